From an optimization exercise on the open Yosys and OpenROAD flow, aimed at small area, a short achievable clock period and few clock cycles; shortcuts taken in it are not production practice. Where RTL was checked, it was by simulation tests only, not by an equivalence proof against the original. Runs are listed by start time; runs that overlapped did not see each other's results, and the first one shown may already differ from the original design. Some runs may be left out. An edit can pass the tests and still lose a function that they never use. The RTL of runs 2 and 3 was laid out without a check of its function.

[design/flow/design.v]
module dat_huff (
    input  wire        clk,
    input  wire        rst,
    input  wire        cmd_valid,
    output wire        cmd_ready,
    input  wire [2:0]  cmd_op,
    input  wire [15:0] cmd_arg,
    input  wire        in_valid,
    output wire        in_ready,
    input  wire [31:0] in_data,
    output reg         sym_valid,
    input  wire        sym_ready,
    output reg  [8:0]  sym_data,
    output reg  [1:0]  err
);
    localparam MAX_SYMBOLS = 285;
    localparam MAX_LEN     = 31;
    localparam OP_NOP    = 3'd0;
    localparam OP_CLEAR  = 3'd1;
    localparam OP_SETLEN = 3'd2;
    localparam OP_BUILD  = 3'd3;
    localparam OP_INIT   = 3'd4;
    localparam OP_DECODE = 3'd5;
    localparam ERR_INVALID = 2'd1;
    localparam ERR_CORRUPT = 2'd2;
    localparam S_IDLE  = 3'd0;
    localparam S_BUILD = 3'd1;
    localparam S_BFIN  = 3'd2;
    localparam S_DEC   = 3'd3;
    localparam S_DRAIN = 3'd4;
    reg [2:0] state;
    reg [4:0] len_tab [0:MAX_SYMBOLS-1];
    reg [8:0]  symarr   [0:MAX_SYMBOLS-1];
    reg [30:0] first_lo [1:MAX_LEN];
    reg [8:0]  cnt_l    [1:MAX_LEN];
    reg [8:0]  off_l    [1:MAX_LEN];
    reg        empty;
    reg [4:0]         b_len;
    reg [8:0]         b_sym;
    reg [8:0]         b_off;
    reg [8:0]         b_start;
    reg               b_started;
    reg signed [33:0] b_code;
    reg [63:0] win;
    reg [6:0]  bits;
    reg [15:0] dec_left;
    assign cmd_ready = (state == S_IDLE);
    assign in_ready  = (state == S_DEC) && (err == 2'd0) && (dec_left != 16'd0) &&
                       !empty && (bits < 7'd32);
    wire [31:0] w = win[63:32];
    reg        d_hit;
    reg [4:0]  d_len;
    reg [8:0]  d_idx;
    reg [31:0] d_code;
    reg [31:0] d_k;
    integer    l;
    always @(*) begin
        d_hit = 1'b0;
        d_len = 5'd0;
        d_idx = 9'd0;
        for (l = 1; l <= MAX_LEN; l = l + 1) begin
            d_code = w >> (32 - l);
            d_k    = d_code - {1'b0, first_lo[l]};
            if (cnt_l[l] != 9'd0 && d_code >= {1'b0, first_lo[l]} &&
                d_k < {23'd0, cnt_l[l]}) begin
                d_hit = 1'b1;
                d_len = l[4:0];
                d_idx = off_l[l] + d_k[8:0];
            end
        end
    end
    wire [8:0] d_sym = symarr[d_idx];
    wire [8:0]         b_n     = b_off - b_start;
    wire signed [33:0] b_c1    = b_started ? (((b_code + 34'sd1) >>> 1) - 34'sd1) : b_code;
    wire signed [33:0] b_top   = (34'sd1 <<< b_len) - 34'sd1;
    wire signed [33:0] b_hi    = b_started ? b_c1 : b_top;
    wire signed [33:0] b_lo    = b_hi - $signed({25'd0, b_n}) + 34'sd1;
    integer i;
    always @(posedge clk) begin
        if (rst) begin
            state     <= S_IDLE;
            err       <= 2'd0;
            empty     <= 1'b1;
            win       <= 64'd0;
            bits      <= 7'd0;
            sym_valid <= 1'b0;
            sym_data  <= 9'd0;
            dec_left  <= 16'd0;
            for (i = 0; i < MAX_SYMBOLS; i = i + 1)
                len_tab[i] <= 5'd0;
        end else begin
            if (sym_valid && sym_ready)
                sym_valid <= 1'b0;
            case (state)
            S_IDLE: begin
                if (cmd_valid && err == 2'd0) begin
                    case (cmd_op)
                    OP_NOP: ;
                    OP_CLEAR:
                        for (i = 0; i < MAX_SYMBOLS; i = i + 1)
                            len_tab[i] <= 5'd0;
                    OP_SETLEN:
                        if (cmd_arg[8:0] >= MAX_SYMBOLS)
                            err <= ERR_INVALID;
                        else
                            len_tab[cmd_arg[8:0]] <= cmd_arg[13:9];
                    OP_BUILD: begin
                        state     <= S_BUILD;
                        b_len     <= MAX_LEN[4:0];
                        b_sym     <= MAX_SYMBOLS - 1;
                        b_off     <= 9'd0;
                        b_start   <= 9'd0;
                        b_started <= 1'b0;
                        b_code    <= 34'sd0;
                    end
                    OP_INIT: begin
                        win  <= 64'd0;
                        bits <= 7'd0;
                    end
                    OP_DECODE: begin
                        state    <= S_DEC;
                        dec_left <= cmd_arg;
                    end
                    default:
                        err <= ERR_INVALID;
                    endcase
                end
            end
            S_BUILD: begin
                if (len_tab[b_sym] == b_len) begin
                    symarr[b_off] <= b_sym;
                    b_off         <= b_off + 9'd1;
                end
                if (b_sym == 9'd0)
                    state <= S_BFIN;
                else
                    b_sym <= b_sym - 9'd1;
            end
            S_BFIN: begin
                cnt_l[b_len] <= b_n;
                off_l[b_len] <= b_start;
                b_start      <= b_off;
                b_sym        <= MAX_SYMBOLS - 1;
                b_len        <= b_len - 5'd1;
                state        <= S_BUILD;
                if (b_n != 9'd0) begin
                    first_lo[b_len] <= b_lo[30:0];
                    b_code          <= b_lo - 34'sd1;
                    b_started       <= 1'b1;
                end else begin
                    b_code <= b_c1;
                end
                if (b_n != 9'd0 && b_lo < 0) begin
                    err   <= ERR_CORRUPT;
                    state <= S_IDLE;
                end else if (b_len == 5'd1) begin
                    state <= S_IDLE;
                    empty <= (b_off == 9'd0);
                end
            end
            S_DEC: begin
                if (dec_left == 16'd0) begin
                    state <= S_DRAIN;
                end else if (empty) begin
                    err   <= ERR_CORRUPT;
                    state <= S_DRAIN;
                end else if (bits < 7'd32) begin
                    if (in_valid) begin
                        win  <= win | ({32'd0, in_data} << (7'd32 - bits));
                        bits <= bits + 7'd32;
                    end
                end else if (!sym_valid || sym_ready) begin
                    if (!d_hit) begin
                        err   <= ERR_CORRUPT;
                        state <= S_DRAIN;
                    end else begin
                        sym_valid <= 1'b1;
                        sym_data  <= d_sym;
                        win       <= win << d_len;
                        bits      <= bits - {2'd0, d_len};
                        dec_left  <= dec_left - 16'd1;
                    end
                end
            end
            S_DRAIN: begin
                if (!sym_valid || sym_ready)
                    state <= S_IDLE;
            end
            default:
                state <= S_IDLE;
            endcase
        end
    end
endmodule
[design/flow/run.sh]
#!/bin/bash
# synth_recipe.tcl (not shown) runs the flow's synth.tcl, then flattens the netlist and writes it again
# the make line also repeats each setting of config.mk as NAME=value (left out here)
make -C /OpenROAD-flow-scripts/flow DESIGN_CONFIG=/design/flow/config.mk WORK_HOME=/design/flow/orfs CLKGATE_MAP_FILE= SYNTH_SCRIPT=/design/flow/synth_recipe.tcl finish
[design/flow/config.mk]
export PLATFORM = sky130hd
export DESIGN_NAME = dat_huff
export DESIGN_NICKNAME = dat_huff
export VERILOG_FILES = /design/flow/design.v
export SDC_FILE = /design/flow/constraint.sdc
export NUM_CORES = 8
export LEC_CHECK = 0
export CAP_MARGIN = 20
export CORE_MARGIN = 2
export CORE_UTILIZATION = 40
export SLEW_MARGIN = 20
[design/flow/constraint.sdc]
create_clock -name core_clock -period 20.0 [get_ports {clk}]
set_input_delay 4.0000 -clock core_clock [delete_from_list [all_inputs] [get_ports {clk}]]
set_output_delay 4.0000 -clock core_clock [all_outputs]
set_load 0.01 [all_outputs]
==> impl_metrics.toml, run 1 <==
[critical_path]
cp.required_ns = 21.03
r2r_setup_slack_ns = 7.88
slowest_delay_ns = 0.97
critPathArrivalTime_ns = 13.15
path_class = "reg -> reg"
crit-reg2reg-launch = "win[51]"
slowest_stage = "a2111oi_0"
r2r_end = "sym_data[1]"
rr_worst_depth = 31
critPathMaxFanout = 28
endpoint_kind = "flip-flop"
cp-start-kind = "flip-flop"
crit_top_cell = "buf_4"

[yosys]
async_flop_share_pct = 0
synth_compound_area_share_pct = 8.93
ys_types = 116
synth_area_mm2 = 0.332
ys_seq_area_share_pct = 61.4
synth_edf_count = 6711
synthMuxAreaShare_pct = 9.62
yosys.area_share.xor_xnor_pct = 1.80
syn_inst = 25500
avgSynthCellArea_um2 = 13.0
yosys_warnings = 1
synth_fa_ha_area_share_pct = 4.40
synth_simple_gate_area_share_pct = 10.7
synth_ff_type = "edfxtp_1"
synth_comb_area_leader = "simple AND/OR/NAND/NOR gates"
ys_ff_latch = 6823

[min_path]
hold_start = "dec_left[1]"
hold_end = "dec_left[1]"
min_path_type = "reg -> reg"
worstHoldPathCells = 2

[global_routing]
grt_pass1_vias = 217000
grt_overflow = 0
grt_first_pass_wirelength_mm = 1600
grt_max_degree = 207
antenna_found_initial = 139
grt.total_usage_pct = 26.3

[sta]
slew_headroom_pct = 10.8
fin_crit_sh_pct = 60.6
finalSetupViolCount = 0
rsz0062_at_grt = "no"
fmax_ghz = 0.0825
setup_tns_ns = 0
worst_pin_slew_ns = 1.32
fin_skew_ns = 0.128
finalMaxSlewViolations = 0
finalHoldViolCount = 0
post-route-min-period_ns = 12.12

[route]
avgRoutedWirePerCell_um = 29.8
wl_mm = 1140
antenna_left = 0
num_vias = 230000
firstDrtPassIters = 7
drc_errors = 0
dr.first_iter.drc_count = 34300
viasPerCell = 6.01

[run_status]
status = "finished clean"

[die]
core-area_mm2 = 0.827
start_util_pct = 40.1
pin_count = 70
die_x_um = 915
die_area_mm2 = 0.836
fp-row-count = 334
die_h_um = 915

[clock_tree]
clk_pin_slew_ns = 0.06
insertion_delay_ns = 1.18
cts.path.max_buffers = 4
cts_htree_levels = 6
cts.sink_count = 6823
cts_resized = 0
cts_hold_buf = 0
post_cts_buffers = 0
cts_tree = "done"
cts_root_buf = "clkbuf_16"
cts_made_buffers = 725

[placed_design]
globalplace.congestion = 0.982
io_buffers = 69
hpwl_mm = 734

[layout]
drive_above_1_share_pct = 11.0
nets = 27800
seq_area_mm2 = 0.204
nFillCells = 74100
synthToLayoutAreaGrowth_pct = 12.8
multi_input_area_mm2 = 0.123

[run]
drv_cap = 0
[critical path, delay by kind of cell (launching register included)]
family	cells	cell delay (ns)
simple gates	5	1.93
xor+xnor	1	0.20
buf+inv	6	2.64
fa+ha+maj	2	0.62
compound gates	17	5.70
flops	1	0.76
[how the worst max path moves through the flow]
stage / from / to / slack (ns) / depth (start not counted)
floorplan: win[60] / sym_data[8] / 12.04 / 32
global placement: win[62] / sym_data[6] / 7.94 / 30
detailed placement: win[50] / sym_data[1] / 8.31 / 31
CTS: win[50] / sym_data[1] / 8.25 / 31
global route: win[50] / sym_data[7] / 7.62 / 31
finish: win[51] / sym_data[1] / 7.88 / 31
[routing by layer]
layer  track usage, %  vias to the layer above  part of all wire [%]
met5                0                        -                 0.019
met4             10.7                       32                   4.6
met3             5.75                     2297                    12
met2             39.8                    13600                    44
met1             36.9                   116000                    40
li1                 -                    98200                     -
[cells in the mapped netlist (all sizes together), types with 318 or more instances]
master | n | share of area (%)
edfxtp | 6711 | 61
nor2 | 2761 | 3.1
nand2 | 2122 | 2.4
inv | 1247 | 1.4
o21ai | 1093 | 1.7
mux2i | 1083 | 3.3
ha | 1065 | 4.0
a21oi | 972 | 1.5
clkbuf | 881 | 1.0
mux4 | 881 | 6.0
nand3 | 753 | 1.1
buf | 443 | 0.70
xnor2 | 419 | 1.1
nor3 | 381 | 0.58
a211oi | 318 | 0.72
[cell families after synthesis]
logic type | count (synthesis)
adder cells (fa/ha/maj) | 1129
buffers and inverters | 2575
XOR/XNOR | 681
other | 1
multiplexers | 2072
AND/OR/NAND/NOR | 7700
AO/OA/AOI/OAI | 4498
flip-flops | 6823
[cell type report]
cell class / instances / share of cell area (%)
antenna: 80 / 0.0535
clock buffer: 891 / 5.08
sequential: 6823 / 54.5
tap: 10900 / 3.65
multi-input combinational: 17200 / 32.9
clock inverter: 442 / 1.15
inverter: 1251 / 1.26
timing repair buffer: 625 / 1.40
[through the flow]
stage,utilization (%),worst slack (ns),instances,hold slack (ns),instance area (um^2)
floorplan,-,12.04,26600,0.441,336000
global placement,42.4,7.94,36800,0.456,350000
detailed placement,42.4,8.31,36800,0.455,351000
CTS,45.2,8.25,38200,0.464,374000
global route,45.2,7.62,38200,0.495,374000
finish,45.3,7.88,38200,0.463,374000
[registers in the layout, indices dropped and copies added (netlist names), named ones only]
name       cells
first_lo     961
b_off          9
state          3
b_code        34
b_started      1
sym_valid      1
b_sym          9
b_start        9
err            2
len_tab     2560
b_len          5
symarr      2565
bits           7
sym_data       9
empty          1
dec_left      16
win           64
cnt_l        279
off_l        279
[cells in the final DEF (no fill, tap or decap), types with 185 or more instances in the layout]
master	count
nor2_1	2684
o21ai_0	1063
clkbuf_16	734
inv_1	1238
o21a_1	198
nor3_1	374
a21oi_1	969
ha_1	1063
edfxtp_1	6711
clkinv_1	189
o22ai_1	201
mux4_2	881
buf_4	520
nor2b_1	185
a21o_1	259
a211oi_1	312
nand3_1	741
conb_1	1135
xnor2_1	400
xor2_1	249
nor4_1	289
mux2i_1	1083
nand2_1	2041
Testbench counts, summed over its fixed seeds: cycles 397,933.
Power of run 1 is not shown: the default activity estimate is doubtful for this run.
==> run 2: changes to the inputs <==
==> design/flow/design.v (replaced) <==
module dat_huff (
    input  wire        clk,
    input  wire        rst,
    input  wire        cmd_valid,
    output wire        cmd_ready,
    input  wire [2:0]  cmd_op,
    input  wire [15:0] cmd_arg,
    input  wire        in_valid,
    output wire        in_ready,
    input  wire [31:0] in_data,
    output reg         sym_valid,
    input  wire        sym_ready,
    output reg  [8:0]  sym_data,
    output reg  [1:0]  err
);
    localparam NS = 285;             
    localparam NG = 36;              
    localparam OP_NOP    = 3'd0;
    localparam OP_CLEAR  = 3'd1;
    localparam OP_SETLEN = 3'd2;
    localparam OP_BUILD  = 3'd3;
    localparam OP_INIT   = 3'd4;
    localparam OP_DECODE = 3'd5;
    localparam ERR_INVALID = 2'd1;
    localparam ERR_CORRUPT = 2'd2;
    localparam S_IDLE  = 3'd0;
    localparam S_BWAIT = 3'd1;
    localparam S_WALK  = 3'd2;
    localparam S_SCAN  = 3'd3;
    localparam S_DEC   = 3'd4;
    reg [2:0] state;
    reg       rdy;
    reg       empty;
    assign cmd_ready = rdy;
    wire acc   = cmd_valid & rdy;
    wire ok    = (err == 2'd0);
    reg        c_clr;                
    reg        c_set;                
    reg  [8:0] c_sym;
    reg  [4:0] c_len;
    wire [5*288-1:0] lenv;
    assign lenv[5*288-1:5*NS] = {(5*(288-NS)){1'b0}};
    wire len_clr = rst | c_clr;
    genvar gs;
    generate
        for (gs = 0; gs < NS; gs = gs + 1) begin : g_len
            reg [4:0] q;
            always @(posedge clk)
                if (len_clr)
                    q <= 5'd0;
                else if (c_set && c_sym == gs)
                    q <= c_len;
            assign lenv[5*gs +: 5] = q;
        end
    endgenerate
    reg  [5:0]  sc_g;                
    wire        in_scan = (state == S_SCAN);
    wire [5:0]  rd_g    = in_scan ? sc_g : c_sym[8:3];
    wire [39:0] rd_grp  = lenv[40*rd_g +: 40];
    wire [4:0]  old_len = rd_grp[5*c_sym[2:0] +: 5];
    reg        su_v;
    reg  [4:0] su_old;
    reg  [4:0] su_new;
    reg  [8:0] cnt [1:31];
    genvar gl;
    generate
        for (gl = 1; gl <= 31; gl = gl + 1) begin : g_cnt
            wire inc = su_v && su_new == gl;
            wire dec = su_v && su_old == gl;
            always @(posedge clk)
                if (len_clr)
                    cnt[gl] <= 9'd0;
                else if (inc && !dec)
                    cnt[gl] <= cnt[gl] + 9'd1;
                else if (dec && !inc)
                    cnt[gl] <= cnt[gl] - 9'd1;
        end
    endgenerate
    reg  [8:0] T [1:31];
    reg  [8:0] P [1:31];
    reg  [4:0] wl;
    reg  [8:0] wa;                   
    reg  [8:0] wv;                   
    wire [8:0] w_n  = cnt[wl];
    wire [9:0] w_t  = {1'b0, wv} + {1'b0, w_n};
    wire [8:0] w_a  = wa + w_n;
    wire       w_over = (w_n != 9'd0) && (wl <= 5'd8) && (w_t > (10'd1 << wl));
    reg  [39:0] sc_buf;
    reg  [7:0]  sc_m;
    reg  [5:0]  sc_bg;
    reg         pl_v;
    reg  [4:0]  pl_l;
    reg  [8:0]  pl_s;
    wire [7:0]  sc_low  = sc_m & (~sc_m + 8'd1);
    wire [7:0]  sc_rest = sc_m & ~sc_low;
    wire [2:0]  sc_j    = {|(sc_low & 8'hF0), |(sc_low & 8'hCC), |(sc_low & 8'hAA)};
    wire [7:0]  rd_pres;
    genvar ge_;
    generate
        for (ge_ = 0; ge_ < 8; ge_ = ge_ + 1) begin : g_pres
            assign rd_pres[ge_] = |rd_grp[5*ge_ +: 5];
        end
    endgenerate
    wire [8:0] pl_idx = P[pl_l];
    generate
        for (gl = 1; gl <= 31; gl = gl + 1) begin : g_tab
            always @(posedge clk) begin
                if (state == S_WALK && wl == gl) begin
                    T[gl] <= w_t[8:0];
                    P[gl] <= wa;
                end else if (pl_v && pl_l == gl) begin
                    P[gl] <= pl_idx + 9'd1;
                end
            end
        end
    endgenerate
    wire [9*NS-1:0] sav;
    generate
        for (gs = 0; gs < NS; gs = gs + 1) begin : g_sa
            reg [8:0] q;
            always @(posedge clk)
                if (pl_v && pl_idx == gs)
                    q <= pl_s;
            assign sav[9*gs +: 9] = q;
        end
    endgenerate
    reg  [31:0] W0;
    reg  [31:0] W1;
    reg         w1v;
    reg  [5:0]  p;
    reg         need;                
    reg  [15:0] dec_left;
    assign in_ready = need;
    wire [31:0] W1f = W1 | {32{~w1v}};
    wire [63:0] cat = {W0, W1f};
    wire [63:0] sh  = cat << p[4:0];
    wire [31:0] w   = p[5] ? W1f : sh[63:32];
    wire [32:1] ge;
    wire [32:1] gapc;
    wire [8:0]  noff [1:31];
    wire [31:1] kn_ok;
    assign ge[32]   = 1'b0;
    assign gapc[32] = 1'b0;
    generate
        for (gl = 1; gl <= 31; gl = gl + 1) begin : g_dec
            wire [8:0] tq = T[gl];
            assign kn_ok[gl] = ({1'b0, p} + gl) <= 7'd32;
            if (gl < 9) begin : g_s
                wire [gl-1:0] code = w[31 -: gl];
                wire [gl:0]   s    = {1'b0, code} + tq[gl:0];
                assign ge[gl]   = s[gl];
                assign gapc[gl] = (s == {1'b0, {gl{1'b1}}}) & tq[0];
                if (gl == 8) begin : g_n8
                    assign noff[gl] = {1'b1, ~s[gl-1:0]};
                end else begin : g_n
                    assign noff[gl] = {{(9-gl){1'b1}}, ~s[gl-1:0]};
                end
            end else if (gl == 9) begin : g_9
                wire [8:0] code = w[31 -: 9];
                wire [9:0] s    = {1'b0, code} + {1'b0, tq};
                assign ge[gl]   = s[9];
                assign gapc[gl] = (s == 10'd511) & tq[0];
                assign noff[gl] = ~s[8:0];
            end else begin : g_l
                wire [8:0] code = w[40-gl -: 9];
                wire       ones = &w[31 -: (gl-9)];
                wire [9:0] s    = {1'b0, code} + {1'b0, tq};
                assign ge[gl]   = ones & s[9];
                assign gapc[gl] = ones & (s == 10'd511) & tq[0];
                assign noff[gl] = ~s[8:0];
            end
        end
    endgenerate
    wire [31:1] oh = ge[31:1] & ~ge[32:2];
    wire        d_any = ge[1];
    wire        d_gap = |(oh & gapc[32:2]);
    wire        d_hit = d_any & ~d_gap;
    reg  [4:0] d_len;
    reg  [8:0] d_p;
    reg  [8:0] d_n;
    integer k;
    always @(*) begin
        d_len = 5'd0;
        d_p   = 9'd0;
        d_n   = 9'd0;
        for (k = 1; k <= 31; k = k + 1) begin
            d_len = d_len | ({5{oh[k]}} & k[4:0]);
            d_p   = d_p   | ({9{oh[k]}} & P[k]);
            d_n   = d_n   | ({9{oh[k]}} & noff[k]);
        end
    end
    wire d_valid = w1v | (d_any ? |(oh & kn_ok) : ~p[5]);
    reg        r1v;
    reg  [8:0] r1p;
    reg  [8:0] r1n;
    reg  [1:0] fcnt;
    reg  [8:0] fsk;
    wire cr_ok  = r1v ? (fcnt < 2'd2) : 1'b1;
    wire fire   = (state == S_DEC) && (dec_left != 16'd0) && cr_ok && d_valid;
    wire f_hit  = fire && d_hit;
    wire f_miss = fire && !d_hit;
    wire [6:0] pn    = {1'b0, p} + {2'b0, d_len};
    wire       wcross = w1v && pn[5];
    wire [8:0] s2_idx = r1p + r1n;
    wire [8:0] s2_sym = sav[9*s2_idx +: 9];
    wire       mv     = r1v && (fcnt != 2'd2);
    wire       pop    = sym_valid && sym_ready;
    wire dec_done = (dec_left == 16'd0) && !need && !r1v &&
                    (fcnt == 2'd0 || (fcnt == 2'd1 && pop));
    wire        a_dec  = acc && ok && cmd_op == OP_DECODE && cmd_arg != 16'd0;
    wire        a_inv  = acc && ok && (cmd_op[2:1] == 2'b11 ||
                         (cmd_op == OP_SETLEN && cmd_arg[8:0] >= NS));
    always @(posedge clk) begin
        if (rst) begin
            state    <= S_IDLE;
            rdy      <= 1'b1;
            err      <= 2'd0;
            empty    <= 1'b1;
            c_clr    <= 1'b0;
            c_set    <= 1'b0;
            su_v     <= 1'b0;
            p        <= 6'd32;
            w1v      <= 1'b0;
            need     <= 1'b0;
            dec_left <= 16'd0;
            r1v      <= 1'b0;
            fcnt     <= 2'd0;
            sym_valid <= 1'b0;
            pl_v     <= 1'b0;
        end else begin
            c_clr <= acc && ok && cmd_op == OP_CLEAR;
            c_set <= acc && ok && cmd_op == OP_SETLEN && cmd_arg[8:0] < NS;
            c_sym <= cmd_arg[8:0];
            c_len <= cmd_arg[13:9];
            if (a_inv)
                err <= ERR_INVALID;
            if (acc && ok && cmd_op == OP_INIT) begin
                p   <= 6'd32;
                w1v <= 1'b0;
            end
            if (acc && ok && cmd_op == OP_BUILD) begin
                state <= S_BWAIT;
                rdy   <= 1'b0;
            end
            if (a_dec) begin
                if (empty) begin
                    err <= ERR_CORRUPT;
                end else begin
                    state    <= S_DEC;
                    rdy      <= 1'b0;
                    dec_left <= cmd_arg;
                    need     <= ~w1v && p != 6'd0;
                end
            end
            su_v   <= c_set;
            su_old <= old_len;
            su_new <= c_len;
            if (c_clr)
                su_v <= 1'b0;
            pl_v <= 1'b0;
            case (state)
            S_BWAIT: begin
                state <= S_WALK;
                wl    <= 5'd31;
                wa    <= 9'd0;
                wv    <= 9'd0;
            end
            S_WALK: begin
                wa <= w_a;
                wv <= w_t[9:1] + {8'd0, w_t[0]};
                wl <= wl - 5'd1;
                if (w_over) begin
                    err   <= ERR_CORRUPT;
                    state <= S_IDLE;
                    rdy   <= 1'b1;
                end else if (wl == 5'd1) begin
                    empty <= (w_a == 9'd0);
                    if (w_a == 9'd0) begin
                        state <= S_IDLE;
                        rdy   <= 1'b1;
                    end else begin
                        state <= S_SCAN;
                        sc_g  <= 6'd0;
                        sc_m  <= 8'd0;
                    end
                end
            end
            S_SCAN: begin
                if (sc_m != 8'd0) begin
                    pl_v <= 1'b1;
                    pl_l <= sc_buf[5*sc_j +: 5];
                    pl_s <= {sc_bg, sc_j};
                end
                if (sc_rest == 8'd0) begin
                    if (sc_g != NG) begin
                        sc_buf <= rd_grp;
                        sc_m   <= rd_pres;
                        sc_bg  <= sc_g;
                        sc_g   <= sc_g + 6'd1;
                    end else begin
                        sc_m  <= 8'd0;
                        state <= S_IDLE;
                        rdy   <= 1'b1;
                    end
                end else begin
                    sc_m <= sc_rest;
                end
            end
            default: ;
            endcase
            if (need && in_valid) begin
                W1   <= in_data;
                w1v  <= 1'b1;
                need <= 1'b0;
            end
            if (f_hit) begin
                dec_left <= dec_left - 16'd1;
                if (wcross) begin
                    W0   <= W1;
                    w1v  <= 1'b0;
                    p    <= {1'b0, pn[4:0]};
                    need <= (dec_left != 16'd1) && pn[4:0] != 5'd0;
                end else begin
                    p <= pn[5:0];
                    if (!w1v && !need && dec_left != 16'd1)
                        need <= 1'b1;
                end
            end
            if (f_miss) begin
                dec_left <= 16'd0;
                err      <= ERR_CORRUPT;
            end
            if (f_hit) begin
                r1v <= 1'b1;
                r1p <= d_p;
                r1n <= d_n;
            end else if (mv) begin
                r1v <= 1'b0;
            end
            case (fcnt)
            2'd0: if (mv) begin
                      sym_data  <= s2_sym;
                      sym_valid <= 1'b1;
                      fcnt      <= 2'd1;
                  end
            2'd1: begin
                      if (mv && pop) begin
                          sym_data <= s2_sym;
                      end else if (mv) begin
                          fsk  <= s2_sym;
                          fcnt <= 2'd2;
                      end else if (pop) begin
                          sym_valid <= 1'b0;
                          fcnt      <= 2'd0;
                      end
                  end
            default: if (pop) begin
                      sym_data <= fsk;
                      fcnt     <= 2'd1;
                  end
            endcase
            if (state == S_DEC && dec_done) begin
                state <= S_IDLE;
                rdy   <= 1'b1;
            end
        end
    end
endmodule
==> impl_metrics.toml, run 2 <==
[min_path]
min_path_type = "reg -> reg"

[sta]
rsz0062_at_grt = "no"
finalMaxSlewViolations = 0
finalHoldViolCount = 0
fin_crit_sh_pct = 46.4
fin_skew_ns = 0.105
worst_pin_slew_ns = 1.24
fmax_ghz = 0.108
slew_headroom_pct = 16.9
setup_tns_ns = 0
post-route-min-period_ns = 9.28
finalSetupViolCount = 0

[global_routing]
grt_overflow = 0
use_met1_pct = 35.7
busiest_layer = "met2"
antenna_found_initial = 36
grt_first_pass_wirelength_mm = 1100
grt.met3_usage_pct = 4.12
grt_max_degree = 221
grtUsageMet2_pct = 37.2
grt.total_usage_pct = 24.5
grt_pass1_vias = 157000

[die]
core-area_mm2 = 0.586
start_util_pct = 40.2
die_h_um = 772
die_area_mm2 = 0.596
pin_count = 70
fp-row-count = 281
die_x_um = 772

[layout]
largest_reg_flops = 2565
drive_above_1_share_pct = 13.5
nets = 20000
nFillCells = 53300
final_common_cell = "edfxtp_1"
synthToLayoutAreaGrowth_pct = 11.2
top_register = "g_sa.q"
final_area_mm2 = 0.262
layout_common_cells = "3316 x edfxtp_1, 2464 x nand2_1, 2262 x a21oi_1"
reg_top3 = "g_sa.q (2565), g_len.q (1425)"

[yosys]
yosysTopAreaCell = "edfxtp_1"
synth_ff_type = "edfxtp_1"
ys_top_cells_by_count = "3316 x edfxtp_1, 2466 x nand2_1, 2264 x a21oi_1"
synth_area_mm2 = 0.236
avgSynthCellArea_um2 = 12.0
synth_edf_count = 3316
synth_top_area_share_pct = 42.2
ys_types = 113
synth_area_leaders = "edfxtp_1 42%, dfxtp_1 15%, mux4_2 11%"
ys_seq_area_share_pct = 57.0
syn_inst = 19700
ys_ff_latch = 5059
yosysMostFrequentCell = "edfxtp_1"
yosys_warnings = 22
async_flop_share_pct = 0

[route]
num_vias = 166000
viasPerCell = 6.03
wl_mm = 754
dr.first_iter.drc_count = 19800
firstDrtPassIters = 10
avgRoutedWirePerCell_um = 27.4
antenna_left = 0
drc_errors = 0

[clock_tree]
cts_tree = "done"
cts_htree_levels = 6
cts.sink_count = 5059
clk_pin_slew_ns = 0.06
cts_hold_buf = 0
insertion_delay_ns = 1.10
cts_root_buf = "clkbuf_16"
cts_resized = 0
cts.path.max_buffers = 4
post_cts_buffers = 0
cts_made_buffers = 546

[critical_path]
crit_top_cell = "buf_4"
cp.required_ns = 20.66
critPathMaxFanout = 58
path_class = "reg -> reg"
critPathArrivalTime_ns = 9.94
critPathTopFamily = "simple AND/OR/NAND/NOR gates"
cp-start-kind = "flip-flop"
endpoint_kind = "flip-flop"
crit_chain = "buf_4 -> mux2i_1 -> mux4_2 -> a22oi_1 -> nand2_1 -> inv_1 -> ha_1 -> inv_1 -> fa_1 -> nand2b_1 -> a21oi_1 -> xnor2_1 -> and2_1 -> a211oi_1 -> o41a_1 -> nor4b_1 -> nand3_1 -> a2111o_1 -> nor2_1 -> nand3_2 -> buf_4 -> nor4_2 -> buf_4"
slowest_delay_ns = 0.87
slowest_stage = "dfxtp_4"
critical_path_buf_inv_count = 5

[placed_design]
dpl_cell_area_mm2 = 0.244
io_buffers = 69
hpwl_mm = 489
globalplace.congestion = 0.992

[run]
drv_cap = 0

[run_status]
status = "finished clean"
## run 2: cell type report
cell class                      instances  area [um^2]  share of cell area (%)
Tap cell                             7782         9740                    3.72
Clock buffer                          722        15000                    5.73
Inverter                              317         1190                   0.454
Clock inverter                        245         2420                   0.922
Antenna cell                            7         17.5                 0.00668
Sequential cell                      5059       134000                    51.3
Multi-Input combinational cell      12900        95200                    36.3
Timing Repair Buffer                  465         3920                    1.50
## run 2: logic make-up (layout without fill, tap and decap cells)
| group | count (synthesis) | count (layout) | synth area share [%] |
|---|---|---|---|
| buffers and inverters | 1764 | 1749 | 2.93 |
| multiplexers | 1478 | 1478 | 12.7 |
| other | 0 | 7 | 0 |
| AO/OA/AOI/OAI | 4363 | 4363 | 11.0 |
| adder cells (fa/ha/maj) | 633 | 633 | 3.57 |
| flip-flops | 5059 | 5059 | 57.0 |
| AND/OR/NAND/NOR | 5935 | 5935 | 11.0 |
| XOR/XNOR | 482 | 482 | 1.79 |
## run 2: layer usage
metal / share of wire [%] / vias up
li1: - / 73100
met1: 43 / 83900
met3: 8.7 / 1303
met5: 0.011 / -
met4: 3.7 / 14
met2: 45 / 7571
## run 2: worst paths after layout
kind / from / endpoint / slack, ns / depth (start not counted)
setup / recovery: p[1] / W0[28] / 10.72 / 23
hold reg to reg: g_len[166].q[4] / g_len[166].q[4] / 0.45 / 2
setup reg to reg: p[1] / W0[28] / 10.72 / 23
hold / removal: g_len[166].q[4] / g_len[166].q[4] / 0.45 / 2
## run 2: per-stage QoR
step                util (%)  worst slack, ns  instances  hold WS (ns)
floorplan                  -             9.37      19700         0.400
global placement        41.7            10.80      26500         0.417
detailed placement      41.7            10.74      26500         0.412
CTS                     44.7            10.69      27500         0.451
global route            44.7            10.22      27500         0.466
finish                  44.7            10.72      27500         0.451
## run 2: worst register-to-register path, cell delays in order, from the launching register on
cell and delay [ns]:
dfxtp_4 0.87, buf_4 0.69, mux2i_1 0.34, mux4_2 0.59
a22oi_1 0.49, nand2_1 0.34, inv_1 0.57, ha_1 0.31
inv_1 0.07, fa_1 0.41, nand2b_1 0.16, a21oi_1 0.15
xnor2_1 0.16, and2_1 0.53, a211oi_1 0.41, o41a_1 0.20
nor4b_1 0.42, nand3_1 0.27, a2111o_1 0.47, nor2_1 0.29
nand3_2 0.11, buf_4 0.31, nor4_2 0.31, buf_4 0.44
Power of run 2 is not shown: the default activity estimate is doubtful for this run.
==> run 3: changes to the inputs <==
--- a/design/flow/design.v
+++ b/design/flow/design.v
@@ -36,2 +36,3 @@
     wire ok    = (err == 2'd0);
+    genvar gs, gl, gj;
     reg        c_clr;                
@@ -43,3 +44,2 @@
     wire len_clr = rst | c_clr;
-    genvar gs;
     generate
@@ -64,3 +64,2 @@
     reg  [8:0] cnt [1:31];
-    genvar gl;
     generate
@@ -78,4 +77,5 @@
     endgenerate
-    reg  [8:0] T [1:31];
-    reg  [8:0] P [1:31];
+    reg  [8:0] lo [1:31];            
+    reg  [8:0] Q  [1:31];            
+    reg  [4:0] lmax;
     reg  [4:0] wl;
@@ -83,6 +83,8 @@
     reg  [8:0] wv;                   
-    wire [8:0] w_n  = cnt[wl];
-    wire [9:0] w_t  = {1'b0, wv} + {1'b0, w_n};
-    wire [8:0] w_a  = wa + w_n;
+    reg        wst;                  
+    wire [8:0] w_n    = cnt[wl];
+    wire [9:0] w_t    = {1'b0, wv} + {1'b0, w_n};
+    wire [8:0] w_a    = wa + w_n;
     wire       w_over = (w_n != 9'd0) && (wl <= 5'd8) && (w_t > (10'd1 << wl));
+    wire [8:0] w_lo   = (wl >= 5'd9) ? (9'd0 - w_t[8:0]) : ((9'd1 << wl) - w_t[8:0]);
     reg  [39:0] sc_buf;
@@ -97,9 +99,9 @@
     wire [7:0]  rd_pres;
-    genvar ge_;
     generate
-        for (ge_ = 0; ge_ < 8; ge_ = ge_ + 1) begin : g_pres
-            assign rd_pres[ge_] = |rd_grp[5*ge_ +: 5];
+        for (gj = 0; gj < 8; gj = gj + 1) begin : g_pres
+            assign rd_pres[gj] = |rd_grp[5*gj +: 5];
         end
     endgenerate
-    wire [8:0] pl_idx = P[pl_l];
+    wire [8:0] pl_q   = Q[pl_l];
+    wire [8:0] pl_idx = pl_q - lo[pl_l];
     generate
@@ -108,6 +110,6 @@
                 if (state == S_WALK && wl == gl) begin
-                    T[gl] <= w_t[8:0];
-                    P[gl] <= wa;
+                    lo[gl] <= w_lo;
+                    Q[gl]  <= wa + w_lo;
                 end else if (pl_v && pl_l == gl) begin
-                    P[gl] <= pl_idx + 9'd1;
+                    Q[gl]  <= pl_q + 9'd1;
                 end
@@ -126,6 +128,6 @@
     endgenerate
-    reg  [31:0] W0;
-    reg  [31:0] W1;
-    reg         w1v;
-    reg  [5:0]  p;
+    reg  [31:0] S0;
+    reg  [31:0] S1;
+    reg  [1:0]  sv;
+    reg  [5:0]  cp;
     reg         need;                
@@ -133,32 +135,31 @@
     assign in_ready = need;
-    wire [31:0] W1f = W1 | {32{~w1v}};
-    wire [63:0] cat = {W0, W1f};
-    wire [63:0] sh  = cat << p[4:0];
-    wire [31:0] w   = p[5] ? W1f : sh[63:32];
-    wire [32:1] ge;
-    wire [32:1] gapc;
-    wire [8:0]  noff [1:31];
-    wire [31:1] kn_ok;
-    assign ge[32]   = 1'b0;
-    assign gapc[32] = 1'b0;
+    wire         cur_v  = cp[5] ? sv[1] : sv[0];      
+    wire         oth_v  = cp[5] ? sv[0] : sv[1];      
+    wire [6:0]   known  = (cur_v ? (7'd32 - {2'b0, cp[4:0]}) : 7'd0) + (oth_v ? 7'd32 : 7'd0);
+    wire         tgt    = cur_v ? ~cp[5] : cp[5];      
+    wire [63:0]  B   = {S0 | {32{~sv[0]}}, S1 | {32{~sv[1]}}};
+    wire [127:0] BB  = {B, B} << cp;
+    wire [31:0]  w   = BB[127:96];
+    wire [32:1] ge;                  
+    wire [32:1] eqx;                 
+    wire [8:0]  c9 [1:31];           
+    wire [31:1] kn_ok;               
+    wire [31:1] lmask;
+    assign ge[32]  = 1'b0;
+    assign eqx[32] = 1'b0;
     generate
         for (gl = 1; gl <= 31; gl = gl + 1) begin : g_dec
-            wire [8:0] tq = T[gl];
-            assign kn_ok[gl] = ({1'b0, p} + gl) <= 7'd32;
-            if (gl < 9) begin : g_s
+            wire [8:0] lq = lo[gl];
+            assign kn_ok[gl] = known >= gl;
+            assign lmask[gl] = lmax >= gl;
+            if (gl <= 9) begin : g_s
                 wire [gl-1:0] code = w[31 -: gl];
-                wire [gl:0]   s    = {1'b0, code} + tq[gl:0];
-                assign ge[gl]   = s[gl];
-                assign gapc[gl] = (s == {1'b0, {gl{1'b1}}}) & tq[0];
-                if (gl == 8) begin : g_n8
-                    assign noff[gl] = {1'b1, ~s[gl-1:0]};
+                assign c9[gl]  = code;
+                assign ge[gl]  = lmask[gl] & (code >= lq[gl-1:0]);
+                if (gl == 1) begin : g_1
+                    assign eqx[gl] = lmask[gl] & lq[0] & ~code[0];
                 end else begin : g_n
-                    assign noff[gl] = {{(9-gl){1'b1}}, ~s[gl-1:0]};
+                    assign eqx[gl] = lmask[gl] & lq[0] & ~code[0] &
+                                     (code[gl-1:1] == lq[gl-1:1]);
                 end
-            end else if (gl == 9) begin : g_9
-                wire [8:0] code = w[31 -: 9];
-                wire [9:0] s    = {1'b0, code} + {1'b0, tq};
-                assign ge[gl]   = s[9];
-                assign gapc[gl] = (s == 10'd511) & tq[0];
-                assign noff[gl] = ~s[8:0];
             end else begin : g_l
@@ -166,6 +167,6 @@
                 wire       ones = &w[31 -: (gl-9)];
-                wire [9:0] s    = {1'b0, code} + {1'b0, tq};
-                assign ge[gl]   = ones & s[9];
-                assign gapc[gl] = ones & (s == 10'd511) & tq[0];
-                assign noff[gl] = ~s[8:0];
+                assign c9[gl]  = code;
+                assign ge[gl]  = lmask[gl] & ones & (code >= lq);
+                assign eqx[gl] = lmask[gl] & ones & lq[0] & ~code[0] &
+                                 (code[8:1] == lq[8:1]);
             end
@@ -173,9 +174,9 @@
     endgenerate
-    wire [31:1] oh = ge[31:1] & ~ge[32:2];
+    wire [31:1] oh    = ge[31:1] & ~ge[32:2];
     wire        d_any = ge[1];
-    wire        d_gap = |(oh & gapc[32:2]);
+    wire        d_gap = |(oh & eqx[32:2]);
     wire        d_hit = d_any & ~d_gap;
     reg  [4:0] d_len;
-    reg  [8:0] d_p;
-    reg  [8:0] d_n;
+    reg  [8:0] d_q;
+    reg  [8:0] d_c;
     integer k;
@@ -183,25 +184,25 @@
         d_len = 5'd0;
-        d_p   = 9'd0;
-        d_n   = 9'd0;
+        d_q   = 9'd0;
+        d_c   = 9'd0;
         for (k = 1; k <= 31; k = k + 1) begin
             d_len = d_len | ({5{oh[k]}} & k[4:0]);
-            d_p   = d_p   | ({9{oh[k]}} & P[k]);
-            d_n   = d_n   | ({9{oh[k]}} & noff[k]);
+            d_q   = d_q   | ({9{oh[k]}} & Q[k]);
+            d_c   = d_c   | ({9{oh[k]}} & c9[k]);
         end
     end
-    wire d_valid = w1v | (d_any ? |(oh & kn_ok) : ~p[5]);
+    wire [8:0] d_idx = d_q + ~d_c;
+    wire d_valid = d_any ? |(oh & kn_ok) : (known != 7'd0);
     reg        r1v;
-    reg  [8:0] r1p;
-    reg  [8:0] r1n;
+    reg  [8:0] r1i;
     reg  [1:0] fcnt;
     reg  [8:0] fsk;
-    wire cr_ok  = r1v ? (fcnt < 2'd2) : 1'b1;
-    wire fire   = (state == S_DEC) && (dec_left != 16'd0) && cr_ok && d_valid;
+    wire mv     = r1v && (fcnt != 2'd2);
+    wire r1_ld  = !r1v || mv;
+    wire fire   = (state == S_DEC) && (dec_left != 16'd0) && r1_ld && d_valid;
     wire f_hit  = fire && d_hit;
     wire f_miss = fire && !d_hit;
-    wire [6:0] pn    = {1'b0, p} + {2'b0, d_len};
-    wire       wcross = w1v && pn[5];
-    wire [8:0] s2_idx = r1p + r1n;
-    wire [8:0] s2_sym = sav[9*s2_idx +: 9];
-    wire       mv     = r1v && (fcnt != 2'd2);
+    wire [5:0] qn     = cp + {1'b0, d_len};
+    wire       wcross = qn[5] != cp[5];
+    wire       more   = (dec_left != 16'd1);
+    wire [8:0] s2_sym = sav[9*r1i +: 9];
     wire       pop    = sym_valid && sym_ready;
@@ -209,5 +210,5 @@
                     (fcnt == 2'd0 || (fcnt == 2'd1 && pop));
-    wire        a_dec  = acc && ok && cmd_op == OP_DECODE && cmd_arg != 16'd0;
-    wire        a_inv  = acc && ok && (cmd_op[2:1] == 2'b11 ||
-                         (cmd_op == OP_SETLEN && cmd_arg[8:0] >= NS));
+    wire a_dec = acc && ok && cmd_op == OP_DECODE && cmd_arg != 16'd0;
+    wire a_inv = acc && ok && (cmd_op[2:1] == 2'b11 ||
+                 (cmd_op == OP_SETLEN && cmd_arg[8:0] >= NS));
     always @(posedge clk) begin
@@ -221,4 +222,4 @@
             su_v     <= 1'b0;
-            p        <= 6'd32;
-            w1v      <= 1'b0;
+            cp       <= 6'd0;
+            sv       <= 2'b00;
             need     <= 1'b0;
@@ -237,4 +238,4 @@
             if (acc && ok && cmd_op == OP_INIT) begin
-                p   <= 6'd32;
-                w1v <= 1'b0;
+                cp <= 6'd0;
+                sv <= 2'b00;
             end
@@ -251,3 +252,3 @@
                     dec_left <= cmd_arg;
-                    need     <= ~w1v && p != 6'd0;
+                    need     <= !(cur_v && (oth_v || cp[4:0] == 5'd0));
                 end
@@ -266,2 +267,3 @@
                 wv    <= 9'd0;
+                wst   <= 1'b0;
             end
@@ -271,2 +273,6 @@
                 wl <= wl - 5'd1;
+                if (w_n != 9'd0 && !wst) begin
+                    wst  <= 1'b1;
+                    lmax <= wl;
+                end
                 if (w_over) begin
@@ -311,5 +317,8 @@
             if (need && in_valid) begin
-                W1   <= in_data;
-                w1v  <= 1'b1;
-                need <= 1'b0;
+                if (tgt)
+                    S1 <= in_data;
+                else
+                    S0 <= in_data;
+                sv[tgt] <= 1'b1;
+                need    <= 1'b0;
             end
@@ -317,12 +326,7 @@
                 dec_left <= dec_left - 16'd1;
-                if (wcross) begin
-                    W0   <= W1;
-                    w1v  <= 1'b0;
-                    p    <= {1'b0, pn[4:0]};
-                    need <= (dec_left != 16'd1) && pn[4:0] != 5'd0;
-                end else begin
-                    p <= pn[5:0];
-                    if (!w1v && !need && dec_left != 16'd1)
-                        need <= 1'b1;
-                end
+                cp       <= qn;
+                if (wcross)
+                    sv[cp[5]] <= 1'b0;
+                if (!need && more && (oth_v ? (wcross && qn[4:0] != 5'd0) : 1'b1))
+                    need <= 1'b1;
             end
@@ -332,8 +336,5 @@
             end
-            if (f_hit) begin
-                r1v <= 1'b1;
-                r1p <= d_p;
-                r1n <= d_n;
-            end else if (mv) begin
-                r1v <= 1'b0;
+            if (r1_ld) begin
+                r1v <= f_hit;
+                r1i <= d_idx;
             end
==> design/flow/flow/run.sh (new file) <==
#!/bin/bash
# Standard layout, with timing repair aimed at a 14 ns setup margin.
set -euo pipefail
export SETUP_SLACK_MARGIN=14
bash standard.sh > standard.log 2>&1
==> design/flow/standard.sh (new file) <==
#!/bin/bash
# synth_recipe.tcl (not shown) runs the flow's synth.tcl, then flattens the netlist and writes it again
# the make line also repeats each setting of config.mk as NAME=value (left out here)
make -C /OpenROAD-flow-scripts/flow DESIGN_CONFIG=/design/flow/config.mk WORK_HOME=/design/flow/orfs CLKGATE_MAP_FILE= SYNTH_SCRIPT=/design/flow/synth_recipe.tcl "${@:-finish}"
removed: design/flow/run.sh
==> impl_metrics.toml, run 3 <==
[yosys]
synth_area_mm2 = 0.234
ys_ff_latch = 5085
syn_inst = 19400
avgSynthCellArea_um2 = 12.1
synth_ff_type = "edfxtp_1"
synth_edf_count = 3341
synth_top_area_share_pct = 42.8
yosys_warnings = 31
yosysTopAreaCell = "edfxtp_1"
ys_types = 97
ys_seq_area_share_pct = 57.7
yosysMostFrequentCell = "edfxtp_1"
ys_top_cells_by_count = "3341 x edfxtp_1, 2345 x nand2_1, 2156 x a21oi_1"
async_flop_share_pct = 0
synth_area_leaders = "edfxtp_1 43%, dfxtp_1 15%, mux4_2 11%"

[route]
firstDrtPassIters = 14
num_vias = 169000
dr.first_iter.drc_count = 21700
antenna_left = 0
drc_errors = 0
wl_mm = 797
viasPerCell = 6.08
avgRoutedWirePerCell_um = 28.6

[placed_design]
io_buffers = 69
globalplace.congestion = 0.998
hpwl_mm = 493

[critical_path]
critPathArrivalTime_ns = 8.09
path_class = "reg -> reg"
cp-start-kind = "flip-flop"
endpoint_kind = "flip-flop"
rr_worst_depth = 31
slowest_stage = "mux4_2"
cp.required_ns = 20.80
slowest_delay_ns = 0.51
critPathMaxFanout = 7

[sta]
fin_skew_ns = 0.103
setup_tns_ns = 0
rsz0062_at_grt = "yes"
finalMaxSlewViolations = 0
worst_pin_slew_ns = 1.35
slew_headroom_pct = 9.74
fmax_ghz = 0.137
fin_crit_sh_pct = 36.4
finalSetupViolCount = 0
post-route-min-period_ns = 7.28
finalHoldViolCount = 0

[clock_tree]
clk_pin_slew_ns = 0.06
cts_tree = "done"
cts_made_buffers = 555
cts.path.max_buffers = 4
cts.sink_count = 5085
cts_htree_levels = 6
insertion_delay_ns = 1.12
cts_root_buf = "clkbuf_16"

[die]
die_x_um = 769
pin_count = 70
start_util_pct = 40.1
die_h_um = 769
fp-row-count = 281
die_area_mm2 = 0.592
core-area_mm2 = 0.584

[layout]
nets = 20300
multi_input_area_mm2 = 0.0993
seq_area_mm2 = 0.135
top_register = "g_sa.q"
synthToLayoutAreaGrowth_pct = 18.3
layout_common_cells = "3341 x edfxtp_1, 2306 x nand2_1, 2070 x a21oi_1"
reg_top3 = "g_sa.q (2565), g_len.q (1425)"
largest_reg_flops = 2565
fin_util_pct = 47.4
nFillCells = 51300
drive_above_1_share_pct = 21.1
final_common_cell = "edfxtp_1"

[min_path]
min_path_type = "reg -> reg"
worstHoldPathCells = 0

[global_routing]
grt_max_degree = 233
grt_pass1_vias = 161000
antenna_found_initial = 34
grt.total_usage_pct = 25.7
grt_first_pass_wirelength_mm = 1140
grt_overflow = 0

[run_status]
status = "finished clean"

[run]
drv_cap = 0
-- run 3: cell count changes in the layout (fill, tap and decap cells not counted), sizes merged, moves of 69 or more --
cell    before   now
a21oi     2265  2158
o21ai      734   568
xnor2      325   238
buf        397  1026
mux2i      184   281
inv        344   466
xor2       157    88
a22oi      153   232
nand2     2466  2349
a221oi     107   232
-- run 3: kinds of logic (layout without fill, tap and decap cells) --
kind of cell	after synthesis	in the layout	synth area share, %
xor+xnor	326	326	1.22
fa+ha+maj	611	611	3.38
other cells	0	16	0
flops	5085	5085	57.7
mux	1551	1551	13.0
compound gates	4152	4155	10.8
buf+inv	1930	2579	3.16
simple gates	5768	5776	10.7
-- run 3: worst paths after layout --
kind / from / to / slack (ns)
max: cp[0] / r1i[8] / 12.72
min: sc_bg[4] / pl_s[7] / 0.42
max reg2reg: cp[0] / r1i[8] / 12.72
min reg2reg: sc_bg[4] / pl_s[7] / 0.42
-- run 3: cell type report --
| type | instances | area share [%] |
|---|---|---|
| Multi-Input combinational cell | 12400 | 35.8 |
| Sequential cell | 5085 | 48.8 |
| Tap cell | 7782 | 3.51 |
| Clock buffer | 730 | 5.46 |
| Clock inverter | 266 | 1.10 |
| Inverter | 453 | 0.645 |
| Timing Repair inverter | 1 | 0.00316 |
| Timing Repair Buffer | 1129 | 4.64 |
| Antenna cell | 16 | 0.0144 |
-- run 3: metal layers --
| metal | part of all wire [%] | GRT usage, % | wire length [um] |
|---|---|---|---|
| met5 | 0.0065 | 0 | 52 |
| met1 | 41 | 35.5 | 323000 |
| met2 | 45 | 39.8 | 359000 |
| met4 | 5.2 | 11.0 | 41700 |
| met3 | 9.2 | 4.89 | 73100 |
-- run 3: critical path: cells and delay by family, from the launching register on --
| kind | cells | cell delay (ns) |
|---|---|---|
| xor gates and xnor gates | 2 | 0.28 |
| muxes | 3 | 0.99 |
| adders and majority gates | 2 | 0.76 |
| AOI/OAI and AO/OA | 11 | 2.35 |
| and+or+nand+nor | 4 | 0.88 |
| DFF | 1 | 0.42 |
| buffers and inverters | 9 | 1.31 |
-- run 3: through the flow --
stage,hold WS (ns),cell area (um^2),cells,setup WS (ns)
final,0.417,277000,27900,12.72
after global routing,0.434,277000,27900,12.66
after CTS,0.430,272000,27600,12.96
after detailed placement,0.413,244000,26200,11.10
after global placement,0.405,244000,26200,11.08
after floorplan,0.400,235000,19400,13.59
-- run 3: timing repair --
| item | 4_1_cts | 5_1_grt |
|---|---|---|
| setup buffers | 325 | 250 |
| endpoints found under the setup margin | 4157 | 3103 |
| pin swaps | 219 | 327 |
| hold buffers | 0 | 0 |
| gates resized for setup | 1396 | 422 |
| cloned | 47 | 20 |
Power of run 3 is not shown: the default activity estimate is doubtful for this run.
==> run 4: changes to the inputs <==
--- a/design/flow/design.v
+++ b/design/flow/design.v
@@ -33,2 +33,3 @@
     reg       empty;
+    reg       rst_r;                 
     assign cmd_ready = rdy;
@@ -38,8 +39,10 @@
     reg        c_clr;                
-    reg        c_set;                
-    reg  [8:0] c_sym;
+    reg  [8:0] c_sym;                
     reg  [4:0] c_len;
+    reg  [4:0] c_dh;                 
+    reg  [7:0] c_dm;                 
+    reg  [7:0] c_dl;                 
     wire [5*288-1:0] lenv;
     assign lenv[5*288-1:5*NS] = {(5*(288-NS)){1'b0}};
-    wire len_clr = rst | c_clr;
+    wire len_clr = rst_r | c_clr;
     generate
@@ -50,3 +53,3 @@
                     q <= 5'd0;
-                else if (c_set && c_sym == gs)
+                else if (c_dh[gs/64] && c_dm[(gs/8)%8] && c_dl[gs%8])
                     q <= c_len;
@@ -56,3 +59,3 @@
     reg  [5:0]  sc_g;                
-    wire        in_scan = (state == S_SCAN);
+    reg         in_scan;
     wire [5:0]  rd_g    = in_scan ? sc_g : c_sym[8:3];
@@ -61,16 +64,22 @@
     reg        su_v;
-    reg  [4:0] su_old;
+    reg        su_oldp;              
     reg  [4:0] su_new;
+    reg        dirty;                
     reg  [8:0] cnt [1:31];
+    reg        pl_v;                 
+    reg        pl_c;                 
+    reg  [4:0] pl_l;
+    reg  [8:0] pl_s;
+    wire       in_walk = (state == S_WALK);
+    wire       dirty_n = dirty || (su_v && su_oldp);    
+    wire       cnt_clr = len_clr || (state == S_BWAIT && dirty_n);
+    wire [4:0] ci_l    = pl_c ? pl_l : su_new;
+    wire       ci_en   = pl_c ? pl_v : (su_v && !su_oldp);
+    wire [8:0] c_rd    = cnt[in_walk ? wl : ci_l];
+    wire [8:0] ci_bus  = cnt_clr ? 9'd0 : (c_rd + 9'd1);
     generate
         for (gl = 1; gl <= 31; gl = gl + 1) begin : g_cnt
-            wire inc = su_v && su_new == gl;
-            wire dec = su_v && su_old == gl;
             always @(posedge clk)
-                if (len_clr)
-                    cnt[gl] <= 9'd0;
-                else if (inc && !dec)
-                    cnt[gl] <= cnt[gl] + 9'd1;
-                else if (dec && !inc)
-                    cnt[gl] <= cnt[gl] - 9'd1;
+                if (cnt_clr || (ci_en && ci_l == gl))
+                    cnt[gl] <= ci_bus;
         end
@@ -84,7 +93,13 @@
     reg        wst;                  
-    wire [8:0] w_n    = cnt[wl];
+    reg        wrd;                  
+    reg  [4:0] wlb;
+    reg  [8:0] wn;
+    wire [8:0] w_n    = wn;
     wire [9:0] w_t    = {1'b0, wv} + {1'b0, w_n};
     wire [8:0] w_a    = wa + w_n;
-    wire       w_over = (w_n != 9'd0) && (wl <= 5'd8) && (w_t > (10'd1 << wl));
-    wire [8:0] w_lo   = (wl >= 5'd9) ? (9'd0 - w_t[8:0]) : ((9'd1 << wl) - w_t[8:0]);
+    wire       w_over = (w_n != 9'd0) && (wlb <= 5'd8) && (w_t > (10'd1 << wlb));
+    wire [8:0] w_pow  = 9'd1 << wlb;                         
+    wire [8:0] w_msk  = (wlb >= 5'd9) ? 9'h1FF : (w_pow - 9'd1);
+    wire [8:0] w_lo   = (w_pow + ~wv + ~wn + 9'd2) & w_msk;     
+    wire [8:0] w_q    = wa + w_pow + ~wv + ~wn + 9'd2;          
     reg  [39:0] sc_buf;
@@ -92,5 +107,6 @@
     reg  [5:0]  sc_bg;
-    reg         pl_v;
-    reg  [4:0]  pl_l;
-    reg  [8:0]  pl_s;
+    reg  [4:0]  pw_h;                
+    reg  [7:0]  pw_m;
+    reg  [7:0]  pw_l;
+    reg  [8:0]  pw_s;
     wire [7:0]  sc_low  = sc_m & (~sc_m + 8'd1);
@@ -106,11 +122,12 @@
     wire [8:0] pl_idx = pl_q - lo[pl_l];
+    wire       pl_p   = pl_v && !pl_c;   
+    wire [8:0] q_bus  = in_walk ? w_q : (pl_q + 9'd1);
     generate
         for (gl = 1; gl <= 31; gl = gl + 1) begin : g_tab
+            localparam [8:0] LO_MASK = (gl >= 9) ? 9'h1FF : ((9'd1 << gl) - 9'd1);
             always @(posedge clk) begin
-                if (state == S_WALK && wl == gl) begin
-                    lo[gl] <= w_lo;
-                    Q[gl]  <= wa + w_lo;
-                end else if (pl_v && pl_l == gl) begin
-                    Q[gl]  <= pl_q + 9'd1;
-                end
+                if (in_walk && wrd && wlb == gl)
+                    lo[gl] <= w_lo & LO_MASK;
+                if ((in_walk && wrd && wlb == gl) || (pl_p && pl_l == gl))
+                    Q[gl]  <= q_bus;
             end
@@ -123,4 +140,4 @@
             always @(posedge clk)
-                if (pl_v && pl_idx == gs)
-                    q <= pl_s;
+                if (pw_h[gs/64] && pw_m[(gs/8)%8] && pw_l[gs%8])
+                    q <= pw_s;
             assign sav[9*gs +: 9] = q;
@@ -128,6 +145,6 @@
     endgenerate
-    reg  [31:0] S0;
-    reg  [31:0] S1;
-    reg  [1:0]  sv;
-    reg  [5:0]  cp;
+    reg  [63:0] wr;
+    reg  [6:0]  kc;                  
+    reg  [31:0] pw;                  
+    reg         pwv;
     reg         need;                
@@ -135,9 +152,3 @@
     assign in_ready = need;
-    wire         cur_v  = cp[5] ? sv[1] : sv[0];      
-    wire         oth_v  = cp[5] ? sv[0] : sv[1];      
-    wire [6:0]   known  = (cur_v ? (7'd32 - {2'b0, cp[4:0]}) : 7'd0) + (oth_v ? 7'd32 : 7'd0);
-    wire         tgt    = cur_v ? ~cp[5] : cp[5];      
-    wire [63:0]  B   = {S0 | {32{~sv[0]}}, S1 | {32{~sv[1]}}};
-    wire [127:0] BB  = {B, B} << cp;
-    wire [31:0]  w   = BB[127:96];
+    wire [31:0] w = wr[63:32];
     wire [32:1] ge;                  
@@ -152,3 +163,3 @@
             wire [8:0] lq = lo[gl];
-            assign kn_ok[gl] = known >= gl;
+            assign kn_ok[gl] = kc >= gl;
             assign lmask[gl] = lmax >= gl;
@@ -192,19 +203,83 @@
     end
-    wire [8:0] d_idx = d_q + ~d_c;
-    wire d_valid = d_any ? |(oh & kn_ok) : (known != 7'd0);
+    wire d_valid = d_any ? |(oh & kn_ok) : (kc != 7'd0);
+    wire [63:0] pw_al = ~({~pw, 32'd0} >> kc);
+    wire [63:0] wr_m  = pwv ? (wr & pw_al) : wr;
+    wire [7:0] sh_b;
+    wire [3:0] sh_a;
+    generate
+        for (gj = 0; gj < 8; gj = gj + 1) begin : g_shb
+            if (gj == 0) begin : g_b0
+                assign sh_b[gj] = oh[8] | oh[16] | oh[24] | ~d_any;
+            end else begin : g_bn
+                assign sh_b[gj] = oh[gj] | oh[gj+8] | oh[gj+16] | (gj < 8 ? oh[gj+24] : 1'b0);
+            end
+        end
+        for (gj = 0; gj < 4; gj = gj + 1) begin : g_sha
+            if (gj == 0) begin : g_a0
+                assign sh_a[gj] = |oh[7:1] | ~d_any;
+            end else if (gj == 3) begin : g_a3
+                assign sh_a[gj] = |oh[31:24];
+            end else begin : g_an
+                assign sh_a[gj] = |oh[8*gj+7:8*gj];
+            end
+        end
+    endgenerate
+    reg  [63:0] wr_s1;
+    reg  [63:0] wr_sh;
+    integer b, l2;
+    always @(*) begin
+        for (b = 0; b < 64; b = b + 1) begin
+            wr_s1[b] = 1'b0;
+            for (l2 = 0; l2 < 8; l2 = l2 + 1)
+                wr_s1[b] = wr_s1[b] | (sh_b[l2] & ((b >= l2) ? wr_m[b - l2] : 1'b1));
+        end
+        for (b = 0; b < 64; b = b + 1) begin
+            wr_sh[b] = 1'b0;
+            for (l2 = 0; l2 < 4; l2 = l2 + 1)
+                wr_sh[b] = wr_sh[b] | (sh_a[l2] & ((b >= 8*l2) ? wr_s1[b - 8*l2] : 1'b1));
+        end
+    end
     reg        r1v;
-    reg  [8:0] r1i;
+    reg  [8:0] r1q;
+    reg  [8:0] r1c;
+    reg        r2v;
+    reg  [8:0] r2i;
     reg  [1:0] fcnt;
-    reg  [8:0] fsk;
-    wire mv     = r1v && (fcnt != 2'd2);
-    wire r1_ld  = !r1v || mv;
-    wire fire   = (state == S_DEC) && (dec_left != 16'd0) && r1_ld && d_valid;
-    wire f_hit  = fire && d_hit;
-    wire f_miss = fire && !d_hit;
-    wire [5:0] qn     = cp + {1'b0, d_len};
-    wire       wcross = qn[5] != cp[5];
+    reg  [8:0] fe0;
+    reg  [8:0] fe1;
+    reg        fwp;
+    reg        frp;
+    wire mv     = r2v && (fcnt != 2'd2);
+    wire r2_ld  = !r2v || mv;
+    wire r1_ld  = !r1v || r2_ld;
+    wire [8:0] r1i = r1q + ~r1c;
+    wire f_pre  = (state == S_DEC) && (dec_left != 16'd0) && r1_ld;
+    wire f_shift = f_pre && d_valid;
+    wire f_hit  = f_shift && d_hit;
+    wire f_miss = f_shift && !d_hit;
     wire       more   = (dec_left != 16'd1);
-    wire [8:0] s2_sym = sav[9*r1i +: 9];
-    wire       pop    = sym_valid && sym_ready;
-    wire dec_done = (dec_left == 16'd0) && !need && !r1v &&
+    wire [6:0] kc_m   = kc + (pwv ? 7'd32 : 7'd0);
+    reg  [6:0] kc_sh;
+    integer k2;
+    always @(*) begin
+        kc_sh = 7'd0;
+        for (k2 = 1; k2 <= 31; k2 = k2 + 1)
+            kc_sh = kc_sh | ({7{oh[k2]}} & (kc_m - k2[6:0]));
+    end
+    wire [31:1] lw_mask;             
+    generate
+        for (gl = 1; gl <= 31; gl = gl + 1) begin : g_lw
+            assign lw_mask[gl] = kc < 7'd32 + gl;
+        end
+    endgenerate
+    wire       lw_need = |(oh & lw_mask);
+    wire [8:0] s2_sym = sav[9*r2i +: 9];
+    wire pop = sym_valid && sym_ready;
+    wire [1:0] fcnt_n = fcnt + {1'b0, mv} - {1'b0, pop};
+    wire       frp_n  = frp ^ pop;
+    wire [8:0] fe0_n  = (mv && !fwp) ? s2_sym : fe0;
+    wire [8:0] fe1_n  = (mv &&  fwp) ? s2_sym : fe1;
+    always @(posedge clk)
+        sym_data <= frp_n ? fe1_n : fe0_n;
+    wire dec_done = (dec_left == 16'd0) && !need && !pwv && !r1v && !r2v &&
                     (fcnt == 2'd0 || (fcnt == 2'd1 && pop));
@@ -213,3 +288,5 @@
                  (cmd_op == OP_SETLEN && cmd_arg[8:0] >= NS));
+    wire a_set = acc && ok && cmd_op == OP_SETLEN && cmd_arg[8:0] < NS;
     always @(posedge clk) begin
+        rst_r <= rst;
         if (rst) begin
@@ -220,6 +297,9 @@
             c_clr    <= 1'b0;
-            c_set    <= 1'b0;
+            c_dh     <= 5'd0;
             su_v     <= 1'b0;
-            cp       <= 6'd0;
-            sv       <= 2'b00;
+            dirty    <= 1'b0;
+            pl_c     <= 1'b0;
+            kc       <= 7'd0;
+            wr       <= {64{1'b1}};
+            pwv      <= 1'b0;
             need     <= 1'b0;
@@ -227,8 +307,15 @@
             r1v      <= 1'b0;
+            r2v      <= 1'b0;
             fcnt     <= 2'd0;
+            fwp      <= 1'b0;
+            frp      <= 1'b0;
             sym_valid <= 1'b0;
             pl_v     <= 1'b0;
+            pw_h     <= 5'd0;
+            in_scan  <= 1'b0;
         end else begin
             c_clr <= acc && ok && cmd_op == OP_CLEAR;
-            c_set <= acc && ok && cmd_op == OP_SETLEN && cmd_arg[8:0] < NS;
+            c_dh  <= a_set ? (5'd1 << cmd_arg[8:6]) : 5'd0;
+            c_dm  <= 8'd1 << cmd_arg[5:3];
+            c_dl  <= 8'd1 << cmd_arg[2:0];
             c_sym <= cmd_arg[8:0];
@@ -238,4 +325,4 @@
             if (acc && ok && cmd_op == OP_INIT) begin
-                cp <= 6'd0;
-                sv <= 2'b00;
+                kc  <= 7'd0;
+                wr  <= {64{1'b1}};
             end
@@ -252,15 +339,35 @@
                     dec_left <= cmd_arg;
-                    need     <= !(cur_v && (oth_v || cp[4:0] == 5'd0));
+                    need     <= !kc[6] && !kc[5];
                 end
             end
-            su_v   <= c_set;
-            su_old <= old_len;
-            su_new <= c_len;
+            su_v    <= c_dh != 5'd0;
+            su_oldp <= old_len != 5'd0;
+            su_new  <= c_len;
             if (c_clr)
-                su_v <= 1'b0;
+                dirty <= 1'b0;
+            else if (su_v && su_oldp)
+                dirty <= 1'b1;
             pl_v <= 1'b0;
+            pw_h <= 5'd0;
+            if (pl_p) begin
+                pw_h <= 5'd1 << pl_idx[8:6];
+                pw_m <= 8'd1 << pl_idx[5:3];
+                pw_l <= 8'd1 << pl_idx[2:0];
+                pw_s <= pl_s;
+            end
             case (state)
             S_BWAIT: begin
-                state <= S_WALK;
+                if (dirty_n) begin
+                    dirty   <= 1'b0;
+                    state   <= S_SCAN;
+                    in_scan <= 1'b1;
+                    sc_g    <= 6'd0;
+                    sc_m    <= 8'd0;
+                    pl_c    <= 1'b1;
+                end else begin
+                    state <= S_WALK;
+                    pl_c  <= 1'b0;
+                end
                 wl    <= 5'd31;
+                wrd   <= 1'b0;
                 wa    <= 9'd0;
@@ -270,8 +377,12 @@
             S_WALK: begin
+                wn  <= c_rd;
+                wlb <= wl;
+                wl  <= wl - 5'd1;
+                wrd <= 1'b1;
+                if (wrd) begin
                 wa <= w_a;
                 wv <= w_t[9:1] + {8'd0, w_t[0]};
-                wl <= wl - 5'd1;
                 if (w_n != 9'd0 && !wst) begin
                     wst  <= 1'b1;
-                    lmax <= wl;
+                    lmax <= wlb;
                 end
@@ -281,3 +392,3 @@
                     rdy   <= 1'b1;
-                end else if (wl == 5'd1) begin
+                end else if (wlb == 5'd1) begin
                     empty <= (w_a == 9'd0);
@@ -287,7 +398,9 @@
                     end else begin
-                        state <= S_SCAN;
-                        sc_g  <= 6'd0;
-                        sc_m  <= 8'd0;
+                        state   <= S_SCAN;
+                        in_scan <= 1'b1;
+                        sc_g    <= 6'd0;
+                        sc_m    <= 8'd0;
                     end
                 end
+                end
             end
@@ -306,5 +419,10 @@
                     end else begin
-                        sc_m  <= 8'd0;
-                        state <= S_IDLE;
-                        rdy   <= 1'b1;
+                        sc_m    <= 8'd0;
+                        in_scan <= 1'b0;
+                        if (pl_c) begin
+                            state <= S_BWAIT;
+                        end else begin
+                            state <= S_IDLE;
+                            rdy   <= 1'b1;
+                        end
                     end
@@ -317,8 +435,14 @@
             if (need && in_valid) begin
-                if (tgt)
-                    S1 <= in_data;
-                else
-                    S0 <= in_data;
-                sv[tgt] <= 1'b1;
-                need    <= 1'b0;
+                pw   <= in_data;
+                pwv  <= 1'b1;
+                need <= 1'b0;
+            end
+            if (pwv)
+                pwv <= 1'b0;
+            if (f_shift) begin
+                wr <= wr_sh;
+                kc <= kc_sh;
+            end else if (pwv) begin
+                wr <= wr_m;
+                kc <= kc_m;
             end
@@ -326,6 +450,3 @@
                 dec_left <= dec_left - 16'd1;
-                cp       <= qn;
-                if (wcross)
-                    sv[cp[5]] <= 1'b0;
-                if (!need && more && (oth_v ? (wcross && qn[4:0] != 5'd0) : 1'b1))
+                if (!need && !pwv && more && lw_need)
                     need <= 1'b1;
@@ -338,26 +459,20 @@
                 r1v <= f_hit;
-                r1i <= d_idx;
+                r1q <= d_q;
+                r1c <= d_c;
             end
-            case (fcnt)
-            2'd0: if (mv) begin
-                      sym_data  <= s2_sym;
-                      sym_valid <= 1'b1;
-                      fcnt      <= 2'd1;
-                  end
-            2'd1: begin
-                      if (mv && pop) begin
-                          sym_data <= s2_sym;
-                      end else if (mv) begin
-                          fsk  <= s2_sym;
-                          fcnt <= 2'd2;
-                      end else if (pop) begin
-                          sym_valid <= 1'b0;
-                          fcnt      <= 2'd0;
-                      end
-                  end
-            default: if (pop) begin
-                      sym_data <= fsk;
-                      fcnt     <= 2'd1;
-                  end
-            endcase
+            if (r2_ld) begin
+                r2v <= r1v;
+                r2i <= r1i;
+            end
+            if (mv) begin
+                if (fwp)
+                    fe1 <= s2_sym;
+                else
+                    fe0 <= s2_sym;
+                fwp <= ~fwp;
+            end
+            if (pop)
+                frp <= ~frp;
+            fcnt      <= fcnt_n;
+            sym_valid <= fcnt_n != 2'd0;
             if (state == S_DEC && dec_done) begin
==> design/flow/flow/run.sh (replaced) <==
#!/bin/bash
# The standard layout (standard.sh), with its timing repair aimed at a
# 15 ns setup margin instead of 0, so that repair keeps shortening paths
# well below the 20 ns clock period. The SDC and every other step and
# setting are the standard flow's. make's full output goes to standard.log.
set -euo pipefail
export SETUP_SLACK_MARGIN=15
bash standard.sh > standard.log 2>&1
--- a/design/flow/config.mk
+++ b/design/flow/config.mk
@@ -9,3 +9,5 @@
 export CORE_MARGIN = 2
-export CORE_UTILIZATION = 40
+export CORE_UTILIZATION = 60
+export CTS_CLUSTER_DIAMETER = 70
+export CTS_CLUSTER_SIZE = 20
 export SLEW_MARGIN = 20
==> impl_metrics.toml, run 4 <==
[run_status]
status = "finished clean"

[sta]
finalSetupViolCount = 0
hold_slack_ns = 0.424
fin_skew_ns = 0.0407
fin_ws_ns = 14.36
fin_crit_sh_pct = 28.2
finalMaxSlewViolations = 0
setup_tns_ns = 0
worst_pin_slew_ns = 1.36
finalHoldViolCount = 0
rsz0062_at_grt = "yes"
post-route-min-period_ns = 5.64
slew_headroom_pct = 8.77
fmax_ghz = 0.177

[yosys]
ys_types = 106
synth_edf_count = 3622
syn_inst = 19500
ys_ff_latch = 5176
async_flop_share_pct = 0
synth_area_mm2 = 0.235
synth_top_area_share_pct = 46.4
yosysMostFrequentCell = "edfxtp_1"
synth_area_leaders = "edfxtp_1 46%, dfxtp_1 13%, mux4_2 9.1%"
avgSynthCellArea_um2 = 12.0
synth_ff_type = "edfxtp_1"
yosysTopAreaCell = "edfxtp_1"
yosys_warnings = 31
ys_top_cells_by_count = "3622 x edfxtp_1, 2902 x nand2_1, 1955 x nand3_1"
ys_seq_area_share_pct = 59.6

[global_routing]
grt_pass1_vias = 161000
grt_overflow = 0
grt.total_usage_pct = 39.4
grt_first_pass_wirelength_mm = 1150
antenna_found_initial = 46
grt_max_degree = 216

[placed_design]
io_buffers = 69
hpwl_mm = 486
dp_worst_setup_slack_ns = 12.87
globalplace.congestion = 1.04
dpl_cell_area_mm2 = 0.241

[critical_path]
critPathArrivalTime_ns = 1.64
slowest_stage = "dfxtp_4"
slowest_delay_ns = 0.50
path_class = "reg -> out"
crit_chain = "buf_6"
critPathTopFamily = "flip-flops"
crit_start = "sym_valid"
critPathMaxFanout = 2
critical_path_buf_inv_count = 1
endpoint_kind = "primary output"
cp.required_ns = 16.00
cp-start-kind = "flip-flop"
crit-reg2reg-launch = "wr[52]"

[clock_tree]
cts_hold_buf = 0
insertion_delay_ns = 0.99
cts_made_buffers = 327
cts.sink_count = 5176
cts_root_buf = "clkbuf_16"
cts_htree_levels = 5
clk_pin_slew_ns = 0.08
cts_tree = "done"
cts.path.max_buffers = 4

[die]
die_h_um = 629
core-area_mm2 = 0.389
pin_count = 70
start_util_pct = 60.3
die_area_mm2 = 0.396
fp-row-count = 229
die_x_um = 629

[layout]
largest_reg_flops = 2565
multi_input_area_mm2 = 0.0893
reg_top3 = "g_sa.q (2565), g_len.q (1425)"
seq_area_mm2 = 0.140
final_common_cell = "edfxtp_1"
layout_common_cells = "3622 x edfxtp_1, 2890 x nand2_1, 1946 x nand3_1"
final_area_mm2 = 0.254
nets = 19400
top_register = "g_sa.q"
nFillCells = 29600
drive_above_1_share_pct = 13.5
synthToLayoutAreaGrowth_pct = 8.39

[route]
firstDrtPassIters = 14
antenna_left = 0
avgRoutedWirePerCell_um = 32.9
viasPerCell = 7.10
dr.first_iter.drc_count = 28500
num_vias = 173000
wl_mm = 801
drc_errors = 0

[run]
drv_cap = 0

[min_path]
hold_start = "sc_bg[0]"
min_path_type = "reg -> reg"
## run 4: what timing repair did
action | in CTS | in global routing
setup buffers | 40 | 54
pin swaps | 22 | 27
gates resized for setup | 404 | 169
cloned | 19 | 9
setup endpoints to repair | 630 | 534
endpoints found under the hold margin | 0 | 0
## run 4: area by class of cell
cell class | count | share of cell area [%]
Antenna cell | 54 | 0.0531
Multi-Input combinational cell | 12300 | 35.1
Inverter | 412 | 0.629
Clock inverter | 97 | 0.437
Clock buffer | 425 | 3.52
Tap cell | 5197 | 2.56
Sequential cell | 5176 | 55.0
Timing Repair Buffer | 680 | 2.64
## run 4: final timing paths
kind         slack, ns   endpoint  cells past startpoint
max reg2reg      14.88     wr[22]                     12
min               0.42    pl_s[3]                      0
min reg2reg       0.42    pl_s[3]                      0
max              14.36  sym_valid                      1
## run 4: stage by stage
step,cells,utilization (%)
2_1_floorplan,19500,-
3_3_place_gp,23700,61.9
3_5_place_dp,23700,61.9
4_1_cts,24300,65.0
5_1_grt,24300,65.3
6_report,24400,65.4
## run 4: routing by layer
layer  track usage (%)  part of all wire, %  vias to the layer above
met2              58.2                   44                    11700
met1              54.8                   38                    85900
met4              17.9                  5.7                       38
met5             0.447                0.074                        -
met3              10.9                   13                     2395
li1                  -                    -                    73000
## run 4: logic make-up (layout without fill, tap and decap cells)
family,after synthesis,in the layout,synth area share (%)
and+or+nand+nor,6488,6496,12.7
buffers and inverters,2035,1614,3.36
other,0,54,0
adders and majority gates,371,371,2.07
DFF,5176,5176,59.6
AOI/OAI and AO/OA,4049,4049,11.1
muxes,1319,1322,10.7
xor gates and xnor gates,105,105,0.392
Testbench counts for the RTL of run 4, summed over its fixed seeds: cycles 106,447.
Power of run 4 is not shown: the default activity estimate is doubtful for this run.
==> run 5: changes to the inputs <==
--- a/design/flow/design.v
+++ b/design/flow/design.v
@@ -47,2 +47,3 @@
     wire len_clr = rst_r | c_clr;
+    wire [4:0] len_d = c_len & {5{~len_clr}};
     generate
@@ -50,7 +51,6 @@
             reg [4:0] q;
+            wire we = len_clr || (c_dh[gs/64] && c_dm[(gs/8)%8] && c_dl[gs%8]);
             always @(posedge clk)
-                if (len_clr)
-                    q <= 5'd0;
-                else if (c_dh[gs/64] && c_dm[(gs/8)%8] && c_dl[gs%8])
-                    q <= c_len;
+                if (we)
+                    q <= len_d;
             assign lenv[5*gs +: 5] = q;
==> impl_metrics.toml, run 5 <==
[run_status]
status = "finished clean"

[sta]
setup_tns_ns = 0
post-route-min-period_ns = 5.57
finalSetupViolCount = 0
finalMaxSlewViolations = 0
slew_headroom_pct = 14.8
finalHoldViolCount = 0
fmax_ghz = 0.179
rsz0062_at_grt = "yes"
fin_crit_sh_pct = 27.9
fin_skew_ns = 0.0612
worst_pin_slew_ns = 1.28

[yosys]
synth_area_mm2 = 0.226
syn_inst = 14200
synth_area_leaders = "edfxtp_1 67%, mux4_2 11%, nand2_1 2.4%"
yosysMostFrequentCell = "edfxtp_1"
yosysTopAreaCell = "edfxtp_1"
synth_top_area_share_pct = 67.0
ys_types = 105
synth_edf_count = 5047
yosys_warnings = 31
synth_ff_type = "edfxtp_1"
ys_ff_latch = 5176
async_flop_share_pct = 0
avgSynthCellArea_um2 = 15.9
ys_top_cells_by_count = "5047 x edfxtp_1, 1464 x nand2_1, 1068 x mux4_2"
ys_seq_area_share_pct = 68.2

[layout]
nets = 14700
final_area_mm2 = 0.247
seq_area_mm2 = 0.154
synthToLayoutAreaGrowth_pct = 9.32
drive_above_1_share_pct = 17.9
reg_top3 = "g_sa.q (2565), g_len.q (1425)"
fin_util_pct = 65.9
largest_reg_flops = 2565
layout_common_cells = "5047 x edfxtp_1, 1453 x nand2_1, 1068 x mux4_2"
multi_input_area_mm2 = 0.0692
top_register = "g_sa.q"
nFillCells = 25500
final_common_cell = "edfxtp_1"

[placed_design]
hpwl_mm = 450
dpl_cell_area_mm2 = 0.234
globalplace.congestion = 1.01
io_buffers = 69

[run]
drv_cap = 0

[global_routing]
grt_max_degree = 251
grt_first_pass_wirelength_mm = 1020
antenna_found_initial = 50
grt.total_usage_pct = 37.6
grt_overflow = 0
grt_pass1_vias = 137000

[route]
avgRoutedWirePerCell_um = 37.5
dr.first_iter.drc_count = 24700
viasPerCell = 7.35
firstDrtPassIters = 20
num_vias = 143000
drc_errors = 0
wl_mm = 728
antenna_left = 0

[critical_path]
cp.depth = 1
crit_chain = "buf_6"
critPathArrivalTime_ns = 1.57
cp-start-kind = "flip-flop"
rr_worst_depth = 15
r2r_setup_slack_ns = 14.81
crit-reg2reg-launch = "wr[60]"
critical_path_buf_inv_count = 1
r2r_end = "wr[25]"
crit_start = "sym_valid"
critPathMaxFanout = 2
cp.required_ns = 16.00
slowest_delay_ns = 0.49
path_class = "reg -> out"
critPathTopFamily = "flip-flops"
cp-endpoint = "sym_valid"
endpoint_kind = "primary output"
slowest_stage = "dfxtp_4"

[clock_tree]
cts_root_buf = "clkbuf_16"
cts.sink_count = 5176
insertion_delay_ns = 0.98
cts_made_buffers = 324
cts_tree = "done"
cts_htree_levels = 5
clk_pin_slew_ns = 0.08
cts.path.max_buffers = 4

[die]
pin_count = 70
start_util_pct = 60.3
die_area_mm2 = 0.382
fp-row-count = 225
core-area_mm2 = 0.375
die_h_um = 618
die_x_um = 618

[min_path]
min_path_type = "reg -> reg"
[run 5: cell families after synthesis]
group	after synthesis	share of synthesized area [%]
muxes	1327	11.8
DFF	5176	68.2
adders and majority gates	371	2.15
and+or+nand+nor	3353	7.02
xor gates and xnor gates	104	0.403
AOI/OAI and AO/OA	2538	8.07
buffers and inverters	1379	2.37
[run 5: what timing repair did]
item                                    in CTS  in global routing
gates cloned                                21                  9
endpoints found under the setup margin     556                435
setup buffers                               53                 47
gates resized for setup                    417                184
pin swaps                                   19                 38
hold buffers                                 0                  0
[run 5: worst min path at each step]
stage,from,end,slack (ns),cells past startpoint
after floorplan,sc_bg[0],pl_s[3],0.40,0
after global placement,sc_bg[0],pl_s[3],0.41,0
after detailed placement,sc_bg[0],pl_s[3],0.41,0
after CTS,sc_bg[0],pl_s[3],0.43,0
after global routing,sc_bg[3],pl_s[6],0.44,0
final,sc_bg[0],pl_s[3],0.42,0
[run 5: metrics by stage]
step	worst slack, ns	std cells	hold slack (ns)
floorplan	14.07	14200	0.400
global placement	12.09	18800	0.414
detailed placement	12.40	18800	0.412
CTS	14.39	19300	0.428
global route	14.43	19400	0.440
finish	14.43	19400	0.424
[run 5: routing by layer]
layer / track usage, % / vias to the layer above / wire, um
met5: 0.492 / - / 510
met3: 9.20 / 2367 / 91900
met1: 52.9 / 72400 / 269000
met4: 16.5 / 27 / 42100
met2: 56.4 / 10700 / 325000
li1: - / 57200 / -
[run 5: cell type report]
type | count | area share, %
Inverter | 401 | 0.630
Antenna cell | 24 | 0.0243
Clock buffer | 386 | 3.46
Sequential cell | 5176 | 62.4
Multi-Input combinational cell | 7708 | 28.0
Timing Repair Buffer | 617 | 2.55
Clock inverter | 91 | 0.426
Tap cell | 4994 | 2.53
Testbench counts for the RTL of run 5, summed over its fixed seeds: cycles 106,447.
Power of run 5 is not shown: the default activity estimate is doubtful for this run.
==> run 6: changes to the inputs <==
--- a/design/flow/design.v
+++ b/design/flow/design.v
@@ -290,2 +290,12 @@
     always @(posedge clk) begin
+        c_dm    <= 8'd1 << cmd_arg[5:3];
+        c_dl    <= 8'd1 << cmd_arg[2:0];
+        c_sym   <= cmd_arg[8:0];
+        c_len   <= cmd_arg[13:9];
+        su_oldp <= old_len != 5'd0;
+        su_new  <= c_len;
+        wn      <= c_rd;
+        wlb     <= wl;
+    end
+    always @(posedge clk) begin
         rst_r <= rst;
@@ -318,6 +328,2 @@
             c_dh  <= a_set ? (5'd1 << cmd_arg[8:6]) : 5'd0;
-            c_dm  <= 8'd1 << cmd_arg[5:3];
-            c_dl  <= 8'd1 << cmd_arg[2:0];
-            c_sym <= cmd_arg[8:0];
-            c_len <= cmd_arg[13:9];
             if (a_inv)
@@ -343,4 +349,2 @@
             su_v    <= c_dh != 5'd0;
-            su_oldp <= old_len != 5'd0;
-            su_new  <= c_len;
             if (c_clr)
@@ -377,4 +381,2 @@
             S_WALK: begin
-                wn  <= c_rd;
-                wlb <= wl;
                 wl  <= wl - 5'd1;
==> impl_metrics.toml, run 6 <==
[route]
wl_mm = 761
num_vias = 149000
dr.first_iter.drc_count = 25400
viasPerCell = 7.30
antenna_left = 0
drc_errors = 0
avgRoutedWirePerCell_um = 37.3
firstDrtPassIters = 15

[critical_path]
slowest_delay_ns = 0.47
critical_path_buf_inv_count = 1
rr_worst_depth = 16
cp-start-kind = "flip-flop"
slowest_stage = "dfxtp_4"
cp.required_ns = 16.00
cp.depth = 1
critPathTopFamily = "flip-flops"
critPathArrivalTime_ns = 1.56
endpoint_kind = "primary output"
crit_chain = "buf_6"
path_class = "reg -> out"
critPathMaxFanout = 2

[die]
pin_count = 70
die_x_um = 620
die_h_um = 620
die_area_mm2 = 0.384
core-area_mm2 = 0.378
start_util_pct = 60.2
fp-row-count = 226

[layout]
nets = 15600
drive_above_1_share_pct = 17.3
largest_reg_flops = 2565
synthToLayoutAreaGrowth_pct = 9.79
top_register = "g_sa.q"
final_common_cell = "edfxtp_1"
reg_top3 = "g_sa.q (2565), g_len.q (1425)"
layout_common_cells = "4997 x edfxtp_1, 1944 x nand2_1, 956 x mux4_2"

[yosys]
ys_top_cells_by_count = "4997 x edfxtp_1, 1966 x nand2_1, 956 x mux4_2"
synth_ff_type = "edfxtp_1"
syn_inst = 15200
synth_edf_count = 4997
yosys.area_share.xor_xnor_pct = 0.439
ys_types = 112
async_flop_share_pct = 0
synth_fa_ha_area_share_pct = 2.12
avgSynthCellArea_um2 = 15.0
synth_area_leaders = "edfxtp_1 66%, mux4_2 9.5%, nand2_1 3.2%"
ys_seq_area_share_pct = 67.5
ys_ff_latch = 5176
synth_area_mm2 = 0.228
synth_top_area_share_pct = 65.9
synth_simple_gate_area_share_pct = 8.46
yosys_warnings = 31
synthMuxAreaShare_pct = 10.6
yosysMostFrequentCell = "edfxtp_1"
synth_comb_area_leader = "multiplexers"
yosysTopAreaCell = "edfxtp_1"
synth_compound_area_share_pct = 8.14

[sta]
finalMaxSlewViolations = 0
fin_skew_ns = 0.0718
setup_tns_ns = 0
worst_pin_slew_ns = 1.29
fmax_ghz = 0.180
fin_crit_sh_pct = 27.8
slew_headroom_pct = 14.3
post-route-min-period_ns = 5.56
finalSetupViolCount = 0
finalHoldViolCount = 0
rsz0062_at_grt = "yes"

[global_routing]
grt.total_usage_pct = 38.9
grt_max_degree = 247
grt_pass1_vias = 142000
grt_first_pass_wirelength_mm = 1060
grt_overflow = 0
antenna_found_initial = 46

[clock_tree]
insertion_delay_ns = 1.01
cts.path.max_buffers = 4
cts_htree_levels = 5
cts_made_buffers = 327
cts_root_buf = "clkbuf_16"
cts.sink_count = 5176
clk_pin_slew_ns = 0.08
cts_tree = "done"

[placed_design]
hpwl_mm = 471
io_buffers = 69
globalplace.congestion = 1.04

[run_status]
status = "finished clean"

[min_path]
worstHoldPathCells = 0
min_path_type = "reg -> reg"

[run]
drv_cap = 0
## run 6: final timing paths
path                                 from         to  slack [ns]
worst max-delay path            sym_valid  sym_valid       14.44
worst min-delay path             sc_bg[2]    pl_s[5]        0.41
worst max register to register     wr[63]     wr[18]       14.95
worst min register to register   sc_bg[2]    pl_s[5]        0.41
## run 6: layout make-up
cell class / instances / area, um^2
Tap cell: 5016 / 6280
Clock inverter: 90 / 1080
Antenna cell: 49 / 123
Sequential cell: 5176 / 154000
Clock buffer: 398 / 8680
Fill cell: 26200 / 128000
Multi-Input combinational cell: 8427 / 70800
Inverter: 545 / 2100
Timing Repair Buffer: 716 / 7090
## run 6: stage by stage
stage	hold WS [ns]	utilization [%]	setup slack [ns]	std cells	area, um^2
after floorplan	0.323	-	14.22	15200	228000
after global routing	0.423	66.0	14.43	20400	250000
after global placement	0.408	62.3	12.95	19700	236000
final	0.412	66.0	14.44	20400	250000
after CTS	0.408	65.5	14.37	20300	248000
after detailed placement	0.407	62.3	12.89	19700	236000
## run 6: logic make-up (layout without fill, tap and decap cells)
kind of cell	Yosys count	count (layout)
DFF	5176	5176
adders and majority gates	369	369
other	0	49
muxes	1211	1215
buffers and inverters	1574	1749
AOI/OAI and AO/OA	2571	2573
and+or+nand+nor	4151	4155
xor gates and xnor gates	114	115
## run 6: per-layer routing
layer	track usage, %	up-vias	routed length, um
met4	18.7	35	47000
met3	10.9	2568	101000
met5	0.278	-	411
met1	52.6	75100	272000
met2	58.7	11500	340000
li1	-	59900	-
## run 6: repair_timing
action                                  CTS  global route
hold buffers                              0             0
gates resized for setup                 439           275
setup buffers                            94            74
endpoints found under the setup margin  723           654
cloned                                   10            16
pin swaps                                42            61
Testbench counts for the RTL of run 6, summed over its fixed seeds: cycles 106,447.
Power of run 6 is not shown: the default activity estimate is doubtful for this run.

## what the ideal ports hide
How much do the figures lean on ideal ports? The routed layouts below were timed once more, with nothing changed but the port constraints.
Step 1 sets driving cells, clkbuf_16 on the clock port and buf_2 on the other inputs (assumed; they add their load-dependent delay and slew).
Step 2 times the ports against the registers' clock, not the clock port: input delays grow and output delays shrink by t, the midpoint of the rising clock arrivals with the driver on.
Slacks: ideal ports / drivers / drivers and shift; pairs: ideal ports / drivers.
run | shift t [ns] | setup slack, ns | worst setup path at the end | slew at the worst register clock pin (ns) | worst slew at a driven data input, ns
run 1 | 1.262 | 7.879 / 7.879 / 7.879 | register to register | 0.07 / 0.07 | 0.30
run 2 | 1.165 | 10.721 / 10.721 / 10.721 | register to register | 0.07 / 0.07 | 0.14
run 3 | 1.211 | 12.715 / 12.715 / 12.715 | register to register | 0.08 / 0.08 | 0.08
run 4 | 1.113 | 14.361 / 14.222 / 13.721 | input to register | 0.09 / 0.09 | 0.33
run 5 | 1.075 | 14.426 / 14.303 / 14.008 | input to register | 0.09 / 0.09 | 0.19
run 6 | 1.101 | 14.437 / 14.306 / 13.619 | input to register | 0.09 / 0.09 | 0.17
After both steps every run listed still meets setup and hold. The setup slack of run 6, which loses most, moves by -0.131 ns with the drivers and by -0.818 ns with both steps.
